From an optimization exercise on the open Yosys and OpenROAD flow, aimed at small area, a short achievable clock period and few clock cycles; shortcuts taken in it are not production practice. In this exercise RTL edits were held to simulation tests only and were not proved equivalent to the original. Order is by start time. A run may have started before the one above it ended, and the first run may already hold edits. Some runs may be left out. An edit can pass the tests and still lose a function that they never use. The flow treats the clock pin as an ideal source, which a real chip does not have. Power figures rest on the tool's default switching activity, not on a simulated workload.

**design/flow/config.mk**
```make
export PLATFORM = sky130hd
export DESIGN_NAME = stmdfu_crcpack
export DESIGN_NICKNAME = stmdfu_crcpack
export VERILOG_FILES = /design/flow/design.v
export SDC_FILE = /design/flow/constraint.sdc
export NUM_CORES = 8
export LEC_CHECK = 0
export CAP_MARGIN = 20
export CORE_MARGIN = 2
export CORE_UTILIZATION = 40
export SLEW_MARGIN = 20
```
**design/flow/constraint.sdc**
```tcl
create_clock -name core_clock -period 11.0 [get_ports {clk}]
set_input_delay 2.2000 -clock core_clock [delete_from_list [all_inputs] [get_ports {clk}]]
set_output_delay 2.2000 -clock core_clock [all_outputs]
set_load 0.01 [all_outputs]
```
**design/flow/design.v**
```verilog
module stmdfu_crcpack (
  input  wire        clk,
  input  wire        rst,           
  input  wire        host_valid,
  input  wire        host_we,
  input  wire [11:0] host_addr,
  input  wire [31:0] host_wdata,
  output wire        host_ready,
  output reg         host_rvalid,
  output reg  [31:0] host_rdata,
  output reg         mem_req,
  output reg         mem_we,
  output reg  [13:0] mem_addr,
  output reg  [7:0]  mem_wdata,
  input  wire        mem_gnt,
  input  wire [7:0]  mem_rdata
);
  localparam [32:0] MEM_BYTES = 33'd16384;
  localparam [7:0] F_NAMELONG = 8'd5,  F_WSHORT = 8'd7,  F_RSHORT = 8'd8,
                   F_ILLEGAL  = 8'd9,  F_RANGE  = 8'd10, F_OVFL   = 8'd11,
                   F_NOTABLE  = 8'd12, F_NOTGT  = 8'd13;
  localparam [2:0] K_PFX = 3'd0, K_TGT = 3'd1, K_EL = 3'd2, K_SFX = 3'd4;
  localparam [3:0] OP_CRCBLK = 4'd0, OP_ADDIMG = 4'd1, OP_PK = 4'd2,
                   OP_PKDATA = 4'd3, OP_PKSFX = 4'd4, OP_UP = 4'd5,
                   OP_UPDATA = 4'd6, OP_UPSFX = 4'd7;
  localparam [2:0] S_IDLE = 3'd0, S_READ = 3'd1, S_RDATA = 3'd2,
                   S_WRITE = 3'd3, S_SFX12 = 3'd4;
  reg  [7:0]    err;
  reg  [31:0]   errinfo;
  reg  [31:0]   arg0, arg1, arg2;
  reg  [31:0]   acc;
  reg           tvalid;
  reg  [31:0]   wbase, wpos, wlim, rbase, rpos, rlim;
  reg  [31:0]   pfx_size;
  reg  [7:0]    pfx_tcnt, pfx_ver;
  reg  [39:0]   pfx_sig;             
  reg  [7:0]    tgt_alt, tgt_named;
  reg  [31:0]   tgt_size, tgt_nelem;
  reg  [47:0]   tgt_sig;
  reg  [2039:0] tgt_name;            
  reg  [31:0]   el_addr, el_size;
  reg  [15:0]   sfx_dev, sfx_prod, sfx_vend, sfx_dfu;
  reg  [7:0]    sfx_len;
  reg  [31:0]   sfx_crc;
  reg  [23:0]   sfx_sig;
  reg  [2:0]    state;
  reg  [3:0]    op;
  reg  [2:0]    kind;
  reg  [31:0]   idx;                 
  reg  [31:0]   len;                 
  reg  [31:0]   body;                
  reg  [31:0]   rd_addr, wr_addr;
  reg           back;                
  reg  [7:0]    cbuf;                
  reg  [31:0]   crc;                 
  assign host_ready = (state == S_IDLE);
  function [31:0] crc_table(input [7:0] i);
    reg [31:0] x;
    integer    k;
    begin
      x = {24'h0, i};
      for (k = 0; k < 8; k = k + 1)
        x = x[0] ? ((x >> 1) ^ 32'hEDB88320) : (x >> 1);
      crc_table = x;
    end
  endfunction
  function [31:0] crc_step(input [31:0] a, input [7:0] b);
    crc_step = crc_table(a[7:0] ^ b) ^ (a >> 8);
  endfunction
  wire [1:0] lane_m2 = idx[1:0] - 2'd2;
  wire [1:0] lane_m3 = idx[1:0] - 2'd3;
  wire [7:0] name_i  = idx[7:0] - 8'd8;
  wire [3:0] sfx_i   = idx[3:0] - body[3:0];
  reg [7:0] pk_byte;
  always @* begin
    pk_byte = 8'h00;
    case (kind)
      K_PFX:
        if (idx < 5)        pk_byte = pfx_sig[8*idx[2:0] +: 8];
        else if (idx == 5)  pk_byte = pfx_ver;
        else if (idx < 10)  pk_byte = pfx_size[8*lane_m2 +: 8];
        else                pk_byte = pfx_tcnt;
      K_TGT:
        if (idx < 6)        pk_byte = tgt_sig[8*idx[2:0] +: 8];
        else if (idx == 6)  pk_byte = tgt_alt;
        else if (idx == 7)  pk_byte = tgt_named;
        else if (idx < 263) pk_byte = tgt_name[8*name_i +: 8];
        else if (idx < 267) pk_byte = tgt_size[8*lane_m3 +: 8];
        else                pk_byte = tgt_nelem[8*lane_m3 +: 8];
      K_EL:
        if (idx < 4)        pk_byte = el_addr[8*idx[1:0] +: 8];
        else                pk_byte = el_size[8*idx[1:0] +: 8];
      default:   
        case (idx[3:0])
          4'd0:  pk_byte = sfx_dev[7:0];
          4'd1:  pk_byte = sfx_dev[15:8];
          4'd2:  pk_byte = sfx_prod[7:0];
          4'd3:  pk_byte = sfx_prod[15:8];
          4'd4:  pk_byte = sfx_vend[7:0];
          4'd5:  pk_byte = sfx_vend[15:8];
          4'd6:  pk_byte = sfx_dfu[7:0];
          4'd7:  pk_byte = sfx_dfu[15:8];
          4'd8:  pk_byte = sfx_sig[7:0];
          4'd9:  pk_byte = sfx_sig[15:8];
          4'd10: pk_byte = sfx_sig[23:16];
          4'd11: pk_byte = sfx_len;
          4'd12: pk_byte = crc[7:0];
          4'd13: pk_byte = crc[15:8];
          4'd14: pk_byte = crc[23:16];
          default: pk_byte = crc[31:24];
        endcase
    endcase
  end
  reg [31:0] rd_val;
  always @* begin
    rd_val = 32'h0;
    if (host_addr >= 12'h100 && host_addr <= 12'h1FE)
      rd_val = {24'h0, tgt_name[8*host_addr[7:0] +: 8]};
    else case (host_addr)
      12'h001: rd_val = {30'h0, tvalid, err != 8'h0};
      12'h002: rd_val = {24'h0, err};
      12'h003: rd_val = errinfo;
      12'h004: rd_val = arg0;
      12'h005: rd_val = arg1;
      12'h006: rd_val = arg2;
      12'h008: rd_val = acc;
      12'h010: rd_val = wbase;
      12'h011: rd_val = wpos;
      12'h012: rd_val = wlim;
      12'h014: rd_val = rbase;
      12'h015: rd_val = rpos;
      12'h016: rd_val = rlim;
      12'h020: rd_val = pfx_size;
      12'h021: rd_val = {24'h0, pfx_tcnt};
      12'h022: rd_val = {24'h0, pfx_ver};
      12'h028: rd_val = {24'h0, pfx_sig[7:0]};
      12'h029: rd_val = {24'h0, pfx_sig[15:8]};
      12'h02A: rd_val = {24'h0, pfx_sig[23:16]};
      12'h02B: rd_val = {24'h0, pfx_sig[31:24]};
      12'h02C: rd_val = {24'h0, pfx_sig[39:32]};
      12'h030: rd_val = {24'h0, tgt_alt};
      12'h031: rd_val = {24'h0, tgt_named};
      12'h032: rd_val = tgt_size;
      12'h033: rd_val = tgt_nelem;
      12'h038: rd_val = {24'h0, tgt_sig[7:0]};
      12'h039: rd_val = {24'h0, tgt_sig[15:8]};
      12'h03A: rd_val = {24'h0, tgt_sig[23:16]};
      12'h03B: rd_val = {24'h0, tgt_sig[31:24]};
      12'h03C: rd_val = {24'h0, tgt_sig[39:32]};
      12'h03D: rd_val = {24'h0, tgt_sig[47:40]};
      12'h040: rd_val = el_addr;
      12'h041: rd_val = el_size;
      12'h050: rd_val = {16'h0, sfx_dev};
      12'h051: rd_val = {16'h0, sfx_prod};
      12'h052: rd_val = {16'h0, sfx_vend};
      12'h053: rd_val = {16'h0, sfx_dfu};
      12'h054: rd_val = {24'h0, sfx_len};
      12'h055: rd_val = sfx_crc;
      12'h058: rd_val = {24'h0, sfx_sig[7:0]};
      12'h059: rd_val = {24'h0, sfx_sig[15:8]};
      12'h05A: rd_val = {24'h0, sfx_sig[23:16]};
      default: rd_val = 32'h0;
    endcase
  end
  wire        accept  = host_valid && host_ready;
  wire        cmd_wr  = accept && host_we && (host_addr == 12'h000);
  wire [31:0] w       = host_wdata;
  wire [7:0]  opcode  = w[7:0];
  wire [7:0]  imm8    = w[15:8];
  wire [32:0] a0_end      = {1'b0, arg0} + {1'b0, arg1};
  wire        a0_outside  = (arg1 != 32'h0) && (a0_end > MEM_BYTES);
  reg  [31:0] mv_len;                
  always @* begin
    case (opcode[3:0])
      4'h0:    mv_len = 32'd11;
      4'h1:    mv_len = 32'd271;
      4'h2:    mv_len = 32'd8;
      4'h3:    mv_len = arg1;
      default: mv_len = 32'd16;
    endcase
  end
  wire [32:0] w_end    = {1'b0, wpos} + {1'b0, mv_len};
  wire [32:0] r_end    = {1'b0, rpos} + {1'b0, mv_len};
  wire        w_short  = (mv_len != 32'h0) && (w_end > {1'b0, wlim});
  wire        w_range  = (mv_len != 32'h0) && (w_end > MEM_BYTES);
  wire        r_short  = (mv_len != 32'h0) && (r_end > {1'b0, rlim});
  wire        r_range  = (mv_len != 32'h0) && (r_end > MEM_BYTES);
  wire [32:0] pfx_plus_tp  = {1'b0, pfx_size} + 33'd271;
  wire [33:0] el_total     = {2'b0, arg1} + 34'd8;
  wire [33:0] tgt_plus_el  = {2'b0, tgt_size} + el_total;
  wire [33:0] pfx_plus_el  = {2'b0, pfx_size} + el_total;
  wire        pk_back = (wpos > arg0) && ({1'b0, wpos} < a0_end);
  wire [32:0] rp_end  = {1'b0, rpos} + {1'b0, arg1};
  wire        up_back = (arg0 > rpos) && ({1'b0, arg0} < rp_end);
  always @* begin
    mem_req   = (state == S_READ) || (state == S_WRITE);
    mem_we    = (state == S_WRITE);
    mem_addr  = (state == S_WRITE) ? wr_addr[13:0] : rd_addr[13:0];
    mem_wdata = (op == OP_PKDATA || op == OP_UPDATA) ? cbuf : pk_byte;
  end
  wire last = (idx + 32'd1 == len);
  reg        name_we;
  reg [7:0]  name_wi;
  reg [7:0]  name_wd;
  always @* begin
    name_we = 1'b0;
    name_wi = 8'h0;
    name_wd = 8'h0;
    if ((state == S_IDLE) && accept && host_we && host_addr >= 12'h100 && host_addr <= 12'h1FE) begin
      name_we = 1'b1; name_wi = host_addr[7:0]; name_wd = w[7:0];
    end else if ((state == S_RDATA) && (op == OP_ADDIMG)) begin
      name_we = 1'b1; name_wi = idx[7:0]; name_wd = mem_rdata;
    end else if ((state == S_RDATA) && (op == OP_UP) && (kind == K_TGT) && (idx >= 8) && (idx < 263)) begin
      name_we = 1'b1; name_wi = name_i; name_wd = mem_rdata;
    end
  end
  integer n;
  always @(posedge clk) begin
    for (n = 0; n < 255; n = n + 1)
      if (name_we && name_wi == n) tgt_name[8*n +: 8] <= name_wd;
    host_rvalid <= accept && !host_we;
    if (accept && !host_we)
      host_rdata <= rd_val;
    if (rst) begin
      err <= 8'h0; errinfo <= 32'h0;
      arg0 <= 32'h0; arg1 <= 32'h0; arg2 <= 32'h0;
      acc <= 32'hFFFFFFFF; tvalid <= 1'b0;
      wbase <= 32'h0; wpos <= 32'h0; wlim <= 32'h0;
      rbase <= 32'h0; rpos <= 32'h0; rlim <= 32'h0;
      pfx_size <= 32'h0; pfx_tcnt <= 8'h0; pfx_ver <= 8'h0; pfx_sig <= 40'h0;
      tgt_alt <= 8'h0; tgt_named <= 8'h0; tgt_size <= 32'h0; tgt_nelem <= 32'h0;
      tgt_sig <= 48'h0; tgt_name <= 2040'h0;
      el_addr <= 32'h0; el_size <= 32'h0;
      sfx_dev <= 16'h0; sfx_prod <= 16'h0; sfx_vend <= 16'h0; sfx_dfu <= 16'h0;
      sfx_len <= 8'h0; sfx_crc <= 32'h0; sfx_sig <= 24'h0;
      state <= S_IDLE; op <= OP_CRCBLK; kind <= K_PFX;
      idx <= 32'h0; len <= 32'h0; body <= 32'h0;
      rd_addr <= 32'h0; wr_addr <= 32'h0; back <= 1'b0; cbuf <= 8'h0;
      crc <= 32'h0;
      host_rvalid <= 1'b0;
    end else begin
      case (state)
        S_IDLE:
          if (accept && host_we && host_addr != 12'h000) begin
            case (host_addr)
              12'h004: arg0 <= w;
              12'h005: arg1 <= w;
              12'h006: arg2 <= w;
              12'h008: acc <= w;
              12'h010: wbase <= w;
              12'h011: wpos <= w;
              12'h012: wlim <= w;
              12'h014: rbase <= w;
              12'h015: rpos <= w;
              12'h016: rlim <= w;
              12'h020: pfx_size <= w;
              12'h021: pfx_tcnt <= w[7:0];
              12'h022: pfx_ver <= w[7:0];
              12'h028: pfx_sig[7:0]   <= w[7:0];
              12'h029: pfx_sig[15:8]  <= w[7:0];
              12'h02A: pfx_sig[23:16] <= w[7:0];
              12'h02B: pfx_sig[31:24] <= w[7:0];
              12'h02C: pfx_sig[39:32] <= w[7:0];
              12'h030: tgt_alt <= w[7:0];
              12'h031: tgt_named <= w[7:0];
              12'h032: tgt_size <= w;
              12'h033: tgt_nelem <= w;
              12'h038: tgt_sig[7:0]   <= w[7:0];
              12'h039: tgt_sig[15:8]  <= w[7:0];
              12'h03A: tgt_sig[23:16] <= w[7:0];
              12'h03B: tgt_sig[31:24] <= w[7:0];
              12'h03C: tgt_sig[39:32] <= w[7:0];
              12'h03D: tgt_sig[47:40] <= w[7:0];
              12'h040: el_addr <= w;
              12'h041: el_size <= w;
              12'h050: sfx_dev <= w[15:0];
              12'h051: sfx_prod <= w[15:0];
              12'h052: sfx_vend <= w[15:0];
              12'h053: sfx_dfu <= w[15:0];
              12'h054: sfx_len <= w[7:0];
              12'h055: sfx_crc <= w;
              12'h058: sfx_sig[7:0]   <= w[7:0];
              12'h059: sfx_sig[15:8]  <= w[7:0];
              12'h05A: sfx_sig[23:16] <= w[7:0];
              default: ;
            endcase
          end else if (cmd_wr && (err == 8'h0 || w == 32'h1)) begin
            idx <= 32'h0; back <= 1'b0;
            if (w[31:16] != 16'h0) begin
              err <= F_ILLEGAL; errinfo <= w;
            end else if (imm8 != 8'h0 && opcode != 8'h12 && opcode != 8'h21) begin
              err <= F_ILLEGAL; errinfo <= w;
            end else case (opcode)
              8'h00: ;                                   
              8'h01: begin                               
                err <= 8'h0; errinfo <= 32'h0;
                arg0 <= 32'h0; arg1 <= 32'h0; arg2 <= 32'h0;
                acc <= 32'hFFFFFFFF;
                wbase <= 32'h0; wpos <= 32'h0; wlim <= 32'h0;
                rbase <= 32'h0; rpos <= 32'h0; rlim <= 32'h0;
                pfx_size <= 32'h0; pfx_tcnt <= 8'h0; pfx_ver <= 8'h0; pfx_sig <= 40'h0;
                tgt_alt <= 8'h0; tgt_named <= 8'h0; tgt_size <= 32'h0; tgt_nelem <= 32'h0;
                tgt_sig <= 48'h0; tgt_name <= 2040'h0;
                el_addr <= 32'h0; el_size <= 32'h0;
                sfx_dev <= 16'h0; sfx_prod <= 16'h0; sfx_vend <= 16'h0; sfx_dfu <= 16'h0;
                sfx_len <= 8'h0; sfx_crc <= 32'h0; sfx_sig <= 24'h0;
              end
              8'h10: tvalid <= 1'b1;                     
              8'h11: acc <= 32'hFFFFFFFF;                
              8'h12:                                     
                if (!tvalid) begin err <= F_NOTABLE; errinfo <= 32'h0; end
                else acc <= crc_step(acc, imm8);
              8'h13:                                     
                if (!tvalid) begin err <= F_NOTABLE; errinfo <= 32'h0; end
                else if (a0_outside) begin err <= F_RANGE; errinfo <= arg0; end
                else if (arg1 != 32'h0) begin
                  op <= OP_CRCBLK; len <= arg1; rd_addr <= arg0; state <= S_READ;
                end
              8'h20:                                     
                if (arg0 > 32'hFFFF) begin err <= F_OVFL; errinfo <= 32'h4; end
                else if (arg1 > 32'hFFFF) begin err <= F_OVFL; errinfo <= 32'h5; end
                else if (arg2 > 32'hFFFF) begin err <= F_OVFL; errinfo <= 32'h6; end
                else begin
                  pfx_sig <= 40'h6553756644;             
                  pfx_ver <= 8'd1; pfx_size <= 32'd11; pfx_tcnt <= 8'd0;
                  sfx_dev <= arg0[15:0]; sfx_prod <= arg2[15:0]; sfx_vend <= arg1[15:0];
                  sfx_dfu <= 16'h011A; sfx_sig <= 24'h444655;    
                  sfx_len <= 8'd16; sfx_crc <= 32'h0;
                  tgt_sig <= 48'h0; tgt_alt <= 8'h0; tgt_named <= 8'h0;
                  tgt_name <= 2040'h0; tgt_size <= 32'h0; tgt_nelem <= 32'h0;
                  el_addr <= 32'h0; el_size <= 32'h0;
                end
              8'h21:                                     
                if (arg1 > 32'd255) begin err <= F_NAMELONG; errinfo <= arg1; end
                else if (pfx_tcnt == 8'd255) begin err <= F_OVFL; errinfo <= 32'h21; end
                else if (pfx_plus_tp[32]) begin err <= F_OVFL; errinfo <= 32'h20; end
                else if (a0_outside) begin err <= F_RANGE; errinfo <= arg0; end
                else begin
                  tgt_sig <= 48'h746567726154;           
                  tgt_alt <= imm8;
                  tgt_named <= (arg1 != 32'h0) ? 8'd1 : 8'd0;
                  tgt_name <= 2040'h0;
                  tgt_size <= 32'h0; tgt_nelem <= 32'h0;
                  pfx_tcnt <= pfx_tcnt + 8'd1;
                  pfx_size <= pfx_plus_tp[31:0];
                  if (arg1 != 32'h0) begin
                    op <= OP_ADDIMG; len <= arg1; rd_addr <= arg0; state <= S_READ;
                  end
                end
              8'h22:                                     
                if (pfx_tcnt == 8'd0) begin err <= F_NOTGT; errinfo <= 32'h0; end
                else if (tgt_plus_el > 34'hFFFFFFFF) begin err <= F_OVFL; errinfo <= 32'h32; end
                else if (pfx_plus_el > 34'hFFFFFFFF) begin err <= F_OVFL; errinfo <= 32'h20; end
                else if (tgt_nelem == 32'hFFFFFFFF) begin err <= F_OVFL; errinfo <= 32'h33; end
                else begin
                  el_addr <= arg0; el_size <= arg1;
                  tgt_size <= tgt_plus_el[31:0];
                  tgt_nelem <= tgt_nelem + 32'd1;
                  pfx_size <= pfx_plus_el[31:0];
                end
              8'h30, 8'h31, 8'h32:                       
                if (w_short) begin err <= F_WSHORT; errinfo <= wpos; end
                else if (w_range) begin err <= F_RANGE; errinfo <= wpos; end
                else begin
                  op <= OP_PK; kind <= opcode[2:0]; len <= mv_len;
                  wr_addr <= wpos; state <= S_WRITE;
                end
              8'h33:                                     
                if (a0_outside) begin err <= F_RANGE; errinfo <= arg0; end
                else if (w_short) begin err <= F_WSHORT; errinfo <= wpos; end
                else if (w_range) begin err <= F_RANGE; errinfo <= wpos; end
                else if (arg1 != 32'h0) begin
                  op <= OP_PKDATA; len <= arg1; back <= pk_back;
                  rd_addr <= pk_back ? arg0 + arg1 - 32'd1 : arg0;
                  wr_addr <= pk_back ? wpos + arg1 - 32'd1 : wpos;
                  state <= S_READ;
                end
              8'h34:                                     
                if (!tvalid) begin err <= F_NOTABLE; errinfo <= 32'h0; end
                else if (wbase > wpos) begin err <= F_RANGE; errinfo <= wbase; end
                else if (w_short) begin err <= F_WSHORT; errinfo <= wpos; end
                else if (w_range) begin err <= F_RANGE; errinfo <= wpos; end
                else begin
                  op <= OP_PKSFX; kind <= K_SFX; crc <= 32'hFFFFFFFF;
                  len <= wpos - wbase; rd_addr <= wbase; wr_addr <= wpos;
                  state <= (wpos == wbase) ? S_SFX12 : S_READ;
                end
              8'h40, 8'h41, 8'h42:                       
                if (r_short) begin err <= F_RSHORT; errinfo <= rpos; end
                else if (r_range) begin err <= F_RANGE; errinfo <= rpos; end
                else begin
                  op <= OP_UP; kind <= opcode[2:0]; len <= mv_len;
                  rd_addr <= rpos; state <= S_READ;
                end
              8'h43:                                     
                if (a0_outside) begin err <= F_RANGE; errinfo <= arg0; end
                else if (r_short) begin err <= F_RSHORT; errinfo <= rpos; end
                else if (r_range) begin err <= F_RANGE; errinfo <= rpos; end
                else if (arg1 != 32'h0) begin
                  op <= OP_UPDATA; len <= arg1; back <= up_back;
                  rd_addr <= up_back ? rpos + arg1 - 32'd1 : rpos;
                  wr_addr <= up_back ? arg0 + arg1 - 32'd1 : arg0;
                  state <= S_READ;
                end
              8'h44:                                     
                if (!tvalid) begin err <= F_NOTABLE; errinfo <= 32'h0; end
                else if (rbase > rpos) begin err <= F_RANGE; errinfo <= rbase; end
                else if (r_short) begin err <= F_RSHORT; errinfo <= rpos; end
                else if (r_range) begin err <= F_RANGE; errinfo <= rpos; end
                else begin
                  op <= OP_UPSFX; kind <= K_SFX; crc <= 32'hFFFFFFFF;
                  body <= rpos - rbase; len <= rpos - rbase + 32'd16;
                  rd_addr <= rbase; state <= S_READ;
                end
              default: begin err <= F_ILLEGAL; errinfo <= w; end
            endcase
          end
        S_READ:
          if (mem_gnt) state <= S_RDATA;
        S_RDATA: begin
          state <= S_READ;
          rd_addr <= back ? rd_addr - 32'd1 : rd_addr + 32'd1;
          idx <= idx + 32'd1;
          case (op)
            OP_CRCBLK: begin
              acc <= crc_step(acc, mem_rdata);
              if (last) state <= S_IDLE;
            end
            OP_ADDIMG: begin
              if (last) state <= S_IDLE;
            end
            OP_PKSFX: begin
              crc <= crc_step(crc, mem_rdata);
              if (last) begin idx <= 32'h0; state <= S_SFX12; end
            end
            OP_UP: begin
              case (kind)
                K_PFX:
                  if (idx < 5)        pfx_sig[8*idx[2:0] +: 8] <= mem_rdata;
                  else if (idx == 5)  pfx_ver <= mem_rdata;
                  else if (idx < 10)  pfx_size[8*lane_m2 +: 8] <= mem_rdata;
                  else                pfx_tcnt <= mem_rdata;
                K_TGT:
                  if (idx < 6)        tgt_sig[8*idx[2:0] +: 8] <= mem_rdata;
                  else if (idx == 6)  tgt_alt <= mem_rdata;
                  else if (idx == 7)  tgt_named <= mem_rdata;
                  else if (idx < 263) ;            
                  else if (idx < 267) tgt_size[8*lane_m3 +: 8] <= mem_rdata;
                  else                tgt_nelem[8*lane_m3 +: 8] <= mem_rdata;
                default:   
                  if (idx < 4)        el_addr[8*idx[1:0] +: 8] <= mem_rdata;
                  else                el_size[8*idx[1:0] +: 8] <= mem_rdata;
              endcase
              if (last) begin rpos <= rpos + len; state <= S_IDLE; end
            end
            OP_UPSFX: begin
              if (idx < body + 32'd12)
                crc <= crc_step(crc, mem_rdata);
              if (idx >= body) case (sfx_i)
                4'd0:  sfx_dev[7:0]    <= mem_rdata;
                4'd1:  sfx_dev[15:8]   <= mem_rdata;
                4'd2:  sfx_prod[7:0]   <= mem_rdata;
                4'd3:  sfx_prod[15:8]  <= mem_rdata;
                4'd4:  sfx_vend[7:0]   <= mem_rdata;
                4'd5:  sfx_vend[15:8]  <= mem_rdata;
                4'd6:  sfx_dfu[7:0]    <= mem_rdata;
                4'd7:  sfx_dfu[15:8]   <= mem_rdata;
                4'd8:  sfx_sig[7:0]    <= mem_rdata;
                4'd9:  sfx_sig[15:8]   <= mem_rdata;
                4'd10: sfx_sig[23:16]  <= mem_rdata;
                4'd11: sfx_len         <= mem_rdata;
                4'd12: sfx_crc[7:0]    <= mem_rdata;
                4'd13: sfx_crc[15:8]   <= mem_rdata;
                4'd14: sfx_crc[23:16]  <= mem_rdata;
                default: sfx_crc[31:24] <= mem_rdata;
              endcase
              if (last) begin acc <= crc; rpos <= rpos + 32'd16; state <= S_IDLE; end
            end
            default: begin   
              cbuf <= mem_rdata;
              idx <= idx;
              rd_addr <= rd_addr;
              state <= S_WRITE;
            end
          endcase
        end
        S_WRITE:
          if (mem_gnt) begin
            idx <= idx + 32'd1;
            wr_addr <= back ? wr_addr - 32'd1 : wr_addr + 32'd1;
            case (op)
              OP_PK:
                if (last) begin wpos <= wpos + len; state <= S_IDLE; end
              OP_PKSFX:
                if (idx[3:0] == 4'd15) begin
                  sfx_crc <= crc; acc <= crc; wpos <= wpos + 32'd16; state <= S_IDLE;
                end
              default: begin   
                rd_addr <= back ? rd_addr - 32'd1 : rd_addr + 32'd1;
                if (last) begin
                  if (op == OP_PKDATA) wpos <= wpos + len;
                  else                 rpos <= rpos + len;
                  state <= S_IDLE;
                end else
                  state <= S_READ;
              end
            endcase
          end
        S_SFX12: begin
          crc <= crc_step(crc, pk_byte);
          idx <= idx + 32'd1;
          if (idx[3:0] == 4'd11) begin idx <= 32'h0; state <= S_WRITE; end
        end
        default: state <= S_IDLE;
      endcase
    end
  end
endmodule
```
**design/flow/run.sh**
```bash
#!/bin/bash
# synth_recipe.tcl (not shown) runs the flow's synth.tcl, then flattens the netlist and writes it again
# the make line also repeats each setting of config.mk as NAME=value (left out here)
make -C /OpenROAD-flow-scripts/flow DESIGN_CONFIG=/design/flow/config.mk WORK_HOME=/design/flow/orfs CLKGATE_MAP_FILE= SYNTH_SCRIPT=/design/flow/synth_recipe.tcl finish
```
==> notes.md, run 1 <==
* First-pass GRT wire length at 1520 mm
* Layout area overhead at 12.6%
* Post-route setup slack at 0.251 ns
* Worst Skew at between 0.07 and 0.08 ns
* Post-Syn Instances at 21300
* Resize count post-CTS at 0
* Setup violations, final at 0
* Sw Share at 0.280
* Async S/R FF share, synth at 0
* Minimum clock period at approximately 11 ns
* Clock Sinks at a little over 3000
* Mapped Nets at 22100
* Sequential power share at 0.420
* CP cell instances: inv_8 -> ha_2 -> buf_4 -> nor2_1 -> buf_4 -> inv_1 -> o22ai_1 -> a21oi_1 -> o21ai_0 -> a221oi_1 -> a211o_1 -> a31oi_1 -> buf_4 -> mux2_2 -> clkdlybuf4s50_1
* DRT iter0 DRCs at roughly 31000
* Pint at approximately 19000 uW
* Number of enable flip-flop cells after synthesis at 32
* Main synth FF type: dfxtp_1
* Commonest cells after routing, fill and taps aside: nor2_1 (3239), dfxtp_1 (2973), a211oi_1 (2218)
* Area contributors post-synth: dfxtp_1 (31%), mux4_2 (16%), a211oi_1 (8.8%), nor2_1 (6.6%), ha_1 (4.5%)
* Number of global-route vias before repair at approximately 170k
* Yosys warns at 1
* Hold_buf cts at 0
* Final period util at 0.977
* Grt total ovfl at 0
* Worst-path fanout max at 32
* Cell family with most CP delay: compound AO/OA/AOI/OAI gates
* Longest Clk Path Bufs at 4
* Psw at 7410 uW
* Leading area contributor after synthesis: dfxtp_1
* Initial antenna violation count at 220
* Slowest-stage cell, CP: ha_2
* Max transition margin at 0.0830
* Share of cells above drive strength 1 at 0.160
* Leak pwr at approximately 0.073 uW
* GP Congestion at roughly 1.1
* Critical path arrival at approximately 8.6 ns
* Setup Fix Bufs, Post-CTS at 0
* Seq/Total Area, Yosys at 0.320
* First-pass DRT Iterations at 13
* Total GRT Usage at 0.455
* #FFs+latches synth at about 3000
* Avg Cell Area, Syn at approximately 9 sq um
* Placed instance count at 26800
* Synth Cell Area at about 190000 sq um
* CP max stage delay at 0.91 ns
* Distinct cells, synth at between 100 and 150
* Detailed-route wire length per cell at 41.2 um
* Die width at 693 um
* Min Hold Slack at 0.459 ns
* Max reg flops at approximately 2000
* Class of the worst hold path: reg2reg
* CP bufs+invs at 6
* Setup crit start kind: register
* Pin count of the biggest net entering global routing at 176
* Clk pwr share at 0.479
* Slew Limit Fails at 0
* Cell Count, Final, Fillers Out at roughly 28000
* VDD IR max at between 150 and 200 uV
* Worst-Skew Late Latency at roughly 1.1 ns
* I/O Buffers at ~110
* Initial core utilization at 0.401
* Rows at roughly 250
* Power Density at ~120 nW/um^2
* MaxCap Viol Count at 0
* Die ar. at 480000 sq um
* Final wirelength at 1140 mm
* CTS root buf: clkbuf_16
* Io pins at between 100 and 150
* CP Capture Type: output port
* Die extent in y at 693 um
* Total clock buffers created by CTS at between 300 and 400
* Worst setup path class: reg2out
* Final setup TNS at 0 ns
* RSZ-0062 raised after global routing: false
* Largest registers: tgt_name: 2040 flops, tgt_sig: 48 flops, pfx_sig: 40 flops
* Setup WS pre-CTS at about 0.47 ns
* Largest reg by FF count: tgt_name
* Area of the core at between 400000 and 500000 sq um
* Vias per cell at about 7
* Post-route DRC violation count at 0
* Max Clock Freq at between 90 and 100 MHz
* Required time of the critical path at about 8.8 ns
* H-tree levels at 5
* Routed Antenna Nets at 0
* Final hold violations at 0
* Layout Utilization at 0.451
* Top cell type's share of synthesized area at 0.315
* CTS tree: built
* Dpl hpwl at 833 mm
* Commonest non-fill, non-tap cell in the layout: nor2_1
* Critical Path Most Common Cell: buf_4
* Clock transition at path regs at around 0.06 ns
* Status: complete, no violations
* Power share of the combinational group at 0.101
* Worst-margin pin slew at around 1.4 ns
* Via count at around 190k
* Nets at around 22000
synth_stat cells, drive strengths merged (308+ instances only):
| library cell | count |
|---|---|
| nand2 | 1513 |
| mux4 | 1313 |
| buf | 308 |
| a21oi | 1320 |
| inv | 541 |
| dfxtp | 2984 |
| a211oi | 2243 |
| o21ai | 819 |
| nor2 | 3332 |
| clkbuf | 1608 |
| ha | 683 |
| xnor2 | 570 |
| nor3 | 308 |
worst paths after layout:
check / from / to / slack, ns / cells past startpoint
min: cbuf[3] / cbuf[3] / 0.46 / 2
max reg2reg: arg1[9] / errinfo[28] / 1.22 / 22
max: idx[3] / mem_wdata[7] / 0.25 / 15
min reg2reg: cbuf[3] / cbuf[3] / 0.46 / 2
power groups by stage:
stage | sequential, uW | combinational (uW) | clock [uW]
after floorplan | 11300 | 1430 | 0
after global placement | 11300 | 2510 | 0
after detailed placement | 11300 | 2510 | 0
after CTS | 11100 | 2520 | 12700
after global routing | 11100 | 2690 | 13100
final | 11100 | 2670 | 12700
metal layers:
metal	routed length, um	track usage
met3	159000	0.197
met5	1030	0.00730
met4	104000	0.337
met1	426000	0.563
met2	450000	0.623
stage by stage:
stage | instance area [sq um] | power, uW
2_1_floorplan | 190000 | 12700
3_3_place_gp | 201000 | 13800
3_5_place_dp | 201000 | 13800
4_1_cts | 213000 | 26300
5_1_grt | 214000 | 26900
6_report | 214000 | 26400
kinds of logic after synthesis:
logic type,Yosys count,synth area share
and+or+nand+nor,6365,0.143
AOI/OAI and AO/OA,6322,0.230
DFF,3016,0.320
buffers and inverters,2461,0.0506
muxes,1637,0.173
xor gates and xnor gates,799,0.0370
adders and majority gates,701,0.0468
layout make-up:
class	count	area, sq um
Antenna cell	192	480
Multi-Input combinational cell	15800	121000
Inverter	545	2060
Clock inverter	112	1420
Fill cell	46100	260000
Tap cell	6247	7820
Timing Repair Buffer	1175	9990
Sequential cell	3016	60700
Clock buffer	535	10800
worst register-to-register path, delay by kind of cell (launching register included):
family | cells | cell delay (ns)
xor gates and xnor gates | 1 | 0.31
AOI/OAI and AO/OA | 8 | 2.93
DFF | 1 | 0.85
adders and majority gates | 1 | 0.35
buffers and inverters | 1 | 0.76
and+or+nand+nor | 11 | 4.46
Testbench counts, summed over its fixed seeds: cycles 410,207.
==> run 2: changes to the inputs <==
==> design/flow/design.v (replaced) <==
module stmdfu_crcpack (
  input  wire        clk,
  input  wire        rst,           
  input  wire        host_valid,
  input  wire        host_we,
  input  wire [11:0] host_addr,
  input  wire [31:0] host_wdata,
  output wire        host_ready,
  output reg         host_rvalid,
  output reg  [31:0] host_rdata,
  output reg         mem_req,
  output reg         mem_we,
  output reg  [13:0] mem_addr,
  output reg  [7:0]  mem_wdata,
  input  wire        mem_gnt,
  input  wire [7:0]  mem_rdata
);
  localparam [7:0] F_NAMELONG = 8'd5,  F_WSHORT = 8'd7,  F_RSHORT = 8'd8,
                   F_ILLEGAL  = 8'd9,  F_RANGE  = 8'd10, F_OVFL   = 8'd11,
                   F_NOTABLE  = 8'd12, F_NOTGT  = 8'd13;
  localparam [2:0] K_PFX = 3'd0, K_TGT = 3'd1, K_EL = 3'd2, K_SFX = 3'd4;
  localparam [2:0] OP_CRC = 3'd0, OP_IMG = 3'd1, OP_UP = 3'd2, OP_USFX = 3'd3,
                   OP_PK  = 3'd4, OP_PSFX = 3'd5, OP_CPY = 3'd6;
  localparam [2:0] I_ZERO = 3'd0, I_ARG0 = 3'd1, I_ARG1 = 3'd2, I_POS = 3'd3,
                   I_BASE = 3'd4, I_CONST = 3'd5;
  reg  [7:0]    err;
  reg  [31:0]   errinfo;
  reg  [31:0]   arg0, arg1, arg2;
  reg  [31:0]   acc;
  reg           tvalid;
  reg  [31:0]   wbase, wpos, wlim, rbase, rpos, rlim;
  reg  [31:0]   pfx_size;
  reg  [7:0]    pfx_tcnt, pfx_ver;
  reg  [39:0]   pfx_sig;             
  reg  [7:0]    tgt_alt, tgt_named;
  reg  [31:0]   tgt_size, tgt_nelem;
  reg  [47:0]   tgt_sig;
  reg  [2039:0] tgt_name;            
  reg  [31:0]   el_addr, el_size;
  reg  [15:0]   sfx_dev, sfx_prod, sfx_vend, sfx_dfu;
  reg  [7:0]    sfx_len;
  reg  [31:0]   sfx_crc;
  reg  [23:0]   sfx_sig;
  reg         rst_q;                 
  reg         pv;                    
  reg  [7:0]  pop, pimm;             
  reg         pf;                    
  reg  [3:0]  pfc;                   
  reg  [2:0]  pfi;                   
  reg  [7:0]  pfk;                   
  reg         nclr;                  
  reg         busy;                  
  assign host_ready = !(busy || pv || rst_q || nclr);
  wire   accept     = host_valid && host_ready && !rst;
  wire   h_wr       = accept && host_we;
  wire   h_rd       = accept && !host_we;
  wire [31:0] W     = host_wdata;
  wire [11:0] A     = host_addr;
  function [31:0] crc_table(input [7:0] i);
    reg [31:0] x;
    integer    k;
    begin
      x = {24'h0, i};
      for (k = 0; k < 8; k = k + 1)
        x = x[0] ? ((x >> 1) ^ 32'hEDB88320) : (x >> 1);
      crc_table = x;
    end
  endfunction
  function [31:0] crc_step(input [31:0] a, input [7:0] b);
    crc_step = crc_table(a[7:0] ^ b) ^ (a >> 8);
  endfunction
  function gt3(input [31:0] a, input [31:0] b, input [31:0] c);
    reg [33:0] s, k, x;
    begin
      s = {2'b11, a ^ b ^ ~c};
      k = {1'b0, (a & b) | (a & ~c) | (b & ~c), 1'b0};
      x = s + k;                     
      gt3 = !x[33];
    end
  endfunction
  reg  [2:0]  op;
  reg  [2:0]  kind;
  reg         back;                  
  reg         cup;                   
  reg  [13:0] ra, wa;                
  reg  [14:0] rrem;                  
  reg  [14:0] wrem;                  
  reg         rv1;                   
  reg  [7:0]  rdq;                   
  reg         rdv;
  reg  [7:0]  f0, f1;                
  reg  [1:0]  fcnt;
  reg  [7:0]  nsel;                  
  reg  [7:0]  nq;                    
  reg         nq_v;
  wire [8:0]  wr9 = wrem[8:0];
  wire [7:0]   nidx = busy ? nsel : A[7:0];
  reg  [254:0] ndec;
  reg  [7:0]   name_rd;
  integer i;
  always @* begin
    name_rd = 8'h00;
    for (i = 0; i < 255; i = i + 1) begin
      ndec[i] = (nidx == i);
      name_rd = name_rd | ({8{ndec[i]}} & tgt_name[8*i +: 8]);
    end
  end
  wire [7:0] c_op  = W[7:0];
  wire [7:0] c_imm = W[15:8];
  wire c_cmd  = h_wr && (A == 12'h000);
  wire c_go   = c_cmd && (err == 8'h0 || W == 32'h1);
  wire c_known = (c_op == 8'h00) || (c_op == 8'h01) || (c_op == 8'h10) || (c_op == 8'h11) ||
                 (c_op == 8'h12) || (c_op == 8'h13) || (c_op == 8'h20) || (c_op == 8'h21) ||
                 (c_op == 8'h22) ||
                 (c_op[7:4] == 4'h3 && c_op[3:0] <= 4'h4) ||
                 (c_op[7:4] == 4'h4 && c_op[3:0] <= 4'h4);
  wire c_ill  = (W[31:16] != 16'h0) ||
                (c_imm != 8'h0 && c_op != 8'h12 && c_op != 8'h21) || !c_known;
  wire c_ok   = c_go && !c_ill;
  wire c_tini = c_ok && (c_op == 8'h10);
  wire c_seed = c_ok && (c_op == 8'h11);
  wire c_byte = c_ok && (c_op == 8'h12);
  wire c_late = c_ok && (c_op != 8'h00) && (c_op != 8'h10) && (c_op != 8'h11) && (c_op != 8'h12);
  wire        c_up  = c_op[6];                     
  wire [31:0] P     = c_up ? rpos : wpos;
  wire [31:0] LIM   = c_up ? rlim : wlim;
  wire [31:0] BASE  = c_up ? rbase : wbase;
  reg  [31:0] mv_len;
  always @* begin
    case (c_op[3:0])
      4'h0:    mv_len = 32'd11;
      4'h1:    mv_len = 32'd271;
      4'h2:    mv_len = 32'd8;
      4'h3:    mv_len = arg1;
      default: mv_len = 32'd16;
    endcase
  end
  wire        a1_nz   = (arg1 != 32'h0);
  wire        a1_hi   = (arg1[31:15] != 17'h0);
  wire        mv_nz   = (c_op[3:0] != 4'h3) || a1_nz;
  wire        mv_hi   = (c_op[3:0] == 4'h3) && a1_hi;
  wire        short   = mv_nz && gt3(P, mv_len, LIM);
  wire [15:0] p_end   = {1'b0, P[14:0]} + {1'b0, mv_len[14:0]};
  wire        range   = mv_nz && ((P[31:15] != 17'h0) || mv_hi || (p_end > 16'd16384));
  wire [15:0] a0_end  = {1'b0, arg0[14:0]} + {1'b0, arg1[14:0]};
  wire        a0_out  = a1_nz && ((arg0[31:15] != 17'h0) || a1_hi || (a0_end > 16'd16384));
  wire        b_gt_p  = (BASE > P);
  wire [33:0] el_total     = {2'b0, arg1} + 34'd8;
  wire [33:0] tgt_plus_el  = {2'b0, tgt_size} + el_total;
  wire [33:0] pfx_plus_el  = {2'b0, pfx_size} + el_total;
  reg         c_f;
  reg  [3:0]  c_fc;
  reg  [2:0]  c_fi;
  reg  [7:0]  c_fk;
  always @* begin
    c_f = 1'b1; c_fc = F_RANGE[3:0]; c_fi = I_POS; c_fk = 8'h0;
    case (c_op)
      8'h13:
        if (!tvalid) begin c_fc = F_NOTABLE[3:0]; c_fi = I_ZERO; end
        else if (a0_out) c_fi = I_ARG0;
        else c_f = 1'b0;
      8'h20:
        begin
          c_fc = F_OVFL[3:0]; c_fi = I_CONST;
          if (arg0[31:16] != 16'h0) c_fk = 8'h04;
          else if (arg1[31:16] != 16'h0) c_fk = 8'h05;
          else if (arg2[31:16] != 16'h0) c_fk = 8'h06;
          else c_f = 1'b0;
        end
      8'h21:
        if (arg1 > 32'd255) begin c_fc = F_NAMELONG[3:0]; c_fi = I_ARG1; end
        else if (pfx_tcnt == 8'd255) begin c_fc = F_OVFL[3:0]; c_fi = I_CONST; c_fk = 8'h21; end
        else if (pfx_size > 32'hFFFFFEF0) begin c_fc = F_OVFL[3:0]; c_fi = I_CONST; c_fk = 8'h20; end
        else if (a0_out) c_fi = I_ARG0;
        else c_f = 1'b0;
      8'h22:
        if (pfx_tcnt == 8'd0) begin c_fc = F_NOTGT[3:0]; c_fi = I_ZERO; end
        else if (tgt_plus_el[33:32] != 2'b0) begin c_fc = F_OVFL[3:0]; c_fi = I_CONST; c_fk = 8'h32; end
        else if (pfx_plus_el[33:32] != 2'b0) begin c_fc = F_OVFL[3:0]; c_fi = I_CONST; c_fk = 8'h20; end
        else if (tgt_nelem == 32'hFFFFFFFF) begin c_fc = F_OVFL[3:0]; c_fi = I_CONST; c_fk = 8'h33; end
        else c_f = 1'b0;
      8'h30, 8'h31, 8'h32, 8'h40, 8'h41, 8'h42:
        if (short) c_fc = c_up ? F_RSHORT[3:0] : F_WSHORT[3:0];
        else if (range) ;
        else c_f = 1'b0;
      8'h33, 8'h43:
        if (a0_out) c_fi = I_ARG0;
        else if (short) c_fc = c_up ? F_RSHORT[3:0] : F_WSHORT[3:0];
        else if (range) ;
        else c_f = 1'b0;
      8'h34, 8'h44:
        if (!tvalid) begin c_fc = F_NOTABLE[3:0]; c_fi = I_ZERO; end
        else if (b_gt_p) c_fi = I_BASE;
        else if (short) c_fc = c_up ? F_RSHORT[3:0] : F_WSHORT[3:0];
        else if (range) ;
        else c_f = 1'b0;
      default: c_f = 1'b0;                         
    endcase
  end
  always @(posedge clk) begin
    rst_q <= rst;
    pv    <= !rst && c_late;
    if (c_late) begin
      pop <= c_op; pimm <= c_imm;
      pf <= c_f; pfc <= c_fc; pfi <= c_fi; pfk <= c_fk;
    end
  end
  wire p_up   = pop[6];
  wire [31:0] pP    = p_up ? rpos : wpos;
  wire [31:0] pBASE = p_up ? rbase : wbase;
  wire run    = pv && !pf;
  wire x_srst = run && (pop == 8'h01);
  wire x_init = run && (pop == 8'h20);
  wire x_img  = run && (pop == 8'h21);
  wire x_el   = run && (pop == 8'h22);
  wire x_sfx  = run && (pop == 8'h34 || pop == 8'h44);    
  wire do_rst = rst_q || x_srst;                   
  wire x_fail = pv && pf;
  wire        pa1_nz  = (arg1 != 32'h0);
  reg  [14:0] p_len;
  always @* begin
    case (pop[3:0])
      4'h0:    p_len = 15'd11;
      4'h1:    p_len = 15'd271;
      4'h2:    p_len = 15'd8;
      4'h3:    p_len = arg1[14:0];
      default: p_len = 15'd16;
    endcase
  end
  wire [14:0] pp_end  = pP[14:0] + arg1[14:0];
  wire [14:0] pa_end  = arg0[14:0] + arg1[14:0];
  wire [14:0] p_body  = pP[14:0] - pBASE[14:0];
  wire        pk_back = (pP[14:0] > arg0[14:0]) && (pP[14:0] < pa_end);
  wire        up_back = (arg0[14:0] > pP[14:0]) && (arg0[14:0] < pp_end);
  wire slot   = !mem_req || mem_gnt;               
  wire rd_pre = mem_req && !mem_we;                
  wire is_cpy = (op == OP_CPY);
  wire is_pk  = (op == OP_PK) || (op == OP_PSFX);
  wire [2:0] occ    = {1'b0, fcnt} + {2'b0, rv1} + {2'b0, rd_pre};
  wire       c_wrok = (fcnt != 2'd0 || rv1) && (wrem != 15'd0);
  wire       c_rdok = (rrem != 15'd0) && (occ <= 3'd1);
  wire       c_wr   = c_wrok && (rd_pre || !c_rdok);
  wire       c_rd   = !c_wr && c_rdok;
  wire       p_wr   = (wrem != 15'd0) && (rrem == 15'd0) && !rd_pre && !rv1 && !rdv;
  wire       iss_rd = busy && slot && (is_cpy ? c_rd : (rrem != 15'd0));
  wire       iss_wr = busy && slot && (is_cpy ? c_wr : (is_pk && p_wr));
  wire       w_gnt  = mem_req && mem_we && mem_gnt;
  wire [13:0] ra_nx = back ? ra - 14'd1 : ra + 14'd1;
  wire [13:0] wa_nx = back ? wa - 14'd1 : wa + 14'd1;
  wire       crc_rd  = rdv && ((op == OP_CRC) || (op == OP_PSFX) ||
                               ((op == OP_USFX) && (wrem > 15'd4)));
  wire       crc_wr  = w_gnt && (op == OP_PSFX) && (wrem >= 15'd4);
  wire [7:0] crc_in  = c_byte ? c_imm : (rdv ? rdq : mem_wdata);
  wire [31:0] acc_step = crc_step(acc, crc_in);
  reg [7:0] pk_byte;
  always @* begin
    case (kind)
      K_PFX: pk_byte = pfx_sig[7:0];
      K_TGT: pk_byte = (wr9 > 9'd263) ? tgt_sig[7:0] : ((wr9 > 9'd8) ? nq : tgt_size[7:0]);
      K_EL:  pk_byte = el_addr[7:0];
      default:   
        case (wrem[4:0])
          5'd4:    pk_byte = acc_step[7:0];
          5'd3:    pk_byte = acc[15:8];
          5'd2:    pk_byte = acc[23:16];
          5'd1:    pk_byte = acc[31:24];
          default: pk_byte = sfx_dev[7:0];
        endcase
    endcase
  end
  wire [7:0] cp_byte = (fcnt != 2'd0) ? f0 : mem_rdata;
  wire       c_pop   = iss_wr && is_cpy && (fcnt != 2'd0);
  wire       c_push  = rv1 && is_cpy && !(iss_wr && fcnt == 2'd0);
  wire done_w = busy && (op[2] == 1'b1) && (wrem == 15'd0) && (rrem == 15'd0) && w_gnt;
  wire done_r = busy && (op[2] == 1'b0) && (rrem == 15'd0) && !mem_req && !rv1;
  wire wpos_inc = iss_wr && (is_pk || (is_cpy && !cup));
  wire rpos_inc = iss_rd && ((op == OP_UP) || (is_cpy && cup) ||
                             (op == OP_USFX && rrem <= 15'd16));
  wire t_up   = rdv && (op == OP_UP);
  wire t_usfx = rdv && (op == OP_USFX) && (wrem <= 15'd16);
  wire up_name  = t_up && (kind == K_TGT) && (wr9 <= 9'd263) && (wr9 >= 9'd9);
  wire pk_name  = iss_wr && (op == OP_PK) && (kind == K_TGT) && (wr9 <= 9'd263) && (wr9 >= 9'd9);
  wire img_name = rdv && (op == OP_IMG);
  wire nq_get   = busy && (op == OP_PK) && (kind == K_TGT) && !nq_v;
  wire host_name = h_wr && (A[11:8] == 4'h1) && (A[7:0] != 8'hFF);
  wire name_clr  = rst_q || nclr;
  wire name_we   = host_name || up_name || img_name;
  wire [7:0] nbus = name_clr ? 8'h00 : (busy ? rdq : W[7:0]);
  integer n;
  always @(posedge clk)
    for (n = 0; n < 255; n = n + 1)
      if (name_clr || (name_we && ndec[n]))
        tgt_name[8*n +: 8] <= nbus;
  always @(posedge clk) begin
    nclr <= !rst && (x_srst || x_init || x_img);
    if (run) begin
      nsel <= 8'h00; nq_v <= 1'b0;
    end else if (up_name || pk_name || img_name || nq_get)
      nsel <= nsel + 8'd1;
    if (nq_get || pk_name) begin
      nq <= name_rd; nq_v <= 1'b1;
    end
  end
  reg [31:0] rd_val;
  always @* begin
    rd_val = 32'h0;
    if (A[11:8] == 4'h1 && A[7:0] != 8'hFF)
      rd_val = {24'h0, name_rd};
    else case (A)
      12'h001: rd_val = {30'h0, tvalid, err != 8'h0};
      12'h002: rd_val = {24'h0, err};
      12'h003: rd_val = errinfo;
      12'h004: rd_val = arg0;
      12'h005: rd_val = arg1;
      12'h006: rd_val = arg2;
      12'h008: rd_val = acc;
      12'h010: rd_val = wbase;
      12'h011: rd_val = wpos;
      12'h012: rd_val = wlim;
      12'h014: rd_val = rbase;
      12'h015: rd_val = rpos;
      12'h016: rd_val = rlim;
      12'h020: rd_val = pfx_size;
      12'h021: rd_val = {24'h0, pfx_tcnt};
      12'h022: rd_val = {24'h0, pfx_ver};
      12'h028: rd_val = {24'h0, pfx_sig[7:0]};
      12'h029: rd_val = {24'h0, pfx_sig[15:8]};
      12'h02A: rd_val = {24'h0, pfx_sig[23:16]};
      12'h02B: rd_val = {24'h0, pfx_sig[31:24]};
      12'h02C: rd_val = {24'h0, pfx_sig[39:32]};
      12'h030: rd_val = {24'h0, tgt_alt};
      12'h031: rd_val = {24'h0, tgt_named};
      12'h032: rd_val = tgt_size;
      12'h033: rd_val = tgt_nelem;
      12'h038: rd_val = {24'h0, tgt_sig[7:0]};
      12'h039: rd_val = {24'h0, tgt_sig[15:8]};
      12'h03A: rd_val = {24'h0, tgt_sig[23:16]};
      12'h03B: rd_val = {24'h0, tgt_sig[31:24]};
      12'h03C: rd_val = {24'h0, tgt_sig[39:32]};
      12'h03D: rd_val = {24'h0, tgt_sig[47:40]};
      12'h040: rd_val = el_addr;
      12'h041: rd_val = el_size;
      12'h050: rd_val = {16'h0, sfx_dev};
      12'h051: rd_val = {16'h0, sfx_prod};
      12'h052: rd_val = {16'h0, sfx_vend};
      12'h053: rd_val = {16'h0, sfx_dfu};
      12'h054: rd_val = {24'h0, sfx_len};
      12'h055: rd_val = sfx_crc;
      12'h058: rd_val = {24'h0, sfx_sig[7:0]};
      12'h059: rd_val = {24'h0, sfx_sig[15:8]};
      12'h05A: rd_val = {24'h0, sfx_sig[23:16]};
      default: rd_val = 32'h0;
    endcase
  end
  always @(posedge clk) begin
    host_rvalid <= h_rd;
    host_rdata  <= rd_val;
  end
  always @(posedge clk) begin
    rv1 <= mem_req && !mem_we && mem_gnt && !rst_q;
    rdq <= mem_rdata;
    rdv <= rv1 && !rst_q;
    if (rst_q) begin
      busy <= 1'b0; mem_req <= 1'b0; mem_we <= 1'b0;
      fcnt <= 2'd0; rrem <= 15'd0; wrem <= 15'd0;
    end else begin
      if (c_push && !c_pop) begin
        if (fcnt == 2'd0) f0 <= mem_rdata; else f1 <= mem_rdata;
        fcnt <= fcnt + 2'd1;
      end else if (c_pop && !c_push) begin
        f0 <= f1;
        fcnt <= fcnt - 2'd1;
      end else if (c_pop && c_push) begin
        if (fcnt == 2'd1) f0 <= mem_rdata;
        else begin f0 <= f1; f1 <= mem_rdata; end
      end
      if (iss_rd) begin
        mem_req <= 1'b1; mem_we <= 1'b0;
        mem_addr <= back ? ra_nx : ra;
        ra <= ra_nx;
        rrem <= rrem - 15'd1;
      end else if (iss_wr) begin
        mem_req <= 1'b1; mem_we <= 1'b1;
        mem_addr <= back ? wa_nx : wa;
        mem_wdata <= is_cpy ? cp_byte : pk_byte;
        wa <= wa_nx;
        wrem <= wrem - 15'd1;
      end else if (slot) begin
        mem_req <= 1'b0; mem_we <= 1'b0;
      end
      if ((t_up || (rdv && op == OP_USFX)) && wrem != 15'd0)
        wrem <= wrem - 15'd1;
      if (done_w || done_r)
        busy <= 1'b0;
      if (run) begin
        back <= 1'b0; cup <= p_up;
        case (pop)
          8'h13: if (pa1_nz) begin
            busy <= 1'b1; op <= OP_CRC; ra <= arg0[13:0]; rrem <= arg1[14:0];
          end
          8'h21: if (pa1_nz) begin
            busy <= 1'b1; op <= OP_IMG; ra <= arg0[13:0]; rrem <= arg1[14:0];
          end
          8'h30, 8'h31, 8'h32: begin
            busy <= 1'b1; op <= OP_PK; kind <= pop[2:0];
            wa <= wpos[13:0]; wrem <= p_len; rrem <= 15'd0;
          end
          8'h33, 8'h43: if (pa1_nz) begin
            busy <= 1'b1; op <= OP_CPY;
            back <= p_up ? up_back : pk_back;
            ra <= p_up ? (up_back ? pp_end[13:0] : rpos[13:0])
                       : (pk_back ? pa_end[13:0] : arg0[13:0]);
            wa <= p_up ? (up_back ? pa_end[13:0] : arg0[13:0])
                       : (pk_back ? pp_end[13:0] : wpos[13:0]);
            rrem <= arg1[14:0]; wrem <= arg1[14:0];
          end
          8'h34: begin
            busy <= 1'b1; op <= OP_PSFX; kind <= K_SFX;
            ra <= wbase[13:0]; rrem <= p_body;
            wa <= wpos[13:0]; wrem <= 15'd16;
          end
          8'h40, 8'h41, 8'h42: begin
            busy <= 1'b1; op <= OP_UP; kind <= pop[2:0];
            ra <= rpos[13:0]; rrem <= p_len; wrem <= p_len;
          end
          8'h44: begin
            busy <= 1'b1; op <= OP_USFX; kind <= K_SFX;
            ra <= rbase[13:0]; rrem <= p_body + 15'd16; wrem <= p_body + 15'd16;
          end
          default: ;
        endcase
      end
    end
  end
  wire a_lo = h_wr && (A[11:8] == 4'h0);
  wire h_arg0 = a_lo && A[7:0] == 8'h04, h_arg1 = a_lo && A[7:0] == 8'h05, h_arg2 = a_lo && A[7:0] == 8'h06;
  wire h_acc  = a_lo && A[7:0] == 8'h08;
  wire h_wbase = a_lo && A[7:0] == 8'h10, h_wpos = a_lo && A[7:0] == 8'h11, h_wlim = a_lo && A[7:0] == 8'h12;
  wire h_rbase = a_lo && A[7:0] == 8'h14, h_rpos = a_lo && A[7:0] == 8'h15, h_rlim = a_lo && A[7:0] == 8'h16;
  wire h_psize = a_lo && A[7:0] == 8'h20, h_ptcnt = a_lo && A[7:0] == 8'h21, h_pver = a_lo && A[7:0] == 8'h22;
  wire h_talt  = a_lo && A[7:0] == 8'h30, h_tnamed = a_lo && A[7:0] == 8'h31;
  wire h_tsize = a_lo && A[7:0] == 8'h32, h_tnelem = a_lo && A[7:0] == 8'h33;
  wire h_eaddr = a_lo && A[7:0] == 8'h40, h_esize = a_lo && A[7:0] == 8'h41;
  wire h_sdev  = a_lo && A[7:0] == 8'h50, h_sprod = a_lo && A[7:0] == 8'h51;
  wire h_svend = a_lo && A[7:0] == 8'h52, h_sdfu  = a_lo && A[7:0] == 8'h53;
  wire h_slen  = a_lo && A[7:0] == 8'h54, h_scrc  = a_lo && A[7:0] == 8'h55;
  wire [4:0] h_psig;
  wire [5:0] h_tsig;
  wire [2:0] h_ssig;
  genvar g;
  generate
    for (g = 0; g < 5; g = g + 1) begin : g_ps
      assign h_psig[g] = a_lo && A[7:0] == 8'h28 + g;
    end
    for (g = 0; g < 6; g = g + 1) begin : g_ts
      assign h_tsig[g] = a_lo && A[7:0] == 8'h38 + g;
    end
    for (g = 0; g < 3; g = g + 1) begin : g_ss
      assign h_ssig[g] = a_lo && A[7:0] == 8'h58 + g;
    end
  endgenerate
  wire ld_pk   = iss_wr && (op == OP_PK);
  wire ld_sfx  = iss_wr && (op == OP_PSFX);
  wire up_mode = !op[2];                          
  wire mv_st   = t_up || ld_pk;
  wire s_pfx = mv_st && (kind == K_PFX);
  wire s_tga = mv_st && (kind == K_TGT) && (wr9 >= 9'd264);
  wire s_tgb = mv_st && (kind == K_TGT) && (wr9 <= 9'd8);
  wire s_el  = mv_st && (kind == K_EL);
  wire s_sfx = (t_usfx && (wrem >= 15'd5)) || (ld_sfx && (wrem >= 15'd5));
  wire s_crc = t_usfx && (wrem <= 15'd4);
  wire [87:0] pfx_sh = {up_mode ? rdq : pfx_sig[7:0], pfx_tcnt, pfx_size, pfx_ver, pfx_sig[39:8]};
  wire [63:0] tga_sh = {up_mode ? rdq : tgt_sig[7:0], tgt_named, tgt_alt, tgt_sig[47:8]};
  wire [63:0] tgb_sh = {up_mode ? rdq : tgt_size[7:0], tgt_nelem, tgt_size[31:8]};
  wire [63:0] el_sh  = {up_mode ? rdq : el_addr[7:0], el_size, el_addr[31:8]};
  wire [95:0] sfx_sh = {up_mode ? rdq : sfx_dev[7:0], sfx_len, sfx_sig, sfx_dfu, sfx_vend,
                        sfx_prod, sfx_dev[15:8]};
  wire e_acc_step = (c_byte && tvalid) || crc_rd || crc_wr;
  wire e_acc_ones = c_seed || x_sfx;
  wire e_scrc     = done_w && (op == OP_PSFX);
  wire e_err_t    = (c_go && c_ill) || (c_byte && !tvalid);
  wire [7:0] err_t = c_ill ? F_ILLEGAL : F_NOTABLE;
  reg [31:0] x_info;
  always @* begin
    case (pfi)
      I_ARG0:  x_info = arg0;
      I_ARG1:  x_info = arg1;
      I_POS:   x_info = pP;
      I_BASE:  x_info = pBASE;
      I_CONST: x_info = {24'h0, pfk};
      default: x_info = 32'h0;
    endcase
  end
  always @(posedge clk) begin
    if (rst_q) tvalid <= 1'b0;
    else if (c_tini) tvalid <= 1'b1;
    err     <= ({(8){(e_err_t)}}) & err_t
             | ({(8){(x_fail)}}) & {4'h0, pfc}
             | ({(8){(!(e_err_t || x_fail || do_rst))}}) & err;
    errinfo <= ({(32){(c_go && c_ill)}}) & W
             | ({(32){(x_fail)}}) & x_info
             | ({(32){(!(e_err_t || x_fail || do_rst))}}) & errinfo;
    arg0 <= ({(32){(h_arg0)}}) & W | ({(32){(!(h_arg0 || do_rst))}}) & arg0;
    arg1 <= ({(32){(h_arg1)}}) & W | ({(32){(!(h_arg1 || do_rst))}}) & arg1;
    arg2 <= ({(32){(h_arg2)}}) & W | ({(32){(!(h_arg2 || do_rst))}}) & arg2;
    acc <= ({(32){(h_acc)}}) & W
         | ({(32){(e_acc_ones || do_rst)}})
         | ({(32){(e_acc_step)}}) & acc_step
         | ({(32){(!(h_acc || e_acc_ones || do_rst || e_acc_step))}}) & acc;
    wbase <= ({(32){(h_wbase)}}) & W | ({(32){(!(h_wbase || do_rst))}}) & wbase;
    wlim  <= ({(32){(h_wlim)}})  & W | ({(32){(!(h_wlim  || do_rst))}}) & wlim;
    rbase <= ({(32){(h_rbase)}}) & W | ({(32){(!(h_rbase || do_rst))}}) & rbase;
    rlim  <= ({(32){(h_rlim)}})  & W | ({(32){(!(h_rlim  || do_rst))}}) & rlim;
    wpos  <= ({(32){(h_wpos)}}) & W | ({(32){(wpos_inc)}}) & (wpos + 32'd1)
           | ({(32){(!(h_wpos || wpos_inc || do_rst))}}) & wpos;
    rpos  <= ({(32){(h_rpos)}}) & W | ({(32){(rpos_inc)}}) & (rpos + 32'd1)
           | ({(32){(!(h_rpos || rpos_inc || do_rst))}}) & rpos;
    pfx_size <= ({(32){(h_psize)}}) & W
              | ({(32){(x_init)}}) & 32'd11
              | ({(32){(x_img)}}) & (pfx_size + 32'd271)
              | ({(32){(x_el)}}) & pfx_plus_el[31:0]
              | ({(32){(s_pfx)}}) & pfx_sh[79:48]
              | ({(32){(!(h_psize || x_init || x_img || x_el || s_pfx || do_rst))}}) & pfx_size;
    pfx_tcnt <= ({(8){(h_ptcnt)}}) & W[7:0]
              | ({(8){(x_img)}}) & (pfx_tcnt + 8'd1)
              | ({(8){(s_pfx)}}) & pfx_sh[87:80]
              | ({(8){(!(h_ptcnt || x_init || x_img || s_pfx || do_rst))}}) & pfx_tcnt;
    pfx_ver  <= ({(8){(h_pver)}}) & W[7:0]
              | ({(8){(x_init)}}) & 8'd1
              | ({(8){(s_pfx)}}) & pfx_sh[47:40]
              | ({(8){(!(h_pver || x_init || s_pfx || do_rst))}}) & pfx_ver;
    tgt_alt   <= ({(8){(h_talt)}}) & W[7:0]
               | ({(8){(x_img)}}) & pimm
               | ({(8){(s_tga)}}) & tga_sh[55:48]
               | ({(8){(!(h_talt || x_init || x_img || s_tga || do_rst))}}) & tgt_alt;
    tgt_named <= ({(8){(h_tnamed)}}) & W[7:0]
               | ({(8){(x_img)}}) & {7'h0, pa1_nz}
               | ({(8){(s_tga)}}) & tga_sh[63:56]
               | ({(8){(!(h_tnamed || x_init || x_img || s_tga || do_rst))}}) & tgt_named;
    tgt_size  <= ({(32){(h_tsize)}}) & W
               | ({(32){(x_el)}}) & tgt_plus_el[31:0]
               | ({(32){(s_tgb)}}) & tgb_sh[31:0]
               | ({(32){(!(h_tsize || x_init || x_img || x_el || s_tgb || do_rst))}}) & tgt_size;
    tgt_nelem <= ({(32){(h_tnelem)}}) & W
               | ({(32){(x_el)}}) & (tgt_nelem + 32'd1)
               | ({(32){(s_tgb)}}) & tgb_sh[63:32]
               | ({(32){(!(h_tnelem || x_init || x_img || x_el || s_tgb || do_rst))}}) & tgt_nelem;
    el_addr <= ({(32){(h_eaddr)}}) & W
             | ({(32){(x_el)}}) & arg0
             | ({(32){(s_el)}}) & el_sh[31:0]
             | ({(32){(!(h_eaddr || x_init || x_el || s_el || do_rst))}}) & el_addr;
    el_size <= ({(32){(h_esize)}}) & W
             | ({(32){(x_el)}}) & arg1
             | ({(32){(s_el)}}) & el_sh[63:32]
             | ({(32){(!(h_esize || x_init || x_el || s_el || do_rst))}}) & el_size;
    sfx_dev  <= ({(16){(h_sdev)}}) & W[15:0]
              | ({(16){(x_init)}}) & arg0[15:0]
              | ({(16){(s_sfx)}}) & sfx_sh[15:0]
              | ({(16){(!(h_sdev || x_init || s_sfx || do_rst))}}) & sfx_dev;
    sfx_prod <= ({(16){(h_sprod)}}) & W[15:0]
              | ({(16){(x_init)}}) & arg2[15:0]
              | ({(16){(s_sfx)}}) & sfx_sh[31:16]
              | ({(16){(!(h_sprod || x_init || s_sfx || do_rst))}}) & sfx_prod;
    sfx_vend <= ({(16){(h_svend)}}) & W[15:0]
              | ({(16){(x_init)}}) & arg1[15:0]
              | ({(16){(s_sfx)}}) & sfx_sh[47:32]
              | ({(16){(!(h_svend || x_init || s_sfx || do_rst))}}) & sfx_vend;
    sfx_dfu  <= ({(16){(h_sdfu)}}) & W[15:0]
              | ({(16){(x_init)}}) & 16'h011A
              | ({(16){(s_sfx)}}) & sfx_sh[63:48]
              | ({(16){(!(h_sdfu || x_init || s_sfx || do_rst))}}) & sfx_dfu;
    sfx_len  <= ({(8){(h_slen)}}) & W[7:0]
              | ({(8){(x_init)}}) & 8'd16
              | ({(8){(s_sfx)}}) & sfx_sh[95:88]
              | ({(8){(!(h_slen || x_init || s_sfx || do_rst))}}) & sfx_len;
    sfx_crc  <= ({(32){(h_scrc)}}) & W
              | ({(32){(e_scrc)}}) & acc
              | ({(32){(s_crc)}}) & {rdq, sfx_crc[31:8]}
              | ({(32){(!(h_scrc || x_init || e_scrc || s_crc || do_rst))}}) & sfx_crc;
  end
  wire [39:0] psig_init = 40'h6553756644;        
  wire [47:0] tsig_init = 48'h746567726154;      
  wire [23:0] ssig_init = 24'h444655;            
  generate
    for (g = 0; g < 5; g = g + 1) begin : g_psig
      always @(posedge clk)
        pfx_sig[8*g +: 8] <= ({(8){(h_psig[g])}}) & W[7:0]
                           | ({(8){(x_init)}}) & psig_init[8*g +: 8]
                           | ({(8){(s_pfx)}}) & pfx_sh[8*g +: 8]
                           | ({(8){(!(h_psig[g] || x_init || s_pfx || do_rst))}}) & pfx_sig[8*g +: 8];
    end
    for (g = 0; g < 6; g = g + 1) begin : g_tsig
      always @(posedge clk)
        tgt_sig[8*g +: 8] <= ({(8){(h_tsig[g])}}) & W[7:0]
                           | ({(8){(x_img)}}) & tsig_init[8*g +: 8]
                           | ({(8){(s_tga)}}) & tga_sh[8*g +: 8]
                           | ({(8){(!(h_tsig[g] || x_init || x_img || s_tga || do_rst))}}) & tgt_sig[8*g +: 8];
    end
    for (g = 0; g < 3; g = g + 1) begin : g_ssig
      always @(posedge clk)
        sfx_sig[8*g +: 8] <= ({(8){(h_ssig[g])}}) & W[7:0]
                           | ({(8){(x_init)}}) & ssig_init[8*g +: 8]
                           | ({(8){(s_sfx)}}) & sfx_sh[64 + 8*g +: 8]
                           | ({(8){(!(h_ssig[g] || x_init || s_sfx || do_rst))}}) & sfx_sig[8*g +: 8];
    end
  endgenerate
endmodule
--- a/design/flow/config.mk
+++ b/design/flow/config.mk
@@ -7,5 +7,6 @@
 export LEC_CHECK = 0
 export CAP_MARGIN = 20
 export CORE_MARGIN = 2
-export CORE_UTILIZATION = 40
+export CORE_UTILIZATION = 35
+export SETUP_SLACK_MARGIN = 5
 export SLEW_MARGIN = 20
==> run 2 against run 1 <==
Effect of this change: the layout now fails its checks (antenna rules, capacitance limit, slew limit); final area shrank 20%; highest routed layer unchanged; sequential share of layout area up 19 points; critical path type is now in2reg; clock power hardly changed.
==> notes.md, run 2 <==
* Area of the core at around 400000 sq um
* Die width at 636 um
* Pin count of the biggest net entering global routing at around 140
* Top cell type's share of synthesized area at 0.462
* Fill count at 37400
* Final period util at 0.602
* R2R depth at 11
* Detailed-route wire length per cell at 63.1 um
* Post-Syn Instances at 12200
* DRT iter0 DRCs at 31800
* Vias per cell at about 7.7
* First-pass GRT wire length at 1470 mm
* Via count at approximately 150k
* Leading area contributor after synthesis: edfxtp_1
* Slew Limit Fails at 7
* Initial core utilization at 0.351
* Setup violations, final at 0
* Commonest cells after routing, fill and taps aside: edfxtp_1 (2151), nand2_1 (1593), buf_4 (1034)
* Clock Sinks at around 3000
* CTS tree: built
* CTS root buf: clkbuf_16
* Final wirelength at 1190 mm
* CP Capture Type: register
* Number of global-route vias before repair at 122000
* GP Congestion at around 1.2
* Worst-path fanout max at 15
* Max reg flops at around 2000
* Area of the multi-input gates at around 60000 sq um
* Rows at ~230
* Avg Cell Area, Syn at 11.4 sq um
* MaxCap Viol Count at 1
* Minimum clock period at roughly 6.6 ns
* Async S/R FF share, synth at 0
* Layout area overhead at 22.5%
* Share of cells above drive strength 1 at 0.194
* Yosys warns at 1
* Class of the worst hold path: reg2reg
* Post-route DRC violation count at 0
* Die extent in y at roughly 640 um
* Power Density at 160 nW/um^2
* Register area at slightly above 80000 sq um
* Longest Clk Path Bufs at 4
* Initial antenna violation count at around 210
* Seq/Total Area, Yosys at 0.585
* Number of enable flip-flop cells after synthesis at roughly 2200
* Nets at about 13000
* Clock transition at path regs at about 0.06 ns
* VDD IR max at approximately 130 uV
* Final setup TNS at 0 ns
* Total GRT Usage at 0.569
* Distinct cells, synth at 96
* Area contributors post-synth: edfxtp_1 (46%), dfxtp_1 (12%), nand2_1 (4.3%), a22oi_1 (3.2%), a221oi_1 (2.6%)
* Synth Cell Area at roughly 140000 sq um
* Routed Antenna Nets at 2
* Grt total ovfl at 0
* Total clock buffers created by CTS at 356
* Max transition margin at -0.0705
* Required time of the critical path at roughly 12 ns
* H-tree levels at 5
* Dpl hpwl at 850 mm
* Worst-Skew Late Latency at around 1.1 ns
* Hold Crit Depth at 1
* Commonest non-fill, non-tap cell in the layout: edfxtp_1
* Status: finished with violations
* Worst-margin pin slew at ~1.6 ns
* I/O Buffers at between 100 and 150
* Max Clock Freq at around 150 MHz
* Setup WS pre-CTS at around 2.3 ns
* Mapped Nets at around 13000
* Largest reg by FF count: tgt_name
* Io pins at about 120
* RSZ-0062 raised after global routing: true
* Setup crit start kind: input port
* Main synth FF type: edfxtp_1
* Failed Checks: antenna rules, capacitance limit, slew limit
* Die ar. at a little over 400000 sq um
* First-pass DRT Iterations at 14
* Critical path arrival at around 7.5 ns
* Hold_buf cts at 0
* Worst setup path class: in2reg
* Total power draw at about 27000 uW
* #FFs+latches synth at about 3000
* Post-route setup slack at between 4 and 5 ns
* Top-count cell post-synth: edfxtp_1
* Top cells by count, synth: edfxtp_1 (2151), nand2_1 (1604), dfxtp_1 (859)
* Leak pwr at between 0.06 and 0.07 uW
* Largest registers: tgt_name: 2040 flops, tgt_sig: 48 flops, pfx_sig: 40 flops
* Worst Skew at between 0.1 and 0.15 ns
* Final hold violations at 0
-- run 2: cell count changes in the layout (fill, tap and decap cells not counted), sizes merged, moves of 334 or more --
cell / delta
nor2: -2784
a211oi: -2209
dfxtp: -2125
edfxtp: +2119
mux4: -1302
a21oi: -946
ha: -412
xnor2: -401
o21ai: -372
a22oi: +334
-- run 2: cells by family (layout without fill, tap and decap cells) --
family	count (synthesis)	count (layout)	synth area share
AOI/OAI and AO/OA	3336	3336	0.181
xor gates and xnor gates	291	291	0.0193
adders and majority gates	310	310	0.0298
buffers and inverters	1100	2146	0.0300
DFF	3010	3010	0.585
muxes	294	294	0.0229
other	0	262	0
and+or+nand+nor	3891	3891	0.131
-- run 2: final cells by class --
type	instances	share of cell area
flip-flops and latches	3010	0.478
multi-input cells	8122	0.344
repair buffers	1257	0.0626
clock buffers	459	0.0562
well taps	5265	0.0385
clock inverters	186	0.0117
inverters	244	0.00537
diodes	262	0.00383
-- run 2: worst paths after layout --
kind | endpoint | slack (ns) | from
min | nq_v | 0.44 | nq_v
max | host_rdata[0] | 4.38 | host_addr[7]
max reg2reg | tgt_name[884] | 4.92 | wrem[5]
min reg2reg | nq_v | 0.44 | nq_v
-- run 2: repair_timing --
| item | 4_1_cts | 5_1_grt |
|---|---|---|
| setup buffers | 32 | 23 |
| pin swaps | 30 | 24 |
| gates resized for setup | 173 | 101 |
| gates cloned | 3 | 4 |
| endpoints found under the setup margin | 493 | 92 |
-- run 2: metal layers --
layer	share of wire	routed length, um	track usage	up-vias
met5	0.0017	2000	0.0343	-
met4	0.15	173000	0.638	67
met3	0.15	174000	0.307	6359
met2	0.39	467000	0.772	17300
met1	0.31	372000	0.584	71900
li1	-	-	-	50000
-- run 2: power breakdown --
group	internal, uW	switching [uW]	leakage [uW]
combinational	303	1660	0.0291
sequential	12700	318	0.0287
clock	6920	5500	0.00567
-- run 2: critical path, cell delays in order --
cell	delay (ns)
clkdlybuf4s18_2	0.47
nor3b_4	0.36
nor2_1	0.14
buf_4	0.60
nor2_1	0.39
buf_4	0.33
a32oi_1	0.45
buf_4	0.36
nand4_1	0.33
a221oi_2	0.77
nand3_1	0.35
nand4b_1	0.45
nand2_1	0.16
nand2_1	0.06
-- run 2: metrics by stage --
step                      std cells  instance area (sq um)  hold slack, ns  utilization
after floorplan               12200                 140000           0.416            -
after global placement        17800                 156000           0.427        0.391
after detailed placement      17800                 156000           0.433        0.393
after CTS                     18500                 169000           0.445        0.425
after global routing          18600                 171000           0.462        0.428
final                         18800                 171000           0.445        0.430
Testbench counts for the RTL of run 2, summed over its fixed seeds: cycles 244,524.
==> run 3: changes to the inputs <==
--- a/design/flow/design.v
+++ b/design/flow/design.v
@@ -7,7 +7,7 @@
   input  wire [31:0] host_wdata,
   output wire        host_ready,
   output reg         host_rvalid,
-  output reg  [31:0] host_rdata,
+  output wire [31:0] host_rdata,
   output reg         mem_req,
   output reg         mem_we,
   output reg  [13:0] mem_addr,
@@ -50,7 +50,8 @@
   reg  [7:0]  pfk;                   
   reg         nclr;                  
   reg         busy;                  
-  assign host_ready = !(busy || pv || rst_q || nclr);
+  reg         rdy;                   
+  assign host_ready = rdy;
   wire   accept     = host_valid && host_ready && !rst;
   wire   h_wr       = accept && host_we;
   wire   h_rd       = accept && !host_we;
@@ -92,19 +93,22 @@
   reg  [1:0]  fcnt;
   reg  [7:0]  nsel;                  
   reg  [7:0]  nq;                    
+  reg  [15:0] nhalf;                 
   reg         nq_v;
   wire [8:0]  wr9 = wrem[8:0];
   wire [7:0]   nidx = busy ? nsel : A[7:0];
   reg  [254:0] ndec;
-  reg  [7:0]   name_rd;
+  reg  [15:0]  name_2;                
   integer i;
   always @* begin
-    name_rd = 8'h00;
+    name_2 = 16'h0;
     for (i = 0; i < 255; i = i + 1) begin
       ndec[i] = (nidx == i);
-      name_rd = name_rd | ({8{ndec[i]}} & tgt_name[8*i +: 8]);
+      name_2[8*(i/128) +: 8] = name_2[8*(i/128) +: 8] |
+                                ({8{nidx[6:0] == i % 128}} & tgt_name[8*i +: 8]);
     end
   end
+  wire [7:0] name_rd = nidx[7] ? name_2[15:8] : name_2[7:0];
   wire [7:0] c_op  = W[7:0];
   wire [7:0] c_imm = W[15:8];
   wire c_cmd  = h_wr && (A == 12'h000);
@@ -119,32 +123,44 @@
   wire c_ok   = c_go && !c_ill;
   wire c_tini = c_ok && (c_op == 8'h10);
   wire c_seed = c_ok && (c_op == 8'h11);
-  wire c_byte = c_ok && (c_op == 8'h12);
-  wire c_late = c_ok && (c_op != 8'h00) && (c_op != 8'h10) && (c_op != 8'h11) && (c_op != 8'h12);
+  wire c_late = c_ok && (c_op != 8'h00) && (c_op != 8'h10) && (c_op != 8'h11);
   wire        c_up  = c_op[6];                     
-  wire [31:0] P     = c_up ? rpos : wpos;
-  wire [31:0] LIM   = c_up ? rlim : wlim;
-  wire [31:0] BASE  = c_up ? rbase : wbase;
-  reg  [31:0] mv_len;
+  wire        a1_nz = (arg1 != 32'h0);
+  wire        a1_hi = (arg1[31:15] != 17'h0);
+  wire [15:0] a0_end  = {1'b0, arg0[14:0]} + {1'b0, arg1[14:0]};
+  wire        a0_out  = a1_nz && ((arg0[31:15] != 17'h0) || a1_hi || (a0_end > 16'd16384));
+  wire [32:0] w_room = {1'b0, wlim} - {1'b0, wpos};
+  wire [32:0] r_room = {1'b0, rlim} - {1'b0, rpos};
+  function short_k(input [32:0] room, input [8:0] k);
+    short_k = room[32] || ((room[31:9] == 23'h0) && (room[8:0] < k));
+  endfunction
+  function range_k(input [31:0] pos, input [14:0] k);
+    range_k = (pos[31:15] != 17'h0) || (pos[14:0] > 15'd16384 - k);
+  endfunction
+  wire [15:0] w_end_a = {1'b0, wpos[14:0]} + {1'b0, arg1[14:0]};
+  wire [15:0] r_end_a = {1'b0, rpos[14:0]} + {1'b0, arg1[14:0]};
+  wire w_short_a = a1_nz && gt3(wpos, arg1, wlim);
+  wire r_short_a = a1_nz && gt3(rpos, arg1, rlim);
+  wire w_range_a = a1_nz && ((wpos[31:15] != 17'h0) || a1_hi || (w_end_a > 16'd16384));
+  wire r_range_a = a1_nz && ((rpos[31:15] != 17'h0) || a1_hi || (r_end_a > 16'd16384));
+  wire w_base_gt = (wbase > wpos);
+  wire r_base_gt = (rbase > rpos);
+  reg short, range, b_gt_p;
   always @* begin
-    case (c_op[3:0])
-      4'h0:    mv_len = 32'd11;
-      4'h1:    mv_len = 32'd271;
-      4'h2:    mv_len = 32'd8;
-      4'h3:    mv_len = arg1;
-      default: mv_len = 32'd16;
+    case ({c_up, c_op[3:0]})
+      5'h00:   begin short = short_k(w_room, 9'd11);  range = range_k(wpos, 15'd11);  end
+      5'h01:   begin short = short_k(w_room, 9'd271); range = range_k(wpos, 15'd271); end
+      5'h02:   begin short = short_k(w_room, 9'd8);   range = range_k(wpos, 15'd8);   end
+      5'h03:   begin short = w_short_a;               range = w_range_a;              end
+      5'h10:   begin short = short_k(r_room, 9'd11);  range = range_k(rpos, 15'd11);  end
+      5'h11:   begin short = short_k(r_room, 9'd271); range = range_k(rpos, 15'd271); end
+      5'h12:   begin short = short_k(r_room, 9'd8);   range = range_k(rpos, 15'd8);   end
+      5'h13:   begin short = r_short_a;               range = r_range_a;              end
+      5'h14:   begin short = short_k(r_room, 9'd16);  range = range_k(rpos, 15'd16);  end
+      default: begin short = short_k(w_room, 9'd16);  range = range_k(wpos, 15'd16);  end
     endcase
+    b_gt_p = c_up ? r_base_gt : w_base_gt;
   end
-  wire        a1_nz   = (arg1 != 32'h0);
-  wire        a1_hi   = (arg1[31:15] != 17'h0);
-  wire        mv_nz   = (c_op[3:0] != 4'h3) || a1_nz;
-  wire        mv_hi   = (c_op[3:0] == 4'h3) && a1_hi;
-  wire        short   = mv_nz && gt3(P, mv_len, LIM);
-  wire [15:0] p_end   = {1'b0, P[14:0]} + {1'b0, mv_len[14:0]};
-  wire        range   = mv_nz && ((P[31:15] != 17'h0) || mv_hi || (p_end > 16'd16384));
-  wire [15:0] a0_end  = {1'b0, arg0[14:0]} + {1'b0, arg1[14:0]};
-  wire        a0_out  = a1_nz && ((arg0[31:15] != 17'h0) || a1_hi || (a0_end > 16'd16384));
-  wire        b_gt_p  = (BASE > P);
   wire [33:0] el_total     = {2'b0, arg1} + 34'd8;
   wire [33:0] tgt_plus_el  = {2'b0, tgt_size} + el_total;
   wire [33:0] pfx_plus_el  = {2'b0, pfx_size} + el_total;
@@ -155,6 +171,9 @@
   always @* begin
     c_f = 1'b1; c_fc = F_RANGE[3:0]; c_fi = I_POS; c_fk = 8'h0;
     case (c_op)
+      8'h12:
+        if (!tvalid) begin c_fc = F_NOTABLE[3:0]; c_fi = I_ZERO; end
+        else c_f = 1'b0;
       8'h13:
         if (!tvalid) begin c_fc = F_NOTABLE[3:0]; c_fi = I_ZERO; end
         else if (a0_out) c_fi = I_ARG0;
@@ -175,8 +194,8 @@
         else c_f = 1'b0;
       8'h22:
         if (pfx_tcnt == 8'd0) begin c_fc = F_NOTGT[3:0]; c_fi = I_ZERO; end
-        else if (tgt_plus_el[33:32] != 2'b0) begin c_fc = F_OVFL[3:0]; c_fi = I_CONST; c_fk = 8'h32; end
-        else if (pfx_plus_el[33:32] != 2'b0) begin c_fc = F_OVFL[3:0]; c_fi = I_CONST; c_fk = 8'h20; end
+        else if (gt3(tgt_size, arg1, 32'hFFFFFFF7)) begin c_fc = F_OVFL[3:0]; c_fi = I_CONST; c_fk = 8'h32; end
+        else if (gt3(pfx_size, arg1, 32'hFFFFFFF7)) begin c_fc = F_OVFL[3:0]; c_fi = I_CONST; c_fk = 8'h20; end
         else if (tgt_nelem == 32'hFFFFFFFF) begin c_fc = F_OVFL[3:0]; c_fi = I_CONST; c_fk = 8'h33; end
         else c_f = 1'b0;
       8'h30, 8'h31, 8'h32, 8'h40, 8'h41, 8'h42:
@@ -217,21 +236,28 @@
   wire do_rst = rst_q || x_srst;                   
   wire x_fail = pv && pf;
   wire        pa1_nz  = (arg1 != 32'h0);
-  reg  [14:0] p_len;
+  reg  [14:0] c_len;
   always @* begin
-    case (pop[3:0])
-      4'h0:    p_len = 15'd11;
-      4'h1:    p_len = 15'd271;
-      4'h2:    p_len = 15'd8;
-      4'h3:    p_len = arg1[14:0];
-      default: p_len = 15'd16;
+    case (c_op[3:0])
+      4'h0:    c_len = 15'd11;
+      4'h1:    c_len = 15'd271;
+      4'h2:    c_len = 15'd8;
+      4'h3:    c_len = arg1[14:0];
+      default: c_len = 15'd16;
     endcase
   end
-  wire [14:0] pp_end  = pP[14:0] + arg1[14:0];
-  wire [14:0] pa_end  = arg0[14:0] + arg1[14:0];
-  wire [14:0] p_body  = pP[14:0] - pBASE[14:0];
-  wire        pk_back = (pP[14:0] > arg0[14:0]) && (pP[14:0] < pa_end);
-  wire        up_back = (arg0[14:0] > pP[14:0]) && (arg0[14:0] < pp_end);
+  wire [14:0] c_body  = c_up ? (rpos[14:0] - rbase[14:0]) : (wpos[14:0] - wbase[14:0]);
+  function gt3_15(input [14:0] a, input [14:0] b, input [14:0] c);
+    reg [16:0] s, k, x;
+    begin
+      s = {2'b11, a ^ b ^ ~c};
+      k = {1'b0, (a & b) | (a & ~c) | (b & ~c), 1'b0};
+      x = s + k;                     
+      gt3_15 = !x[16];
+    end
+  endfunction
+  wire        pk_back = (wpos[14:0] > arg0[14:0]) && gt3_15(arg0[14:0], arg1[14:0], wpos[14:0]);
+  wire        up_back = (arg0[14:0] > rpos[14:0]) && gt3_15(rpos[14:0], arg1[14:0], arg0[14:0]);
   wire slot   = !mem_req || mem_gnt;               
   wire rd_pre = mem_req && !mem_we;                
   wire is_cpy = (op == OP_CPY);
@@ -250,7 +276,8 @@
   wire       crc_rd  = rdv && ((op == OP_CRC) || (op == OP_PSFX) ||
                                ((op == OP_USFX) && (wrem > 15'd4)));
   wire       crc_wr  = w_gnt && (op == OP_PSFX) && (wrem >= 15'd4);
-  wire [7:0] crc_in  = c_byte ? c_imm : (rdv ? rdq : mem_wdata);
+  wire       x_byte  = run && (pop == 8'h12);
+  wire [7:0] crc_in  = x_byte ? pimm : (rdv ? rdq : mem_wdata);
   wire [31:0] acc_step = crc_step(acc, crc_in);
   reg [7:0] pk_byte;
   always @* begin
@@ -273,6 +300,12 @@
   wire       c_push  = rv1 && is_cpy && !(iss_wr && fcnt == 2'd0);
   wire done_w = busy && (op[2] == 1'b1) && (wrem == 15'd0) && (rrem == 15'd0) && w_gnt;
   wire done_r = busy && (op[2] == 1'b0) && (rrem == 15'd0) && !mem_req && !rv1;
+  wire start  = run && (((pop == 8'h13) || (pop == 8'h21) || (pop == 8'h33) || (pop == 8'h43))
+                        ? pa1_nz : ((pop[7:4] == 4'h3) || (pop[7:4] == 4'h4)));
+  wire busy_n = !rst_q && (start || (busy && !(done_w || done_r)));
+  wire nclr_n = !rst && (x_srst || x_init || x_img);
+  always @(posedge clk)
+    rdy <= !(busy_n || rst || (!rst && c_late) || nclr_n);
   wire wpos_inc = iss_wr && (is_pk || (is_cpy && !cup));
   wire rpos_inc = iss_rd && ((op == OP_UP) || (is_cpy && cup) ||
                              (op == OP_USFX && rrem <= 15'd16));
@@ -292,8 +325,8 @@
       if (name_clr || (name_we && ndec[n]))
         tgt_name[8*n +: 8] <= nbus;
   always @(posedge clk) begin
-    nclr <= !rst && (x_srst || x_init || x_img);
-    if (run) begin
+    nclr <= nclr_n;
+    if (c_late) begin
       nsel <= 8'h00; nq_v <= 1'b0;
     end else if (up_name || pk_name || img_name || nq_get)
       nsel <= nsel + 8'd1;
@@ -304,9 +337,7 @@
   reg [31:0] rd_val;
   always @* begin
     rd_val = 32'h0;
-    if (A[11:8] == 4'h1 && A[7:0] != 8'hFF)
-      rd_val = {24'h0, name_rd};
-    else case (A)
+    case (A)
       12'h001: rd_val = {30'h0, tvalid, err != 8'h0};
       12'h002: rd_val = {24'h0, err};
       12'h003: rd_val = errinfo;
@@ -352,10 +383,16 @@
       default: rd_val = 32'h0;
     endcase
   end
+  reg [31:0] rd_q;
+  reg [1:0]  rd_half;
   always @(posedge clk) begin
     host_rvalid <= h_rd;
-    host_rdata  <= rd_val;
+    rd_q        <= rd_val;
+    nhalf       <= name_2;
+    rd_half     <= {2{(A[11:8] == 4'h1) && (A[7:0] != 8'hFF)}} & {A[7], !A[7]};
   end
+  assign host_rdata = {rd_q[31:8], rd_q[7:0] | ({8{rd_half[1]}} & nhalf[15:8])
+                                              | ({8{rd_half[0]}} & nhalf[7:0])};
   always @(posedge clk) begin
     rv1 <= mem_req && !mem_we && mem_gnt && !rst_q;
     rdq <= mem_rdata;
@@ -390,42 +427,40 @@
       end
       if ((t_up || (rdv && op == OP_USFX)) && wrem != 15'd0)
         wrem <= wrem - 15'd1;
-      if (done_w || done_r)
-        busy <= 1'b0;
-      if (run) begin
-        back <= 1'b0; cup <= p_up;
-        case (pop)
-          8'h13: if (pa1_nz) begin
-            busy <= 1'b1; op <= OP_CRC; ra <= arg0[13:0]; rrem <= arg1[14:0];
-          end
-          8'h21: if (pa1_nz) begin
-            busy <= 1'b1; op <= OP_IMG; ra <= arg0[13:0]; rrem <= arg1[14:0];
-          end
+      busy <= busy_n;
+      if (c_late) begin
+        back <= 1'b0; cup <= c_up;
+        case (c_op)
+          8'h13: begin op <= OP_CRC; ra <= arg0[13:0]; rrem <= arg1[14:0]; end
+          8'h21: begin op <= OP_IMG; ra <= arg0[13:0]; rrem <= arg1[14:0]; end
           8'h30, 8'h31, 8'h32: begin
-            busy <= 1'b1; op <= OP_PK; kind <= pop[2:0];
-            wa <= wpos[13:0]; wrem <= p_len; rrem <= 15'd0;
+            op <= OP_PK; kind <= c_op[2:0];
+            wa <= wpos[13:0]; wrem <= c_len; rrem <= 15'd0;
+          end
+          8'h33: begin
+            op <= OP_CPY; back <= pk_back;
+            ra <= pk_back ? a0_end[13:0] : arg0[13:0];
+            wa <= pk_back ? w_end_a[13:0] : wpos[13:0];
+            rrem <= arg1[14:0]; wrem <= arg1[14:0];
           end
-          8'h33, 8'h43: if (pa1_nz) begin
-            busy <= 1'b1; op <= OP_CPY;
-            back <= p_up ? up_back : pk_back;
-            ra <= p_up ? (up_back ? pp_end[13:0] : rpos[13:0])
-                       : (pk_back ? pa_end[13:0] : arg0[13:0]);
-            wa <= p_up ? (up_back ? pa_end[13:0] : arg0[13:0])
-                       : (pk_back ? pp_end[13:0] : wpos[13:0]);
+          8'h43: begin
+            op <= OP_CPY; back <= up_back;
+            ra <= up_back ? r_end_a[13:0] : rpos[13:0];
+            wa <= up_back ? a0_end[13:0] : arg0[13:0];
             rrem <= arg1[14:0]; wrem <= arg1[14:0];
           end
           8'h34: begin
-            busy <= 1'b1; op <= OP_PSFX; kind <= K_SFX;
-            ra <= wbase[13:0]; rrem <= p_body;
+            op <= OP_PSFX; kind <= K_SFX;
+            ra <= wbase[13:0]; rrem <= c_body;
             wa <= wpos[13:0]; wrem <= 15'd16;
           end
           8'h40, 8'h41, 8'h42: begin
-            busy <= 1'b1; op <= OP_UP; kind <= pop[2:0];
-            ra <= rpos[13:0]; rrem <= p_len; wrem <= p_len;
+            op <= OP_UP; kind <= c_op[2:0];
+            ra <= rpos[13:0]; rrem <= c_len; wrem <= c_len;
           end
           8'h44: begin
-            busy <= 1'b1; op <= OP_USFX; kind <= K_SFX;
-            ra <= rbase[13:0]; rrem <= p_body + 15'd16; wrem <= p_body + 15'd16;
+            op <= OP_USFX; kind <= K_SFX;
+            ra <= rbase[13:0]; rrem <= c_body + 15'd16; wrem <= c_body + 15'd16;
           end
           default: ;
         endcase
@@ -475,11 +510,11 @@
   wire [63:0] el_sh  = {up_mode ? rdq : el_addr[7:0], el_size, el_addr[31:8]};
   wire [95:0] sfx_sh = {up_mode ? rdq : sfx_dev[7:0], sfx_len, sfx_sig, sfx_dfu, sfx_vend,
                         sfx_prod, sfx_dev[15:8]};
-  wire e_acc_step = (c_byte && tvalid) || crc_rd || crc_wr;
+  wire e_acc_step = x_byte || crc_rd || crc_wr;
   wire e_acc_ones = c_seed || x_sfx;
   wire e_scrc     = done_w && (op == OP_PSFX);
-  wire e_err_t    = (c_go && c_ill) || (c_byte && !tvalid);
-  wire [7:0] err_t = c_ill ? F_ILLEGAL : F_NOTABLE;
+  wire e_err_t    = c_go && c_ill;
+  wire [7:0] err_t = F_ILLEGAL;
   reg [31:0] x_info;
   always @* begin
     case (pfi)
==> design/flow/flow/run.sh (new file) <==
#!/bin/bash
set -o pipefail
MARGIN=6.5
bash standard.sh synth > flow_1_synth.log 2>&1 || exit 1
bash standard.sh floorplan > flow_2_floorplan.log 2>&1 || exit 1
bash standard.sh place > flow_3_place.log 2>&1 || exit 1
bash standard.sh SETUP_SLACK_MARGIN=$MARGIN cts > flow_4_cts.log 2>&1 || exit 1
bash standard.sh SETUP_SLACK_MARGIN=$MARGIN finish > flow_5_route_finish.log 2>&1 || exit 1
test -f out/final.def
==> design/flow/standard.sh (new file) <==
#!/bin/bash
# synth_recipe.tcl (not shown) runs the flow's synth.tcl, then flattens the netlist and writes it again
# the make line also repeats each setting of config.mk as NAME=value (left out here)
make -C /OpenROAD-flow-scripts/flow DESIGN_CONFIG=/design/flow/config.mk WORK_HOME=/design/flow/orfs CLKGATE_MAP_FILE= SYNTH_SCRIPT=/design/flow/synth_recipe.tcl "${@:-finish}"
--- a/design/flow/config.mk
+++ b/design/flow/config.mk
@@ -5,8 +5,10 @@
 export SDC_FILE = /design/flow/constraint.sdc
 export NUM_CORES = 8
 export LEC_CHECK = 0
+export ABC_CLOCK_PERIOD_IN_PS = 4500
 export CAP_MARGIN = 20
 export CORE_MARGIN = 2
 export CORE_UTILIZATION = 35
-export SETUP_SLACK_MARGIN = 5
+export CTS_CLUSTER_DIAMETER = 100
+export CTS_CLUSTER_SIZE = 20
 export SLEW_MARGIN = 20
removed: design/flow/run.sh
==> run 3 against run 2 <==
Effect of this change: the run now finishes clean; maximum frequency grew 36%; sequential share of layout area is 0.21 points lower; core utilization decreased by 1.5 points; global-route usage decreased by 18 points; clock skew grew 0.054 ns; setup slack better by 1.8 ns; largest power group unchanged; highest routed layer unchanged.
==> notes.md, run 3 <==
* Post-Syn Instances at 12800
* Top cell type's share of synthesized area at 0.440
* Met1 Usage GRT at 0.462
* Dpl hpwl at ~600 mm
* Met2 usage at 0.557
* Final wirelength at 853 mm
* Top cells by count, synth: edfxtp_1 (2151), nand2_1 (1224), dfxtp_1 (878)
* Hold Crit Depth at 2
* Area of the core at between 400000 and 500000 sq um
* Critical path startpoint: host_addr[6]
* Leak pwr at between 0.06 and 0.07 uW
* Area contributors post-synth: edfxtp_1 (44%), dfxtp_1 (12%), ha_1 (5.0%), a22o_1 (3.3%), a22oi_1 (3.2%)
* MaxCap Viol Count at 0
* CP Capture Type: register
* Setup violations, final at 0
* Total clock buffers created by CTS at around 190
* Die extent in y at between 600 and 700 um
* Minimum clock period at ~4.9 ns
* Placed instance count at 18300
* Io pins at between 100 and 150
* R2r setup slk at 6.31 ns
* Die width at between 600 and 700 um
* CP max stage delay at roughly 0.65 ns
* Max reg flops at 2040
* Finished Cell Area at about 170000 sq um
* Routed Antenna Nets at 0
* Via count at roughly 130k
* Main synth FF type: edfxtp_1
* Vias per cell at around 7.0
* Class of the worst hold path: reg2reg
* R2R depth at 10
* Pin count of the biggest net entering global routing at approximately 180
* Clock transition at path regs at about 0.10 ns
* Required time of the critical path at around 12 ns
* CTS root buf: clkbuf_16
* Hold_buf cts at 0
* Power Density at 127 nW/um^2
* Avg Cell Area, Syn at ~11 sq um
* Async S/R FF share, synth at 0
* Layout area overhead at 17.7%
* Largest reg by FF count: tgt_name
* Final setup TNS at 0 ns
* Detailed-route wire length per cell at around 45 um
* RSZ-0062 raised after global routing: true
* Worst-Skew Late Latency at approximately 1.1 ns
* Grt met3 use at 0.140
* Yosys warns at 1
* Nets at 14100
* Slew Limit Fails at 0
* Worst-margin pin slew at 1.40 ns
* Worst setup path class: in2reg
* Mapped Nets at approximately 14000
* Post-route DRC violation count at 0
* DRT iter0 DRCs at roughly 26000
* Longest Clk Path Bufs at 4
* Commonest non-fill, non-tap cell in the layout: edfxtp_1
* Share of cells above drive strength 1 at 0.173
* Final period util at 0.441
* Reg2reg start: busy
* Largest registers: tgt_name: 2040 flops, tgt_sig: 48 flops, pfx_sig: 40 flops
* Cell Area, Placed at 158000 sq um
* CP cell instances: buf_12 -> mux2_4 -> nand2_4 -> buf_6 -> nor2_4 -> a222oi_1 -> nand4_1 -> or4_1 -> or4_4 -> mux2_4
* Worst-path fanout max at 6
* Critical Path Most Common Cell: mux2_4
* Busiest grt layer: met2
* I/O Buffers at roughly 110
* Distinct cells, synth at between 100 and 150
* Cell Count, Final, Fillers Out at between 15000 and 20000
* Post-route setup slack at 6.15 ns
* Setup crit start kind: input port
* Number of enable flip-flop cells after synthesis at between 2000 and 2500
* CTS tree: built
* Slowest-stage cell, CP: or4_1
* Grt total ovfl at 0
* Die ar. at about 420000 sq um
* Clock Sinks at just over 3000
* Initial core utilization at 0.352
* Hold Startpoint: pfx_sig[23]
* Rows at approximately 240
* Leading area contributor after synthesis: edfxtp_1
* First-pass DRT Iterations at 12
* Worst Skew at around 0.17 ns
* Max transition margin at 0.0700
* Final hold violations at 0
* #FFs+latches synth at just over 3000
* Setup WS pre-CTS at 3.13 ns
* Initial antenna violation count at 79
* Critical path arrival at ~5.7 ns
* Number of global-route vias before repair at roughly 120k
* Fill count at a little under 40000
* Commonest cells after routing, fill and taps aside: edfxtp_1 (2151), nand2_1 (1166), buf_4 (846)
* Synth Cell Area at roughly 150000 sq um
* VDD IR max at about 150 uV
* Seq/Total Area, Yosys at 0.559
* Top-count cell post-synth: edfxtp_1
* Status: complete, no violations
* Total GRT Usage at 0.385
* First-pass GRT wire length at roughly 1100 mm
* Layout Utilization at 0.415
* GP Congestion at approximately 1.1
* Max Clock Freq at just over 200 MHz
* H-tree levels at 4
-- run 3: cell types whose count changed after synthesis, moves of 83 or more --
cell / previous run / this run
inv_1: 243 / 445
nor3_1: 299 / 216
a21oi_1: 374 / 519
nand2_1: 1604 / 1224
ha_1: 271 / 591
a22o_1: 373 / 559
nand3_1: 535 / 382
o21ai_0: 433 / 626
-- run 3: cell type report --
cell class / instances / area (sq um) / area share
Sequential cell: 3029 / 82200 / 0.475
Timing Repair Buffer: 1178 / 11100 / 0.0641
Clock buffer: 232 / 4850 / 0.0280
Antenna cell: 95 / 238 / 0.00137
Clock inverter: 36 / 567 / 0.00328
Inverter: 448 / 1810 / 0.0105
Tap cell: 5497 / 6880 / 0.0398
Multi-Input combinational cell: 8498 / 65300 / 0.377
-- run 3: timing repair --
| action | 4_1_cts | 5_1_grt |
|---|---|---|
| pin swaps | 125 | 126 |
| resized for setup | 848 | 434 |
| endpoints found under the setup margin | 2938 | 832 |
| setup buffers | 211 | 127 |
| gates cloned | 12 | 6 |
-- run 3: cell families (layout without fill, tap and decap cells) --
kind of cell               after synthesis  after routing  synth area share
AOI/OAI and AO/OA                     4001           4005             0.202
xor gates and xnor gates               317            317            0.0193
adders and majority gates              698            698            0.0649
buffers and inverters                 1273           1894            0.0336
DFF                                   3029           3029             0.559
muxes                                  166            167            0.0125
other                                    0             95                 0
and+or+nand+nor                       3308           3311             0.108
-- run 3: per-stage QoR --
step                      total power [uW]  hold WS [ns]
after CTS                            21700         0.440
after global routing                 22200         0.460
after detailed placement             14400         0.446
after global placement               14400         0.444
after floorplan                      13500         0.416
final                                22000         0.422
-- run 3: where the power goes --
part           leakage (uW)  internal (uW)  switching, uW
logic                0.0327            304           1040
clock network       0.00262           3270           4270
registers            0.0289          12700            329
total                0.0642          16300           5630
-- run 3: critical path, delay by kind of cell --
| family | cells | cell delay, ns |
|---|---|---|
| buffers and inverters | 2 | 0.25 |
| AOI/OAI and AO/OA | 1 | 0.63 |
| muxes | 2 | 0.67 |
| and+or+nand+nor | 5 | 1.92 |
-- run 3: worst paths after layout --
| path | end |
|---|---|
| worst max-delay path | nq[7] |
| worst min-delay path | pfx_sig[15] |
| worst max register to register | nq[7] |
| worst min register to register | pfx_sig[15] |
-- run 3: per-layer routing --
| metal | up-vias | part of all wire | wire length [um] |
|---|---|---|---|
| met5 | - | 0.0010 | 881 |
| met4 | 46 | 0.10 | 85700 |
| met3 | 3177 | 0.14 | 122000 |
| met2 | 12200 | 0.41 | 351000 |
| met1 | 65800 | 0.34 | 294000 |
| li1 | 51500 | - | - |
Testbench counts for the RTL of run 3, summed over its fixed seeds: cycles 244,652.

-- afterwards: timing with drivers on the ports --
How much do the figures lean on ideal ports? The routed layouts below were timed once more, with nothing changed but the port constraints. Step 1 sets driving cells, clkbuf_16 on the clock port and buf_2 on the other inputs (assumed; they add their load-dependent delay and slew). Step 2 also shifts input and output timing later by t, the mid clock arrival at the registers, as if the neighbouring blocks saw the same clock. Slacks: ideal ports / drivers / drivers and shift; pairs: ideal ports / drivers.
run | t (ns) | slack for setup (ns) | worst setup path after step 2 | cell pins on the clock port's net
run 1 | 1.163 | 0.251 / 0.112 / 0.048 | input to register | 1
run 2 | 1.189 | 4.376 / 4.490 / 3.300 | input to register | 1
run 3 | 1.079 | 6.145 / 6.096 / 5.017 | input to register | 1
The setup slack of run 3, which loses most, moves by -0.049 ns with the drivers and by -1.128 ns with both steps.
